Background: an optimization exercise with open tools, aiming at a short achievable clock period and few clock cycles. Do not read the settings as production practice. In this exercise RTL edits were held to simulation tests only and were not proved equivalent to the original. Order is by start time. A run may have started before the one above it ended, and the first run may already hold edits. The series may have gaps, and a smaller design here may also do less where the tests do not look. Power is estimated from default activity; no workload was simulated.

`flow/config.mk`:
```
export PLATFORM = sky130hd
export DESIGN_NAME = i69_core
export DESIGN_NICKNAME = i69_core
export VERILOG_FILES = /design/flow/design.v
export SDC_FILE = /design/flow/constraint.sdc
export NUM_CORES = 4
export LEC_CHECK = 0
export CAP_MARGIN = 20
export CORE_MARGIN = 2
export CORE_UTILIZATION = 40
export PLACE_DENSITY = 0.6
export SLEW_MARGIN = 20
```
`flow/constraint.sdc`:
```
create_clock -name core_clock -period 10.0 [get_ports {clk}]
set_input_delay 2.0000 -clock core_clock [delete_from_list [all_inputs] [get_ports {clk}]]
set_output_delay 2.0000 -clock core_clock [all_outputs]
set_load 0.01 [all_outputs]
```
`flow/design.v`:
```
module i69_core (
    input  wire        clk,
    input  wire        rst,           
    input  wire [31:0] mem_size,      
    output wire        mem_req,
    output wire        mem_we,
    output wire [31:0] mem_addr,
    output wire [7:0]  mem_wdata,
    input  wire        mem_ready,
    input  wire [7:0]  mem_rdata,
    output reg         out_valid,
    output reg  [7:0]  out_data,
    output wire        halted,
    output wire        faulted,
    output reg  [1:0]  fault_cause,   
    input  wire [3:0]  dbg_sel,
    output reg  [31:0] dbg_data
);
    localparam [1:0] F_DECODE = 2'd1,
                     F_ADDR   = 2'd2,
                     F_BOUNDS = 2'd3;
    localparam [1:0] FS_OP  = 2'd0,    
                     FS_IMM = 2'd1,    
                     FS_LD  = 2'd2,    
                     FS_ST  = 2'd3;    
    reg [7:0]  ra, rb, rc, rd, re, rf;
    reg [31:0] la, lb, lc, ptr, pc;
    reg [1:0]  fs;
    reg        run;         
    reg        hlt, flt;
    reg [31:0] ma;          
    reg [31:0] npc;         
    reg [7:0]  ir;          
    reg [2:0]  cnt;         
    reg [23:0] imm;         
    reg [7:0]  wd;          
    reg [31:0] msz;         
    reg        first;       
    reg [32:0] ea;          
    reg        ea_ok;       
    reg        eas;         
    assign mem_req   = run;
    assign mem_we    = run & (fs == FS_ST);
    assign mem_addr  = ma;
    assign mem_wdata = wd;
    assign halted    = hlt;
    assign faulted   = flt;
    wire        ma_ok  = first ? (|mem_size) : (ma < msz);
    wire [32:0] ma4    = {1'b0, ma} + 33'd4;
    wire        ma4_ok = ~first & (ma4 < {1'b0, msz});
    wire [31:0] ma1    = ma + 32'd1;
    wire [31:0] ma5    = ma + 32'd5;
    wire [7:0] add_r = ra + rb;
    wire [7:0] sub_r = ra - rb;
    wire [7:0] xor_r = ra ^ rb;
    wire       ne_r  = (ra != rb);
    wire [7:0] b  = mem_rdata;
    wire [2:0] bd = b[5:3];
    wire [2:0] bs = b[2:0];
    reg [7:0] src8;
    always @(*) begin
        case (bs)
            3'd1: src8 = ra;
            3'd2: src8 = rb;
            3'd3: src8 = rc;
            3'd4: src8 = rd;
            3'd5: src8 = re;
            3'd6: src8 = rf;
            default: src8 = 8'd0;
        endcase
    end
    reg [31:0] src32;
    always @(*) begin
        case (bs)
            3'd1: src32 = la;
            3'd2: src32 = lb;
            3'd3: src32 = lc;
            3'd4: src32 = lc;
            3'd5: src32 = ptr;
            3'd6: src32 = ma1;
            default: src32 = 32'd0;
        endcase
    end
    wire [8:0]  aptr_lo = {1'b0, ptr[7:0]} + {1'b0, b};
    wire [23:0] ptr_hi1 = ptr[31:8] + 24'd1;
    wire [31:0] aptr_r  = {aptr_lo[8] ? ptr_hi1 : ptr[31:8], aptr_lo[7:0]};
    wire [31:0] imm32 = {b, imm};
    wire        fz    = (rf == 8'd0);
    always @(*) begin
        case (dbg_sel)
            4'd0:  dbg_data = {24'd0, ra};
            4'd1:  dbg_data = {24'd0, rb};
            4'd2:  dbg_data = {24'd0, rc};
            4'd3:  dbg_data = {24'd0, rd};
            4'd4:  dbg_data = {24'd0, re};
            4'd5:  dbg_data = {24'd0, rf};
            4'd6:  dbg_data = la;
            4'd7:  dbg_data = lb;
            4'd8:  dbg_data = lc;
            4'd10: dbg_data = ptr;
            4'd11: dbg_data = pc;
            default: dbg_data = 32'd0;    
        endcase
    end
    reg        go;           
    reg [1:0]  fs_n;
    reg [31:0] ma_n;
    reg        newi;         
    reg        do_flt;
    reg [1:0]  cause_n;
    reg        do_hlt;
    reg        w8;           
    reg [2:0]  w8_d;
    reg [7:0]  w8_v;
    reg        w32;          
    reg [2:0]  w32_d;
    reg [31:0] w32_v;
    reg        wptr_a;       
    reg        do_out;
    reg        set_st;       
    reg [7:0]  wd_n;
    reg        set_npc;
    always @(*) begin
        go      = run & mem_ready;
        fs_n    = fs;
        ma_n    = ma;
        newi    = 1'b0;
        do_flt  = 1'b0;
        cause_n = 2'd0;
        do_hlt  = 1'b0;
        w8      = 1'b0;
        w8_d    = bd;
        w8_v    = src8;
        w32     = 1'b0;
        w32_d   = bd;
        w32_v   = src32;
        wptr_a  = 1'b0;
        do_out  = 1'b0;
        set_st  = 1'b0;
        wd_n    = src8;
        set_npc = 1'b0;
        case (fs)
            FS_OP: begin
                if (!ma_ok) begin
                    do_flt = 1'b1; cause_n = F_BOUNDS;
                end else if (b[7:6] == 2'b01) begin
                    if (bs == 3'd0) begin
                        fs_n = FS_IMM; ma_n = ma1;
                    end else if (bs == 3'd7) begin
                        if (eas) begin
                            go = 1'b0;                   
                        end else if (!ea_ok) begin
                            do_flt = 1'b1; cause_n = F_BOUNDS;
                        end else if (bd == 3'd0) begin
                            do_flt = 1'b1; cause_n = F_ADDR;
                        end else begin
                            fs_n = FS_LD; ma_n = ea[31:0]; set_npc = 1'b1;
                        end
                    end else if (bd == 3'd0) begin
                        do_flt = 1'b1; cause_n = F_ADDR;
                    end else if (bd == 3'd7) begin
                        if (eas) begin
                            go = 1'b0;
                        end else if (!ea_ok) begin
                            do_flt = 1'b1; cause_n = F_BOUNDS;
                        end else begin
                            fs_n = FS_ST; ma_n = ea[31:0]; set_npc = 1'b1;
                            set_st = 1'b1;
                        end
                    end else begin
                        w8 = 1'b1; ma_n = ma1; newi = 1'b1;
                    end
                end else if (b[7:6] == 2'b10) begin
                    if (bs == 3'd0) begin
                        fs_n = FS_IMM; ma_n = ma1;
                    end else if (bs == 3'd7 || bd == 3'd0 || bd == 3'd7) begin
                        do_flt = 1'b1; cause_n = F_ADDR;
                    end else if (bd == 3'd6) begin
                        ma_n = src32; newi = 1'b1;
                    end else begin
                        w32 = 1'b1; ma_n = ma1; newi = 1'b1;
                    end
                end else begin
                    case (b)
                        8'h01: do_hlt = 1'b1;
                        8'h02: begin do_out = 1'b1; ma_n = ma1; newi = 1'b1; end
                        8'h21, 8'h22: begin
                            if (ma4_ok && !(b[0] ? fz : !fz)) begin
                                ma_n = ma5; newi = 1'b1;    
                            end else begin
                                fs_n = FS_IMM; ma_n = ma1;
                            end
                        end
                        8'hC1: begin w8 = 1'b1; w8_d = 3'd6; w8_v = {7'd0, ne_r}; ma_n = ma1; newi = 1'b1; end
                        8'hC2: begin w8 = 1'b1; w8_d = 3'd1; w8_v = add_r; ma_n = ma1; newi = 1'b1; end
                        8'hC3: begin w8 = 1'b1; w8_d = 3'd1; w8_v = sub_r; ma_n = ma1; newi = 1'b1; end
                        8'hC4: begin w8 = 1'b1; w8_d = 3'd1; w8_v = xor_r; ma_n = ma1; newi = 1'b1; end
                        8'hE1: begin fs_n = FS_IMM; ma_n = ma1; end
                        default: begin do_flt = 1'b1; cause_n = F_DECODE; end
                    endcase
                end
            end
            FS_IMM: begin
                if (!ma_ok) begin
                    do_flt = 1'b1; cause_n = F_BOUNDS;
                end else if (cnt != 3'd1) begin
                    ma_n = ma1;
                end else if (ir[7:6] == 2'b01) begin
                    w8_d = ir[5:3];
                    w8_v = b;
                    wd_n = b;
                    if (ir[5:3] == 3'd0) begin
                        do_flt = 1'b1; cause_n = F_ADDR;
                    end else if (ir[5:3] == 3'd7) begin
                        if (eas) begin
                            go = 1'b0;
                        end else if (!ea_ok) begin
                            do_flt = 1'b1; cause_n = F_BOUNDS;
                        end else begin
                            fs_n = FS_ST; ma_n = ea[31:0]; set_npc = 1'b1;
                            set_st = 1'b1;
                        end
                    end else begin
                        w8 = 1'b1; fs_n = FS_OP; ma_n = ma1; newi = 1'b1;
                    end
                end else if (ir[7:6] == 2'b10) begin
                    w32_d = ir[5:3];
                    w32_v = imm32;
                    if (ir[5:3] == 3'd0 || ir[5:3] == 3'd7) begin
                        do_flt = 1'b1; cause_n = F_ADDR;
                    end else if (ir[5:3] == 3'd6) begin
                        fs_n = FS_OP; ma_n = imm32; newi = 1'b1;
                    end else begin
                        w32 = 1'b1; fs_n = FS_OP; ma_n = ma1; newi = 1'b1;
                    end
                end else if (!ir[7]) begin
                    fs_n = FS_OP; newi = 1'b1;
                    if (ir[0] ? fz : !fz) ma_n = imm32;
                    else ma_n = ma1;
                end else begin
                    wptr_a = 1'b1; fs_n = FS_OP; ma_n = ma1; newi = 1'b1;
                end
            end
            FS_LD: begin
                w8_d = ir[5:3];
                w8_v = b;
                wd_n = b;
                if (ir[5:3] == 3'd7) begin
                    fs_n = FS_ST; set_st = 1'b1;
                end else begin
                    w8 = 1'b1; fs_n = FS_OP; ma_n = npc; newi = 1'b1;
                end
            end
            default: begin    
                fs_n = FS_OP; ma_n = npc; newi = 1'b1;
            end
        endcase
    end
    wire wr_cp = go & ((w8 & (w8_d == 3'd3)) | (w32 & (w32_d == 3'd5)) | wptr_a);
    always @(posedge clk) begin
        msz <= mem_size;
        ea  <= {1'b0, ptr} + {25'd0, rc};
        ea_ok <= (({1'b0, ptr} + {25'd0, rc}) < {1'b0, msz});
        if (rst) begin
            ra <= 8'd0; rb <= 8'd0; rc <= 8'd0;
            rd <= 8'd0; re <= 8'd0; rf <= 8'd0;
            la <= 32'd0; lb <= 32'd0; lc <= 32'd0;
            ptr <= 32'd0; pc <= 32'd0;
            fs <= FS_OP; run <= 1'b1; hlt <= 1'b0; flt <= 1'b0;
            ma <= 32'd0; npc <= 32'd0; ir <= 8'd0; cnt <= 3'd0; imm <= 24'd0;
            wd <= 8'd0; first <= 1'b1; eas <= 1'b1;
            fault_cause <= 2'd0;
            out_valid <= 1'b0; out_data <= 8'd0;
        end else begin
            first     <= 1'b0;
            out_valid <= 1'b0;
            if (go) begin
                eas <= wr_cp;
                if (do_flt) begin
                    flt <= 1'b1; run <= 1'b0; fault_cause <= cause_n;
                end else if (do_hlt) begin
                    hlt <= 1'b1; run <= 1'b0; pc <= ma1;
                end else begin
                    fs <= fs_n;
                    ma <= ma_n;
                    if (newi) pc <= ma_n;
                    if (set_npc) npc <= ma1;
                    if (set_st) wd <= wd_n;
                    if (fs == FS_OP) begin
                        ir  <= b;
                        cnt <= (b[7:6] == 2'b10 || b[7:6] == 2'b00) ? 3'd4 : 3'd1;
                    end else if (fs == FS_IMM) begin
                        cnt <= cnt - 3'd1;
                        imm <= {b, imm[23:8]};
                    end
                    if (do_out) begin
                        out_valid <= 1'b1; out_data <= ra;
                    end
                    if (w8) begin
                        case (w8_d)
                            3'd1: ra <= w8_v;
                            3'd2: rb <= w8_v;
                            3'd3: rc <= w8_v;
                            3'd4: rd <= w8_v;
                            3'd5: re <= w8_v;
                            3'd6: rf <= w8_v;
                            default: ;
                        endcase
                    end
                    if (w32) begin
                        case (w32_d)
                            3'd1: la <= w32_v;
                            3'd2: lb <= w32_v;
                            3'd3, 3'd4: lc <= w32_v;
                            3'd5: ptr <= w32_v;
                            default: ;
                        endcase
                    end
                    if (wptr_a) ptr <= aptr_r;
                end
            end else begin
                eas <= 1'b0;
            end
        end
    end
endmodule
```
`flow/run.sh`:
```
#!/bin/bash
# synth_recipe.tcl (not shown) runs the flow's synth.tcl, then flattens the netlist and writes it again
# the make line also repeats each setting of config.mk as NAME=value (left out here)
make -C /OpenROAD-flow-scripts/flow DESIGN_CONFIG=/design/flow/config.mk WORK_HOME=/design/flow/orfs CLKGATE_MAP_FILE= SYNTH_SCRIPT=/design/flow/synth_recipe.tcl finish
```
==> results of run 1 <==
critical path: stages (launching register included):
cell,delay (ps)
dfxtp_1,810
ha_1,530
nand3_1,330
nor4_2,940
nand2_1,270
nor2_1,280
xor2_1,180
ha_1,280
nand4_1,120
or4_1,180
o2111ai_1,140
nor3_1,300
o21a_1,170
buf_4,470
nand2_1,380
a221oi_1,620
nor4_1,110
nor2_1,640
nor2_1,380
a32o_1,300
cell usage after synthesis, drive strengths merged (27+ instances only):
cell | number | area share
inv | 88 | 0.011
nor4 | 40 | 0.0099
o211ai | 43 | 0.011
a21oi | 359 | 0.060
nor2b | 38 | 0.0079
nand3 | 148 | 0.025
xnor2 | 73 | 0.021
o221ai | 49 | 0.014
ha | 137 | 0.057
nor3 | 92 | 0.017
mux2 | 32 | 0.012
nand4 | 47 | 0.010
a31oi | 48 | 0.010
xor2 | 54 | 0.016
o21ai | 275 | 0.046
and3 | 32 | 0.0068
o22ai | 60 | 0.012
a221o | 32 | 0.011
a221oi | 44 | 0.013
nand2 | 381 | 0.048
a21o | 27 | 0.0067
dfxtp | 396 | 0.26
nor2 | 568 | 0.071
buf | 43 | 0.0064
a211oi | 80 | 0.020
clkbuf | 310 | 0.039
a22oi | 91 | 0.023
mux2i | 142 | 0.047
cell families after synthesis:
| family | share of synthesized area |
|---|---|
| fa+ha+maj | 0.0601 |
| flops | 0.263 |
| xor+xnor | 0.0369 |
| simple gates | 0.221 |
| buf+inv | 0.0565 |
| compound gates | 0.301 |
| mux | 0.0614 |
where the power goes:
group          internal (mW)  switching, mW  leakage [nW]
sequential              1.61         0.0355          3.21
clock                   1.07          0.802         0.779
combinational          0.328          0.826          9.12
path summary, 6_finish.rpt:
kind              endpoint
setup / recovery    pc[30]
setup reg to reg    pc[30]
hold reg to reg        flt
hold / removal         flt
per-layer routing:
layer | routed length, microns | vias up | global-route usage
met2 | 69000 | 2934 | 0.605
met4 | 11700 | 10 | 0.233
li1 | - | 15300 | -
met5 | 93 | - | 0
met1 | 69600 | 17100 | 0.579
met3 | 26800 | 629 | 0.174
state kept, by name, indices dropped and copies added, names as in the netlist, 6 cells and up:
register / count
ea: 32
la: 32
lb: 32
lc: 32
ma: 32
msz: 32
npc: 32
pc: 32
ptr: 32
imm: 24
out_data: 8
ra: 8
rb: 8
rc: 8
rd: 8
re: 8
rf: 8
wd: 8
ir: 6
metrics by stage:
stage	instance area [sq um]	util	setup WS, ps
after floorplan	30200	-	4460
after global placement	32900	0.441	2630
after detailed placement	32900	0.441	2470
after CTS	34500	0.462	2710
after global routing	34500	0.462	2250
final	34500	0.462	2420
cells in the final DEF, fill, tap and decap left out, drive strengths merged, types with 90 or more instances in the layout:
master,Yosys,layout
mux2i,142,142
inv,88,90
clkdlybuf4s50,0,130
dfxtp,396,396
nor2,568,568
nand2,381,381
ha,137,137
nor3,92,92
buf,43,184
a21oi,359,359
o21ai,275,275
nand3,148,148
a22oi,91,91
final cells by class:
cell class | instances | area [sq um]
Antenna cell | 8 | 20.0
Multi-Input combinational cell | 3272 | 20700
Tap cell | 969 | 1210
Sequential cell | 396 | 7930
Inverter | 91 | 343
Timing Repair Buffer | 315 | 2720
Clock buffer | 67 | 1380
Fill cell | 7723 | 40100
Clock inverter | 15 | 216
==> metrics.md, run 1 <==
| Metric | Value |
|---|---|
| Status | `finished clean` |
| Clock Latency Late Sink | `650 ps` |
| Rel. slew slack | `0.191` |
| GRT Overall Usage | `0.438` |
| Initial antenna violation count | `14` |
| R2r setup slk | `2420 ps` |
| R2R cell count | `19` |
| Critical Path Fanout Max | `31` |
| Die H | `279 microns` |
| Worst slew pin tran | `1200 ps` |
| Flops & latches, synth | `396` |
| Vias post-DR | `36000` |
| I/O pins | `134` |
| Worst Path Required | `10530 ps` |
| Post-Syn Area per Cell | `7.34 sq um` |
| Final GP Congestion | `1.11` |
| Worst-path clk slew | `60 ps` |
| Endpoint class of the critical path | `flop` |
| Endpoints failing setup | `0` |
| F_max | `132 MHz` |
| Cells after DPL | `5043` |
| Mapped cell area | `0.0302 sq mm` |
| RSZ-0062 raised after global routing | `no` |
| Post-route DRC | `0` |
| Synthesized Nets | `4300` |
| Nets | `4313` |
| Syn Inst Count | `4112` |
| Fin Setup TNS | `0 ps` |
| Total congestion overflow | `0` |
| Clock Tree Buf Depth | `3` |
| Hold Path Origin | `flt` |
| Lkg Pwr | `13.1 nW` |
| WHS Path Cells | `2` |
| CORE AREA | `0.0746 sq mm` |
| Post-DP HPWL | `129000 microns` |
| First-pass GRT wire length | `247000 microns` |
| Largest net degree at the start of global routing | `144` |
| P&R area growth vs syn | `14.3%` |
| Per-cell routed wire length | `34.5 microns` |
| WHS | `483 ps` |
| Number of global-route vias before repair | `32100` |
| Period Utilization, post-route | `0.758` |
| Post-synth EDFFs | `0` |
| Synth unique cells | `95` |
| CTS Sinks | `396` |
| IO Port Bufs | `133` |
| FF-to-FF Start | `ma[3]` |
| Synth Warn # | `1` |
| Worst Hold Class | `reg -> reg` |
| Sequential element share of the synthesized area | `0.263` |
| Pwr Density | `135 mW/mm^2` |
| Total power | `4.67 mW` |
| Ys async rst share | `0` |
| Critical path class | `reg -> reg` |
| Post-CTS Resized | `0` |
| First-pass iteration count of the detailed router | `9` |
| Htree depth | `2` |
| Total CTS buffers | `49` |
| Critical path startpoint category | `flop` |
| Hold_buf cts | `0` |
| CTS Root Cell | `clkbuf_16` |
| Layout Skew | `36.2 ps` |
| Final Hold Vio Count | `0` |
| Post-synth top flop | `dfxtp_1` |
| Die width | `279 microns` |
| Initial Utilization | `0.405` |
| Maximum vdd drop | `0.120 mV` |
| Arrival time worst endpoint | `8100 ps` |
| Rows | `100` |
| Final WL | `177000 microns` |
| Die area | `0.0776 sq mm` |
| Antenna Nets Post-Route | `0` |
| Worst Setup SP | `ma[3]` |
| CTS tree | `built` |
| Maxcap violations | `0` |
| Post-layout min period | `7580 ps` |
| Post-CTS setup buffer count | `0` |
| Initial DRC count | `6464` |
| Vias per cell | `7.01` |
| Post-route non-filler standard cell count | `5133` |
| Slew Viols, Final | `0` |
| Share of cells above drive strength 1 | `0.0847` |
Testbench counts, summed over its fixed seeds: cycles 144,009.
==> run 2: changes to the inputs <==
--- a/flow/config.mk
+++ b/flow/config.mk
@@ -5,8 +5,10 @@
 export SDC_FILE = /design/flow/constraint.sdc
 export NUM_CORES = 4
 export LEC_CHECK = 0
+export ABC_CLOCK_PERIOD_IN_PS = 4000
 export CAP_MARGIN = 20
 export CORE_MARGIN = 2
 export CORE_UTILIZATION = 40
 export PLACE_DENSITY = 0.6
+export SETUP_SLACK_MARGIN = 5
 export SLEW_MARGIN = 20
==> run 2 against run 1 <==
Net effect: maximum frequency grew 37%; utilization is 6.2 points higher; critical path depth fell by 8; cell count up 4.1%; combinational power increased by 18%; clock skew increased by 4.7 ps; die area stayed put; setup slack improved by 2000 ps; total power increased by 6.4%; critical path type is now in -> out.
==> metrics.md, run 2 <==
| Metric | Value |
|---|---|
| Fin Setup TNS | `0 ps` |
| Logic gate share of total power | `0.274` |
| Post-layout min period | `5540 ps` |
| Commonest cells after routing, fill and taps aside | `nor2_1 (539), dfxtp_1 (383), a21oi_1 (354)` |
| Number of global-route vias before repair | `33500` |
| Vias post-DR | `38000` |
| Ys async rst share | `0` |
| P&R area growth vs syn | `29.6%` |
| Synthesized Nets | `4300` |
| Synth unique cells | `95` |
| Initial antenna violation count | `11` |
| Endpoint class of the critical path | `primary output` |
| Rows | `100` |
| Largest area contributor in the netlist | `dfxtp_1` |
| Endpoints failing setup | `0` |
| Critical path startpoint category | `input pin` |
| Initial DRC count | `6935` |
| FF-to-FF Start | `ma[1]` |
| Worst Hold Class | `reg -> reg` |
| GRT Overall Usage | `0.457` |
| Die width | `279 microns` |
| Post-synth top flop | `dfxtp_1` |
| Post-route setup slack | `4460 ps` |
| Commonest non-fill, non-tap cell in the layout | `nor2_1` |
| Final GP Congestion | `1.13` |
| Final WL | `188000 microns` |
| Total congestion overflow | `0` |
| Final Hold Vio Count | `0` |
| Total CTS buffers | `49` |
| Sequential element share of the synthesized area | `0.263` |
| Die area | `0.0776 sq mm` |
| CP max stage cell | `a222oi_1` |
| CTS Root Cell | `clkbuf_16` |
| Post-synth EDFFs | `0` |
| Pwr Density | `127 mW/mm^2` |
| Critical Path Fanout Max | `5` |
| Flop pwr share | `0.334` |
| Maxcap violations | `0` |
| First-pass GRT wire length | `256000 microns` |
| Clock share of power | `0.392` |
| CTS tree | `built` |
| IO Port Bufs | `133` |
| Htree depth | `2` |
| Sw Pwr | `1.78 mW` |
| Post-Syn Area per Cell | `7.34 sq um` |
| Worst Setup SP | `dbg_sel[2]` |
| Hold Path Origin | `flt` |
| Antenna Nets Post-Route | `0` |
| Hold_buf cts | `0` |
| Layout Skew | `41.0 ps` |
| Lkg Pwr | `15.5 nW` |
| Rel. slew slack | `0.125` |
| Post-DP HPWL | `127000 microns` |
| Cell chain of the critical path | `buf_8 > buf_12 > nand2b_4 > nor3_4 > buf_6 > buf_4 > a222oi_1 > nand2_1 > nor2_1 > o21ai_2 > buf_2` |
| CORE AREA | `0.0746 sq mm` |
| Share of cells above drive strength 1 | `0.198` |
| Arrival time worst endpoint | `3540 ps` |
| Per-cell routed wire length | `35.2 microns` |
| Clock Latency Late Sink | `660 ps` |
| Worst Path Required | `8000 ps` |
| First-pass iteration count of the detailed router | `8` |
| Status | `finished clean` |
| Slew Viols, Final | `0` |
| Power Internal | `3.18 mW` |
| RSZ-0062 raised after global routing | `yes` |
| Worst stage delay on the critical path | `310 ps` |
| Post-route DRC | `0` |
| WHS Path Cells | `2` |
| Switching share of power | `0.359` |
| Synth Warn # | `1` |
| Most numerous cell in the Yosys netlist | `nor2_1` |
| Share of the synthesized area in the top cell type | `0.263` |
| Flops & latches, synth | `396` |
| Worst slew pin tran | `1310 ps` |
| Clock Tree Buf Depth | `3` |
| CTS Sinks | `396` |
| Die H | `279 microns` |
| Largest net degree at the start of global routing | `82` |
| Mapped cell area | `0.0302 sq mm` |
| Commonest cells post-synth | `nor2_1 (568), dfxtp_1 (396), nand2_1 (380)` |
| R2R cell count | `15` |
| Maximum vdd drop | `0.100 mV` |
| Initial Utilization | `0.405` |
| Pre-CTS WS | `2700 ps` |
| Nets | `4517` |
| I/O pins | `134` |
| Vias per cell | `7.10` |
| Synth top area cells | `dfxtp_1 (26%), nor2_1 (7.1%), a21oi_1 (6.0%), ha_1 (5.7%), nand2_1 (4.7%)` |
| F_max | `181 MHz` |
| Critical path class | `in -> out` |
| Syn Inst Count | `4112` |
| Worst-path clk slew | `60 ps` |
| Period Utilization, post-route | `0.554` |
[run 2: cell counts after synthesis]
Identical to the previous run, type by type.
[run 2: stage by stage]
stage	util	hold slack (ps)	std cells	power [mW]	cell area [sq um]
floorplan	-	431	4112	2.26	30600
global placement	0.443	465	5034	2.75	33000
detailed placement	0.443	469	5035	2.75	33100
CTS	0.501	480	5263	4.80	37400
global route	0.524	507	5337	5.03	39100
finish	0.524	478	5344	4.97	39100
[run 2: repair_timing]
item / 4_1_cts / 5_1_grt
gates cloned: 17 / 10
gates resized for setup: 461 / 244
endpoints found under the hold margin: 0 / 0
setup buffers: 121 / 64
pin swaps: 79 / 91
endpoints found under the setup margin: 362 / 322
[run 2: routing by layer]
metal | track usage | share of wire | wire length, microns
met5 | 0.00938 | 0.00090 | 170
met3 | 0.195 | 0.16 | 29400
met4 | 0.283 | 0.082 | 15500
met2 | 0.633 | 0.39 | 73200
met1 | 0.579 | 0.37 | 69600
[run 2: power by group through the flow]
stage                     combinational, mW  clock (mW)  sequential [mW]
after CTS                              1.20        1.95             1.66
after floorplan                       0.588           0             1.67
final                                  1.36        1.95             1.66
after detailed placement               1.06           0             1.69
after global routing                   1.36        2.00             1.66
after global placement                 1.07           0             1.69
[run 2: logic make-up (layout without fill, tap and decap cells)]
group / count (synthesis) / after routing / share of synthesized area
AOI/OAI and AO/OA: 1362 / 1363 / 0.301
xor gates and xnor gates: 127 / 127 / 0.0369
adders and majority gates: 143 / 143 / 0.0601
buffers and inverters: 444 / 698 / 0.0565
DFF: 396 / 396 / 0.263
muxes: 177 / 177 / 0.0614
other: 0 / 7 / 0
and+or+nand+nor: 1463 / 1464 / 0.221
[run 2: final cells by class]
type / instances / area (sq um)
Timing Repair Buffer: 517 / 5570
Clock inverter: 26 / 324
Multi-Input combinational cell: 3274 / 22300
Fill cell: 7195 / 35500
Tap cell: 969 / 1210
Clock buffer: 64 / 1360
Inverter: 91 / 387
Antenna cell: 7 / 17.5
Sequential cell: 396 / 7960
[run 2: final timing paths]
check	endpoint	slack [ps]
max	dbg_data[1]	4460
min	flt	480
max reg2reg	ma[18]	4890
min reg2reg	flt	480
[run 2: worst max-delay path: cells and delay by family]
kind	cells	cell delay [ps]
buffers and inverters	5	650
and+or+nand+nor	4	470
AOI/OAI and AO/OA	2	410
==> run 3: changes to the inputs <==
--- a/flow/design.v
+++ b/flow/design.v
@@ -29,6 +29,10 @@
     reg        run;         
     reg        hlt, flt;
     reg [31:0] ma;          
+    reg [31:0] ba;          
+    reg        bpc;         
+    reg [31:0] pf;          
+    reg        lhit;        
     reg [31:0] npc;         
     reg [7:0]  ir;          
     reg [2:0]  cnt;         
@@ -39,24 +43,60 @@
     reg [32:0] ea;          
     reg        ea_ok;       
     reg        eas;         
+    reg [2047:0] mb;
+    reg [255:0]  mv;
     assign mem_req   = run;
     assign mem_we    = run & (fs == FS_ST);
-    assign mem_addr  = ma;
+    assign mem_addr  = ba;
     assign mem_wdata = wd;
     assign halted    = hlt;
     assign faulted   = flt;
     wire        ma_ok  = first ? (|mem_size) : (ma < msz);
-    wire [32:0] ma4    = {1'b0, ma} + 33'd4;
-    wire        ma4_ok = ~first & (ma4 < {1'b0, msz});
-    wire [31:0] ma1    = ma + 32'd1;
+    wire [32:0] ma1x   = {1'b0, ma} + 33'd1;
+    wire [32:0] ma4x   = {1'b0, ma} + 33'd4;
+    wire        ma1_ok = ~first & (ma1x < {1'b0, msz});
+    wire        ma4_ok = ~first & (ma4x < {1'b0, msz});
+    wire [31:0] ma1    = ma1x[31:0];
+    wire [31:0] ma2    = ma + 32'd2;
     wire [31:0] ma5    = ma + 32'd5;
+    wire         lo   = (ma[31:8] == 24'd0);
+    wire [3:0]   rw0  = ma[7:4];
+    wire [3:0]   rw1  = ma[7:4] + 4'd1;
+    wire [127:0] row0 = mb[rw0*128 +: 128];
+    wire [127:0] row1 = mb[rw1*128 +: 128];
+    wire [15:0]  rv0  = mv[rw0*16 +: 16];
+    wire [15:0]  rv1  = mv[rw1*16 +: 16];
+    wire [255:0] rows = {row1, row0} >> {ma[3:0], 3'd0};
+    wire [31:0]  rvs  = {rv1, rv0} >> ma[3:0];
+    wire [7:0]   w [0:9];
+    wire [9:0]   wv;
+    genvar gk;
+    generate
+        for (gk = 0; gk < 10; gk = gk + 1) begin : g_win
+            assign w[gk]  = rows[gk*8 +: 8];
+            assign wv[gk] = rvs[gk] & lo & ({1'b0, ma[7:0]} + gk <= 9'd255);
+        end
+    endgenerate
+    wire [7:0] m0 = w[0];
+    wire [7:0] m1 = w[1];
+    wire [7:0] m2 = w[2];
+    wire [7:0] m3 = w[3];
+    wire [7:0] m4 = w[4];
+    wire       v0 = wv[0];
+    wire       v1 = wv[1];
+    wire       v4 = wv[1] & wv[2] & wv[3] & wv[4];
+    wire       full2 = v1 & ma1_ok;            
+    wire       full5 = v4 & ma4_ok;            
     wire [7:0] add_r = ra + rb;
     wire [7:0] sub_r = ra - rb;
     wire [7:0] xor_r = ra ^ rb;
     wire       ne_r  = (ra != rb);
-    wire [7:0] b  = mem_rdata;
-    wire [2:0] bd = b[5:3];
-    wire [2:0] bs = b[2:0];
+    wire       fz    = (rf == 8'd0);
+    wire [7:0] b   = mem_rdata;
+    wire [7:0] ob  = bpc ? b : m0;
+    wire       oval = bpc | v0;
+    wire [2:0] bd  = ob[5:3];
+    wire [2:0] bs  = ob[2:0];
     reg [7:0] src8;
     always @(*) begin
         case (bs)
@@ -81,11 +121,14 @@
             default: src32 = 32'd0;
         endcase
     end
-    wire [8:0]  aptr_lo = {1'b0, ptr[7:0]} + {1'b0, b};
+    wire        cop_op = (fs == FS_OP);
+    wire [7:0]  cop    = cop_op ? ob : ir;
+    wire [7:0]  c8     = cop_op ? m1 : b;
+    wire [31:0] c32    = cop_op ? {m4, m3, m2, m1} : {b, imm};
+    wire [31:0] cnext  = cop_op ? (ob[7:6] == 2'b10 || ob[7:6] == 2'b00 ? ma5 : ma2) : ma1;
+    wire [8:0]  aptr_lo = {1'b0, ptr[7:0]} + {1'b0, c8};
     wire [23:0] ptr_hi1 = ptr[31:8] + 24'd1;
     wire [31:0] aptr_r  = {aptr_lo[8] ? ptr_hi1 : ptr[31:8], aptr_lo[7:0]};
-    wire [31:0] imm32 = {b, imm};
-    wire        fz    = (rf == 8'd0);
     always @(*) begin
         case (dbg_sel)
             4'd0:  dbg_data = {24'd0, ra};
@@ -103,6 +146,7 @@
         endcase
     end
     reg        go;           
+    reg        fin;          
     reg [1:0]  fs_n;
     reg [31:0] ma_n;
     reg        newi;         
@@ -120,8 +164,10 @@
     reg        set_st;       
     reg [7:0]  wd_n;
     reg        set_npc;
+    reg [31:0] npc_n;
     always @(*) begin
         go      = run & mem_ready;
+        fin     = 1'b0;
         fs_n    = fs;
         ma_n    = ma;
         newi    = 1'b0;
@@ -132,20 +178,24 @@
         w8_d    = bd;
         w8_v    = src8;
         w32     = 1'b0;
-        w32_d   = bd;
+        w32_d   = cop[5:3];
         w32_v   = src32;
         wptr_a  = 1'b0;
         do_out  = 1'b0;
         set_st  = 1'b0;
         wd_n    = src8;
         set_npc = 1'b0;
+        npc_n   = ma1;
         case (fs)
             FS_OP: begin
-                if (!ma_ok) begin
+                if (!oval) begin
+                    go = 1'b0;                           
+                end else if (!ma_ok) begin
                     do_flt = 1'b1; cause_n = F_BOUNDS;
-                end else if (b[7:6] == 2'b01) begin
+                end else if (ob[7:6] == 2'b01) begin
                     if (bs == 3'd0) begin
-                        fs_n = FS_IMM; ma_n = ma1;
+                        if (full2) fin = 1'b1;
+                        else begin fs_n = FS_IMM; ma_n = ma1; end
                     end else if (bs == 3'd7) begin
                         if (eas) begin
                             go = 1'b0;                   
@@ -170,9 +220,10 @@
                     end else begin
                         w8 = 1'b1; ma_n = ma1; newi = 1'b1;
                     end
-                end else if (b[7:6] == 2'b10) begin
+                end else if (ob[7:6] == 2'b10) begin
                     if (bs == 3'd0) begin
-                        fs_n = FS_IMM; ma_n = ma1;
+                        if (full5) fin = 1'b1;
+                        else begin fs_n = FS_IMM; ma_n = ma1; end
                     end else if (bs == 3'd7 || bd == 3'd0 || bd == 3'd7) begin
                         do_flt = 1'b1; cause_n = F_ADDR;
                     end else if (bd == 3'd6) begin
@@ -181,12 +232,14 @@
                         w32 = 1'b1; ma_n = ma1; newi = 1'b1;
                     end
                 end else begin
-                    case (b)
+                    case (ob)
                         8'h01: do_hlt = 1'b1;
                         8'h02: begin do_out = 1'b1; ma_n = ma1; newi = 1'b1; end
                         8'h21, 8'h22: begin
-                            if (ma4_ok && !(b[0] ? fz : !fz)) begin
+                            if (ma4_ok && !(ob[0] ? fz : !fz)) begin
                                 ma_n = ma5; newi = 1'b1;    
+                            end else if (full5) begin
+                                fin = 1'b1;
                             end else begin
                                 fs_n = FS_IMM; ma_n = ma1;
                             end
@@ -195,7 +248,10 @@
                         8'hC2: begin w8 = 1'b1; w8_d = 3'd1; w8_v = add_r; ma_n = ma1; newi = 1'b1; end
                         8'hC3: begin w8 = 1'b1; w8_d = 3'd1; w8_v = sub_r; ma_n = ma1; newi = 1'b1; end
                         8'hC4: begin w8 = 1'b1; w8_d = 3'd1; w8_v = xor_r; ma_n = ma1; newi = 1'b1; end
-                        8'hE1: begin fs_n = FS_IMM; ma_n = ma1; end
+                        8'hE1: begin
+                            if (full2) fin = 1'b1;
+                            else begin fs_n = FS_IMM; ma_n = ma1; end
+                        end
                         default: begin do_flt = 1'b1; cause_n = F_DECODE; end
                     endcase
                 end
@@ -205,40 +261,8 @@
                     do_flt = 1'b1; cause_n = F_BOUNDS;
                 end else if (cnt != 3'd1) begin
                     ma_n = ma1;
-                end else if (ir[7:6] == 2'b01) begin
-                    w8_d = ir[5:3];
-                    w8_v = b;
-                    wd_n = b;
-                    if (ir[5:3] == 3'd0) begin
-                        do_flt = 1'b1; cause_n = F_ADDR;
-                    end else if (ir[5:3] == 3'd7) begin
-                        if (eas) begin
-                            go = 1'b0;
-                        end else if (!ea_ok) begin
-                            do_flt = 1'b1; cause_n = F_BOUNDS;
-                        end else begin
-                            fs_n = FS_ST; ma_n = ea[31:0]; set_npc = 1'b1;
-                            set_st = 1'b1;
-                        end
-                    end else begin
-                        w8 = 1'b1; fs_n = FS_OP; ma_n = ma1; newi = 1'b1;
-                    end
-                end else if (ir[7:6] == 2'b10) begin
-                    w32_d = ir[5:3];
-                    w32_v = imm32;
-                    if (ir[5:3] == 3'd0 || ir[5:3] == 3'd7) begin
-                        do_flt = 1'b1; cause_n = F_ADDR;
-                    end else if (ir[5:3] == 3'd6) begin
-                        fs_n = FS_OP; ma_n = imm32; newi = 1'b1;
-                    end else begin
-                        w32 = 1'b1; fs_n = FS_OP; ma_n = ma1; newi = 1'b1;
-                    end
-                end else if (!ir[7]) begin
-                    fs_n = FS_OP; newi = 1'b1;
-                    if (ir[0] ? fz : !fz) ma_n = imm32;
-                    else ma_n = ma1;
                 end else begin
-                    wptr_a = 1'b1; fs_n = FS_OP; ma_n = ma1; newi = 1'b1;
+                    fin = 1'b1;
                 end
             end
             FS_LD: begin
@@ -255,8 +279,177 @@
                 fs_n = FS_OP; ma_n = npc; newi = 1'b1;
             end
         endcase
+        if (fin) begin
+            npc_n = cnext;
+            if (cop[7:6] == 2'b01) begin
+                w8_d = cop[5:3];
+                w8_v = c8;
+                wd_n = c8;
+                if (cop[5:3] == 3'd0) begin
+                    do_flt = 1'b1; cause_n = F_ADDR;
+                end else if (cop[5:3] == 3'd7) begin
+                    if (eas) begin
+                        go = 1'b0;
+                    end else if (!ea_ok) begin
+                        do_flt = 1'b1; cause_n = F_BOUNDS;
+                    end else begin
+                        fs_n = FS_ST; ma_n = ea[31:0]; set_npc = 1'b1;
+                        set_st = 1'b1;
+                    end
+                end else begin
+                    w8 = 1'b1; fs_n = FS_OP; ma_n = cnext; newi = 1'b1;
+                end
+            end else if (cop[7:6] == 2'b10) begin
+                w32_v = c32;
+                if (cop[5:3] == 3'd0 || cop[5:3] == 3'd7) begin
+                    do_flt = 1'b1; cause_n = F_ADDR;
+                end else if (cop[5:3] == 3'd6) begin
+                    fs_n = FS_OP; ma_n = c32; newi = 1'b1;
+                end else begin
+                    w32 = 1'b1; fs_n = FS_OP; ma_n = cnext; newi = 1'b1;
+                end
+            end else if (!cop[7]) begin
+                fs_n = FS_OP; newi = 1'b1;
+                if (cop[0] ? fz : !fz) ma_n = c32;
+                else ma_n = cnext;
+            end else begin
+                wptr_a = 1'b1; fs_n = FS_OP; ma_n = cnext; newi = 1'b1;
+            end
+        end
+    end
+    wire [32:0] ma9x   = {1'b0, ma} + 33'd9;
+    wire        ma9_ok = ~first & (ma9x < {1'b0, msz});
+    wire        win9   = lo & (ma[7:0] <= 8'd246);
+    wire [31:0] ma3    = ma + 32'd3;
+    wire [31:0] ma4    = ma4x[31:0];
+    wire [31:0] ma6    = ma + 32'd6;
+    wire [31:0] ma7    = ma + 32'd7;
+    wire [31:0] ma10   = ma + 32'd10;
+    wire [2:0] d1     = m0[5:3];
+    wire [2:0] s1     = m0[2:0];
+    wire       mv1    = (m0[7:6] == 2'b01) && (d1 != 3'd0) && (d1 != 3'd7) && (s1 != 3'd7);
+    wire       mv32_1 = (m0[7:6] == 2'b10) && (d1 != 3'd0) && (d1 <= 3'd5) && (s1 != 3'd7);
+    wire       alu1   = (m0 == 8'hC1) || (m0 == 8'hC2) || (m0 == 8'hC3) || (m0 == 8'hC4);
+    wire       out1   = (m0 == 8'h02);
+    wire       aptr1  = (m0 == 8'hE1);
+    wire       jnt1   = ((m0 == 8'h21) && !fz) || ((m0 == 8'h22) && fz);
+    wire       l1_2   = (mv1 && s1 == 3'd0) || aptr1;
+    wire       l1_5   = (mv32_1 && s1 == 3'd0) || jnt1;
+    wire       p1     = v0 & win9 & ma9_ok & (mv1 | mv32_1 | alu1 | out1 | aptr1 | jnt1)
+                        & (~l1_2 | wv[1]) & (~(l1_5 & ~jnt1) | (wv[1] & wv[2] & wv[3] & wv[4]));
+    wire       wa1    = (mv1 && d1 == 3'd1) || (m0 == 8'hC2) || (m0 == 8'hC3) || (m0 == 8'hC4);
+    wire       wb1    = mv1 && d1 == 3'd2;
+    wire       wla1   = mv32_1 && d1 == 3'd1;
+    wire       wlb1   = mv32_1 && d1 == 3'd2;
+    wire       wlc1   = mv32_1 && (d1 == 3'd3 || d1 == 3'd4);
+    wire       wptr1  = (mv32_1 && d1 == 3'd5) || aptr1;
+    wire [7:0] x [0:4];
+    wire [4:0] xv;
+    generate
+        for (gk = 0; gk < 5; gk = gk + 1) begin : g_x
+            assign x[gk]  = l1_5 ? w[gk + 5]  : l1_2 ? w[gk + 2]  : w[gk + 1];
+            assign xv[gk] = l1_5 ? wv[gk + 5] : l1_2 ? wv[gk + 2] : wv[gk + 1];
+        end
+    endgenerate
+    wire [7:0]  x0  = x[0];
+    wire [31:0] x32 = {x[4], x[3], x[2], x[1]};
+    wire [2:0]  d2  = x0[5:3];
+    wire [2:0]  s2  = x0[2:0];
+    wire       mv2    = (x0[7:6] == 2'b01) && (d2 != 3'd0) && (d2 != 3'd7) && (s2 != 3'd7);
+    wire       mv32_2 = (x0[7:6] == 2'b10) && (d2 != 3'd0) && (d2 != 3'd7) && (s2 != 3'd7);
+    wire       alu2   = (x0 == 8'hC1) || (x0 == 8'hC2) || (x0 == 8'hC3) || (x0 == 8'hC4);
+    wire       out2   = (x0 == 8'h02);
+    wire       aptr2  = (x0 == 8'hE1);
+    wire       jcc2   = (x0 == 8'h21) || (x0 == 8'h22);
+    wire       l2_2   = (mv2 && s2 == 3'd0) || aptr2;
+    wire       l2_5   = (mv32_2 && s2 == 3'd0) || jcc2;
+    wire       rd32_2 = mv32_2 && (s2 != 3'd0) && (s2 != 3'd6) &&
+                        ((s2 == 3'd1 && wla1) || (s2 == 3'd2 && wlb1) ||
+                         ((s2 == 3'd3 || s2 == 3'd4) && wlc1) || (s2 == 3'd5 && wptr1));
+    wire       haz2   = (alu2 & (wa1 | wb1)) | (out2 & out1) | rd32_2 | (aptr2 & wptr1);
+    wire       p2     = (mv2 | mv32_2 | alu2 | out2 | aptr2 | jcc2) & ~haz2 & xv[0]
+                        & (~l2_2 | xv[1]) & (~l2_5 | (xv[1] & xv[2] & xv[3] & xv[4]));
+    wire       pair   = (fs == FS_OP) & p1 & p2;
+    wire [7:0] a_1 = (w8 && w8_d == 3'd1) ? w8_v : ra;
+    wire [7:0] b_1 = (w8 && w8_d == 3'd2) ? w8_v : rb;
+    wire [7:0] c_1 = (w8 && w8_d == 3'd3) ? w8_v : rc;
+    wire [7:0] d_1 = (w8 && w8_d == 3'd4) ? w8_v : rd;
+    wire [7:0] e_1 = (w8 && w8_d == 3'd5) ? w8_v : re;
+    wire [7:0] f_1 = (w8 && w8_d == 3'd6) ? w8_v : rf;
+    wire       fz_1 = (f_1 == 8'd0);
+    reg  [7:0] src8_2;
+    always @(*) begin
+        case (s2)
+            3'd0: src8_2 = x[1];
+            3'd1: src8_2 = a_1;
+            3'd2: src8_2 = b_1;
+            3'd3: src8_2 = c_1;
+            3'd4: src8_2 = d_1;
+            3'd5: src8_2 = e_1;
+            3'd6: src8_2 = f_1;
+            default: src8_2 = 8'd0;
+        endcase
+    end
+    wire [31:0] a2   = l1_5 ? ma5  : l1_2 ? ma2 : ma1;    
+    wire [31:0] a2p1 = l1_5 ? ma6  : l1_2 ? ma3 : ma2;
+    wire [31:0] a2p2 = l1_5 ? ma7  : l1_2 ? ma4 : ma3;
+    wire [31:0] a2p5 = l1_5 ? ma10 : l1_2 ? ma7 : ma6;
+    reg  [31:0] src32_2;
+    always @(*) begin
+        case (s2)
+            3'd0: src32_2 = x32;
+            3'd1: src32_2 = la;
+            3'd2: src32_2 = lb;
+            3'd3: src32_2 = lc;
+            3'd4: src32_2 = lc;
+            3'd5: src32_2 = ptr;
+            3'd6: src32_2 = a2p1;
+            default: src32_2 = 32'd0;
+        endcase
     end
-    wire wr_cp = go & ((w8 & (w8_d == 3'd3)) | (w32 & (w32_d == 3'd5)) | wptr_a);
+    wire [8:0]  aptr2_lo = {1'b0, ptr[7:0]} + {1'b0, x[1]};
+    wire [31:0] aptr2_r  = {aptr2_lo[8] ? ptr_hi1 : ptr[31:8], aptr2_lo[7:0]};
+    reg        w8b;
+    reg [2:0]  w8b_d;
+    reg [7:0]  w8b_v;
+    reg        w32b;
+    reg        outb;
+    reg [31:0] ma_p;
+    always @(*) begin
+        w8b   = 1'b0;
+        w8b_d = d2;
+        w8b_v = src8_2;
+        w32b  = 1'b0;
+        outb  = 1'b0;
+        ma_p  = l2_5 ? a2p5 : l2_2 ? a2p2 : a2p1;
+        if (mv2) begin
+            w8b = 1'b1;
+        end else if (mv32_2) begin
+            if (d2 == 3'd6) ma_p = src32_2;
+            else w32b = 1'b1;
+        end else if (alu2) begin
+            w8b = 1'b1;
+            case (x0[1:0])
+                2'd1: begin w8b_d = 3'd6; w8b_v = {7'd0, ne_r}; end
+                2'd2: begin w8b_d = 3'd1; w8b_v = add_r; end
+                2'd3: begin w8b_d = 3'd1; w8b_v = sub_r; end
+                default: begin w8b_d = 3'd1; w8b_v = xor_r; end
+            endcase
+        end else if (out2) begin
+            outb = 1'b1;
+        end else if (jcc2) begin
+            if (x0[0] ? fz_1 : !fz_1) ma_p = x32;
+        end
+    end
+    wire wptr2 = aptr2;
+    wire wr_cp = go & ((w8 & (w8_d == 3'd3)) | (w32 & (w32_d == 3'd5)) | wptr_a |
+                       (pair & ((w8b & (w8b_d == 3'd3)) | (w32b & (d2 == 3'd5)) | wptr2)));
+    wire bgo     = run & mem_ready;                  
+    wire cached  = (fs == FS_OP) ? v0 : ((fs != FS_IMM) & lhit);
+    wire pf_lo   = (pf[31:8] == 24'd0);
+    wire pfetch  = go & ~do_flt & ~do_hlt & (fs_n == FS_OP) & cached & pf_lo;
+    wire ifetch  = bpc & ((fs == FS_OP) | (fs == FS_IMM));    
+    wire pf_adv  = ~bpc | (ifetch & (ba >= pf));
     always @(posedge clk) begin
         msz <= mem_size;
         ea  <= {1'b0, ptr} + {25'd0, rc};
@@ -267,13 +460,22 @@
             la <= 32'd0; lb <= 32'd0; lc <= 32'd0;
             ptr <= 32'd0; pc <= 32'd0;
             fs <= FS_OP; run <= 1'b1; hlt <= 1'b0; flt <= 1'b0;
-            ma <= 32'd0; npc <= 32'd0; ir <= 8'd0; cnt <= 3'd0; imm <= 24'd0;
+            ma <= 32'd0; ba <= 32'd0; bpc <= 1'b1; pf <= 32'd0; lhit <= 1'b0;
+            npc <= 32'd0; ir <= 8'd0; cnt <= 3'd0; imm <= 24'd0;
             wd <= 8'd0; first <= 1'b1; eas <= 1'b1;
             fault_cause <= 2'd0;
             out_valid <= 1'b0; out_data <= 8'd0;
+            mv <= 256'd0;
         end else begin
             first     <= 1'b0;
             out_valid <= 1'b0;
+            if (bgo) begin
+                if (ba[31:8] == 24'd0) begin
+                    mb[ba[7:0]*8 +: 8] <= (fs == FS_ST && bpc) ? wd : b;
+                    mv[ba[7:0]] <= 1'b1;
+                end
+                if (pf_adv) pf <= ba + 32'd1;
+            end
             if (go) begin
                 eas <= wr_cp;
                 if (do_flt) begin
@@ -282,13 +484,17 @@
                     hlt <= 1'b1; run <= 1'b0; pc <= ma1;
                 end else begin
                     fs <= fs_n;
-                    ma <= ma_n;
-                    if (newi) pc <= ma_n;
-                    if (set_npc) npc <= ma1;
+                    ma <= pair ? ma_p : ma_n;
+                    ba <= pfetch ? pf_n_w : (pair ? ma_p : ma_n);
+                    bpc <= ~pfetch;
+                    if (pair) pc <= ma_p;
+                    else if (newi) pc <= ma_n;
+                    if (set_npc) npc <= npc_n;
                     if (set_st) wd <= wd_n;
                     if (fs == FS_OP) begin
-                        ir  <= b;
-                        cnt <= (b[7:6] == 2'b10 || b[7:6] == 2'b00) ? 3'd4 : 3'd1;
+                        ir   <= ob;
+                        lhit <= v0;
+                        cnt  <= (ob[7:6] == 2'b10 || ob[7:6] == 2'b00) ? 3'd4 : 3'd1;
                     end else if (fs == FS_IMM) begin
                         cnt <= cnt - 3'd1;
                         imm <= {b, imm[23:8]};
@@ -296,6 +502,9 @@
                     if (do_out) begin
                         out_valid <= 1'b1; out_data <= ra;
                     end
+                    if (pair & outb) begin
+                        out_valid <= 1'b1; out_data <= a_1;
+                    end
                     if (w8) begin
                         case (w8_d)
                             3'd1: ra <= w8_v;
@@ -317,10 +526,36 @@
                         endcase
                     end
                     if (wptr_a) ptr <= aptr_r;
+                    if (pair & w8b) begin
+                        case (w8b_d)
+                            3'd1: ra <= w8b_v;
+                            3'd2: rb <= w8b_v;
+                            3'd3: rc <= w8b_v;
+                            3'd4: rd <= w8b_v;
+                            3'd5: re <= w8b_v;
+                            3'd6: rf <= w8b_v;
+                            default: ;
+                        endcase
+                    end
+                    if (pair & w32b) begin
+                        case (d2)
+                            3'd1: la <= src32_2;
+                            3'd2: lb <= src32_2;
+                            3'd3, 3'd4: lc <= src32_2;
+                            3'd5: ptr <= src32_2;
+                            default: ;
+                        endcase
+                    end
+                    if (pair & wptr2) ptr <= aptr2_r;
                 end
             end else begin
                 eas <= 1'b0;
+                if (bgo && run) begin
+                    ba  <= ma;
+                    bpc <= 1'b1;
+                end
             end
         end
     end
+    wire [31:0] pf_n_w = (bgo & pf_adv) ? ba + 32'd1 : pf;
 endmodule
--- a/flow/config.mk
+++ b/flow/config.mk
@@ -10,5 +10,6 @@
 export CORE_MARGIN = 2
 export CORE_UTILIZATION = 40
 export PLACE_DENSITY = 0.6
-export SETUP_SLACK_MARGIN = 5
+export SETUP_SLACK_MARGIN = 4
 export SLEW_MARGIN = 20
+export TNS_END_PERCENT = 10
==> run 3 against run 2 <==
Net effect: flip-flop and latch count grew 2370; clock skew grew 78 ps; critical path depth grew 13; register-to-register slack lost 2600 ps; via count grew to 4.7 times the previous value; synthesized cell count grew to 4.6 times the previous value; combinational power grew to 14 times the previous value; wire length grew to 5.7 times the previous value; synthesized area grew to 6.0 times the previous value; highest routed layer unchanged.
==> metrics.md, run 3 <==
| Metric | Value |
|---|---|
| Pre-CTS WS | `298 ps` |
| Clock Tree Buf Depth | `4` |
| Post-route DRC | `0` |
| Vias per cell | `6.90` |
| Period Utilization, post-route | `0.767` |
| Per-cell routed wire length | `41.2 microns` |
| Final WL | `1070000 microns` |
| R2R cell count | `24` |
| Share of cells above drive strength 1 | `0.215` |
| Cell mode on critical path | `buf_12` |
| Status | `finished clean` |
| Endpoint class of the critical path | `flop` |
| Final Hold Vio Count | `0` |
| Cell chain of the critical path | `buf_12 > buf_8 > ha_4 > buf_12 > buf_12 > buf_12 > buf_8 > bufbuf_16 > mux4_2 > mux4_2 > nand2_1 > nand2_1 > mux4_2 > a21oi_1 > mux2i_1 > mux2_2 > nand3_1 > o221ai_1 > a21oi_1 > nand2_1 > and3_1 > o21bai_2 > buf_4 > o211ai_1` |
| Largest area contributor in the netlist | `edfxtp_1` |
| Number of global-route vias before repair | `161000` |
| Maxcap violations | `0` |
| Post-Syn Area per Cell | `9.52 sq um` |
| Post-route non-filler standard cell count | `26100` |
| Layout Skew | `119 ps` |
| Die area | `0.459 sq mm` |
| Flops & latches, synth | `2766` |
| Synth Warn # | `1` |
| Synthesized Nets | `19400` |
| Sequential element share of the synthesized area | `0.418` |
| Lkg Pwr | `77.5 nW` |
| GRT Overall Usage | `0.445` |
| Fillers | `42800` |
| Storage element area | `0.0759 sq mm` |
| Initial DRC count | `29700` |
| Logic gate share of total power | `0.428` |
| Rows | `247` |
| Vias post-DR | `180000` |
| Largest net degree at the start of global routing | `184` |
| Worst stage delay on the critical path | `780 ps` |
| Commonest cells post-synth | `nor2_1 (2608), nand2_1 (2189), a21oi_1 (2108)` |
| Worst Hold Class | `reg -> reg` |
| Pwr Density | `203 mW/mm^2` |
| WHS Path Cells | `2` |
| Initial Utilization | `0.401` |
| Slew Viols, Final | `0` |
| Maximum vdd drop | `0.185 mV` |
| Clock share of power | `0.285` |
| Post-layout min period | `7670 ps` |
| Htree depth | `5` |
| CTS Root Cell | `clkbuf_16` |
| Critical Path Fanout Max | `15` |
| CTS tree | `built` |
| Syn Inst Count | `19100` |
| Power Internal | `25.4 mW` |
| Critical path startpoint category | `flop` |
| Critical path class | `reg -> reg` |
| Synth top area cells | `edfxtp_1 (34%), mux4_2 (9.2%), dfxtp_1 (7.9%), a21oi_1 (5.8%), nor2_1 (5.4%)` |
| Multi-input gate area | `0.103 sq mm` |
| Switching share of power | `0.429` |
| First-pass iteration count of the detailed router | `13` |
| Post-route setup slack | `2330 ps` |
| First-pass GRT wire length | `1420000 microns` |
| Antenna Nets Post-Route | `0` |
| Total power | `44.4 mW` |
| Clock Latency Late Sink | `1070 ps` |
| Total CTS buffers | `331` |
| Commonest non-fill, non-tap cell in the layout | `nor2_1` |
| Die H | `678 microns` |
| Initial antenna violation count | `87` |
| Share of the synthesized area in the top cell type | `0.339` |
| Max reg flops | `2048` |
| Post-synth top flop | `edfxtp_1` |
| Worst-path clk slew | `60 ps` |
| Cells after DPL | `24800` |
| Rel. slew slack | `0.0871` |
| Post-synth EDFFs | `2048` |
| Endpoints failing setup | `0` |
| CTS Sinks | `2766` |
| Worst Path Required | `10830 ps` |
| Hold_buf cts | `0` |
| P&R area growth vs syn | `20.7%` |
| Commonest cells after routing, fill and taps aside | `nor2_1 (2482), nand2_1 (2143), a21oi_1 (2067)` |
| Final GP Congestion | `1.10` |
| Fin Setup TNS | `0 ps` |
| Die width | `678 microns` |
| Total congestion overflow | `0` |
| I/O pins | `134` |
| Arrival time worst endpoint | `8500 ps` |
| CORE AREA | `0.452 sq mm` |
| F_max | `130 MHz` |
| Post-DP HPWL | `766000 microns` |
| CP max stage cell | `a21oi_1` |
| Synth unique cells | `141` |
| Nets | `20000` |
| Worst slew pin tran | `1360 ps` |
| Most numerous cell in the Yosys netlist | `nor2_1` |
| RSZ-0062 raised after global routing | `yes` |
| IO Port Bufs | `133` |
| Sw Pwr | `19.0 mW` |
| Mapped cell area | `0.182 sq mm` |
| Flop pwr share | `0.286` |
| Ys async rst share | `0` |
==> run 3: cell count changes after synthesis, sizes merged, moves of 322 or more <==
cell,delta
buf,+429
nand2,+1808
clkbuf,+883
a21oi,+1752
edfxtp,+2048
dfxtp,+322
mux2i,+838
o21ai,+1206
mux4,+768
nor2,+2042
==> run 3: logic make-up after synthesis <==
| family | synth area share |
|---|---|
| AOI/OAI and AO/OA | 0.193 |
| xor gates and xnor gates | 0.0132 |
| adders and majority gates | 0.0177 |
| buffers and inverters | 0.0477 |
| DFF | 0.418 |
| muxes | 0.164 |
| and+or+nand+nor | 0.147 |
==> run 3: final timing paths <==
check                           start  slack (ps)  endpoint
worst max-delay path            ma[5]        2330     pc[5]
worst min-delay path              flt         450       flt
worst max register to register  ma[5]        2330     pc[5]
worst min register to register    flt         450       flt
==> run 3: power groups by stage <==
| stage | clock network (mW) | registers (mW) | logic [mW] |
|---|---|---|---|
| 2_1_floorplan | 0 | 12.8 | 7.44 |
| 3_3_place_gp | 0 | 13.0 | 15.9 |
| 3_5_place_dp | 0 | 13.0 | 15.9 |
| 4_1_cts | 12.7 | 12.7 | 17.1 |
| 5_1_grt | 13.1 | 12.7 | 18.6 |
| 6_report | 12.7 | 12.7 | 19.0 |
==> run 3: final cells by class <==
cell class,instances,area share
Timing Repair Buffer,2010,0.0961
Multi-Input combinational cell,14400,0.469
Sequential cell,2766,0.346
Clock buffer,417,0.0411
Tap cell,5976,0.0341
Antenna cell,71,0.000811
Clock inverter,180,0.00892
Inverter,219,0.00407
==> run 3: per-stage QoR <==
stage	hold slack, ps	instance area, sq um	util
3_3_place_gp	434	195000	0.431
6_report	454	219000	0.484
4_1_cts	457	214000	0.473
3_5_place_dp	448	195000	0.431
5_1_grt	472	219000	0.484
2_1_floorplan	428	182000	-
==> run 3: repair_timing <==
action | CTS | global route
cloned | 55 | 31
setup buffers | 275 | 205
endpoints found under the setup margin | 397 | 397
resized for setup | 722 | 494
pin swaps | 110 | 126
==> run 3: per-layer routing <==
metal,wire [microns],vias to the layer above,GRT usage
li1,-,73200,-
met1,379000,88200,0.547
met2,433000,14500,0.627
met3,142000,3801,0.144
met4,118000,54,0.384
met5,356,-,0.000208
==> run 3: worst max-delay path, delay by kind of cell (launching register included) <==
kind | cells | cell delay [ps]
multiplexers | 5 | 2300
AO/OA/AOI/OAI | 5 | 2020
buffers and inverters | 8 | 1440
AND/OR/NAND/NOR | 5 | 970
flip-flops | 1 | 360
adder cells (fa/ha/maj) | 1 | 280
Testbench counts for the RTL of run 3, summed over its fixed seeds: cycles 70,228.
==> run 4: changes to the inputs <==
--- a/flow/design.v
+++ b/flow/design.v
@@ -43,8 +43,11 @@
     reg [32:0] ea;          
     reg        ea_ok;       
     reg        eas;         
-    reg [2047:0] mb;
-    reg [255:0]  mv;
+    localparam integer MW  = 8;
+    localparam integer MSZ = 1 << MW;
+    localparam integer NR  = MSZ / 16;
+    reg [MSZ*8-1:0] mb;
+    reg [MSZ-1:0]   mv;
     assign mem_req   = run;
     assign mem_we    = run & (fs == FS_ST);
     assign mem_addr  = ba;
@@ -59,13 +62,14 @@
     wire [31:0] ma1    = ma1x[31:0];
     wire [31:0] ma2    = ma + 32'd2;
     wire [31:0] ma5    = ma + 32'd5;
-    wire         lo   = (ma[31:8] == 24'd0);
-    wire [3:0]   rw0  = ma[7:4];
-    wire [3:0]   rw1  = ma[7:4] + 4'd1;
+    wire         lo   = (ma[31:MW] == 0);
+    wire [MW-5:0] rw0 = ma[MW-1:4];
+    wire [MSZ*8-1:0] mbr = {mb[127:0], mb[MSZ*8-1:128]};
+    wire [MSZ-1:0]   mvr = {mv[15:0], mv[MSZ-1:16]};
     wire [127:0] row0 = mb[rw0*128 +: 128];
-    wire [127:0] row1 = mb[rw1*128 +: 128];
+    wire [127:0] row1 = mbr[rw0*128 +: 128];
     wire [15:0]  rv0  = mv[rw0*16 +: 16];
-    wire [15:0]  rv1  = mv[rw1*16 +: 16];
+    wire [15:0]  rv1  = mvr[rw0*16 +: 16];
     wire [255:0] rows = {row1, row0} >> {ma[3:0], 3'd0};
     wire [31:0]  rvs  = {rv1, rv0} >> ma[3:0];
     wire [7:0]   w [0:9];
@@ -74,7 +78,7 @@
     generate
         for (gk = 0; gk < 10; gk = gk + 1) begin : g_win
             assign w[gk]  = rows[gk*8 +: 8];
-            assign wv[gk] = rvs[gk] & lo & ({1'b0, ma[7:0]} + gk <= 9'd255);
+            assign wv[gk] = rvs[gk] & lo & ({1'b0, ma[MW-1:0]} + gk <= MSZ - 1);
         end
     endgenerate
     wire [7:0] m0 = w[0];
@@ -319,7 +323,7 @@
     end
     wire [32:0] ma9x   = {1'b0, ma} + 33'd9;
     wire        ma9_ok = ~first & (ma9x < {1'b0, msz});
-    wire        win9   = lo & (ma[7:0] <= 8'd246);
+    wire        win9   = lo & (ma[MW-1:0] <= MSZ - 10);
     wire [31:0] ma3    = ma + 32'd3;
     wire [31:0] ma4    = ma4x[31:0];
     wire [31:0] ma6    = ma + 32'd6;
@@ -359,15 +363,14 @@
     wire       mv32_2 = (x0[7:6] == 2'b10) && (d2 != 3'd0) && (d2 != 3'd7) && (s2 != 3'd7);
     wire       alu2   = (x0 == 8'hC1) || (x0 == 8'hC2) || (x0 == 8'hC3) || (x0 == 8'hC4);
     wire       out2   = (x0 == 8'h02);
-    wire       aptr2  = (x0 == 8'hE1);
     wire       jcc2   = (x0 == 8'h21) || (x0 == 8'h22);
-    wire       l2_2   = (mv2 && s2 == 3'd0) || aptr2;
+    wire       l2_2   = mv2 && s2 == 3'd0;
     wire       l2_5   = (mv32_2 && s2 == 3'd0) || jcc2;
     wire       rd32_2 = mv32_2 && (s2 != 3'd0) && (s2 != 3'd6) &&
                         ((s2 == 3'd1 && wla1) || (s2 == 3'd2 && wlb1) ||
                          ((s2 == 3'd3 || s2 == 3'd4) && wlc1) || (s2 == 3'd5 && wptr1));
-    wire       haz2   = (alu2 & (wa1 | wb1)) | (out2 & out1) | rd32_2 | (aptr2 & wptr1);
-    wire       p2     = (mv2 | mv32_2 | alu2 | out2 | aptr2 | jcc2) & ~haz2 & xv[0]
+    wire       haz2   = (alu2 & (wa1 | wb1)) | (out2 & out1) | rd32_2;
+    wire       p2     = (mv2 | mv32_2 | alu2 | out2 | jcc2) & ~haz2 & xv[0]
                         & (~l2_2 | xv[1]) & (~l2_5 | (xv[1] & xv[2] & xv[3] & xv[4]));
     wire       pair   = (fs == FS_OP) & p1 & p2;
     wire [7:0] a_1 = (w8 && w8_d == 3'd1) ? w8_v : ra;
@@ -407,8 +410,6 @@
             default: src32_2 = 32'd0;
         endcase
     end
-    wire [8:0]  aptr2_lo = {1'b0, ptr[7:0]} + {1'b0, x[1]};
-    wire [31:0] aptr2_r  = {aptr2_lo[8] ? ptr_hi1 : ptr[31:8], aptr2_lo[7:0]};
     reg        w8b;
     reg [2:0]  w8b_d;
     reg [7:0]  w8b_v;
@@ -441,12 +442,11 @@
             if (x0[0] ? fz_1 : !fz_1) ma_p = x32;
         end
     end
-    wire wptr2 = aptr2;
     wire wr_cp = go & ((w8 & (w8_d == 3'd3)) | (w32 & (w32_d == 3'd5)) | wptr_a |
-                       (pair & ((w8b & (w8b_d == 3'd3)) | (w32b & (d2 == 3'd5)) | wptr2)));
+                       (pair & ((w8b & (w8b_d == 3'd3)) | (w32b & (d2 == 3'd5)))));
     wire bgo     = run & mem_ready;                  
     wire cached  = (fs == FS_OP) ? v0 : ((fs != FS_IMM) & lhit);
-    wire pf_lo   = (pf[31:8] == 24'd0);
+    wire pf_lo   = (pf[31:MW] == 0);
     wire pfetch  = go & ~do_flt & ~do_hlt & (fs_n == FS_OP) & cached & pf_lo;
     wire ifetch  = bpc & ((fs == FS_OP) | (fs == FS_IMM));    
     wire pf_adv  = ~bpc | (ifetch & (ba >= pf));
@@ -465,14 +465,14 @@
             wd <= 8'd0; first <= 1'b1; eas <= 1'b1;
             fault_cause <= 2'd0;
             out_valid <= 1'b0; out_data <= 8'd0;
-            mv <= 256'd0;
+            mv <= {MSZ{1'b0}};
         end else begin
             first     <= 1'b0;
             out_valid <= 1'b0;
             if (bgo) begin
-                if (ba[31:8] == 24'd0) begin
-                    mb[ba[7:0]*8 +: 8] <= (fs == FS_ST && bpc) ? wd : b;
-                    mv[ba[7:0]] <= 1'b1;
+                if (ba[31:MW] == 0) begin
+                    mb[ba[MW-1:0]*8 +: 8] <= (fs == FS_ST && bpc) ? wd : b;
+                    mv[ba[MW-1:0]] <= 1'b1;
                 end
                 if (pf_adv) pf <= ba + 32'd1;
             end
@@ -546,7 +546,6 @@
                             default: ;
                         endcase
                     end
-                    if (pair & wptr2) ptr <= aptr2_r;
                 end
             end else begin
                 eas <= 1'b0;
--- a/flow/config.mk
+++ b/flow/config.mk
@@ -8,8 +8,8 @@
 export ABC_CLOCK_PERIOD_IN_PS = 4000
 export CAP_MARGIN = 20
 export CORE_MARGIN = 2
-export CORE_UTILIZATION = 40
-export PLACE_DENSITY = 0.6
+export CORE_UTILIZATION = 60
+export PLACE_DENSITY = 0.7
 export SETUP_SLACK_MARGIN = 4
 export SLEW_MARGIN = 20
 export TNS_END_PERCENT = 10
==> run 4 against run 3 <==
Net effect: the run now fails in 5_1_grt; synthesized area shrank 0.26%; synthesized cell count grew 0.25%.
==> metrics.md, run 4 <==
| Metric | Value |
|---|---|
| Synthesized Nets | `19400` |
| Halt Stage | `5_1_grt` |
| Die H | `553 microns` |
| Simple-Gate Fraction of Synth Area | `0.140` |
| I/O pins | `134` |
| Rows | `201` |
| First Err | `[ERROR GRT-0116] Global routing finished with congestion. Check the congestion regions in the DRC Viewer.` |
| First-pass GRT wire length | `1750000 microns` |
| Mux contribution to synthesized area | `0.155` |
| Status | `aborted with a tool error` |
| IO Port Bufs | `133` |
| CTS Root Cell | `clkbuf_16` |
| CTS Sinks | `2766` |
| Largest area contributor in the netlist | `edfxtp_1` |
| Synth top area cells | `edfxtp_1 (34%), mux4_2 (8.1%), dfxtp_1 (7.9%), a21oi_1 (7.0%), nor2_1 (6.0%)` |
| Hold_buf cts | `0` |
| Total congestion overflow | `618` |
| Post-synth top flop | `edfxtp_1` |
| Flops & latches, synth | `2766` |
| Htree depth | `5` |
| Post-synth EDFFs | `2048` |
| Compound-Gate Fraction of Synth Area | `0.209` |
| Initial Utilization | `0.604` |
| Ys async rst share | `0` |
| Adder-Cell Fraction of Synth Area | `0.0169` |
| Post-DP HPWL | `738000 microns` |
| Synth Warn # | `1` |
| Post-Syn Area per Cell | `9.48 sq um` |
| Share of the synthesized area in the top cell type | `0.339` |
| Commonest cells post-synth | `nor2_1 (2874), a21oi_1 (2540), edfxtp_1 (2048)` |
| Final GP Congestion | `1.25` |
| Syn Inst Count | `19100` |
| Largest net degree at the start of global routing | `228` |
| GRT Overall Usage | `0.797` |
| Largest family of logic cells by synthesized area | `compound AO/OA/AOI/OAI gates` |
| Most numerous cell in the Yosys netlist | `nor2_1` |
| Clock Tree Buf Depth | `4` |
| Number of global-route vias before repair | `209000` |
| XOR/XNOR Fraction of Synth Area | `0.0133` |
| Die width | `553 microns` |
| Total CTS buffers | `304` |
| Synth unique cells | `135` |
| Sequential element share of the synthesized area | `0.419` |
| Pre-CTS WS | `499 ps` |
| Mapped cell area | `0.181 sq mm` |
run 4: changes by cell type after synthesis, moves of 47 or more:
cell | previous run | this run
mux4_2 | 745 | 651
a22oi_1 | 319 | 366
a22o_1 | 69 | 305
and3_1 | 132 | 79
o221ai_1 | 51 | 110
nor2_1 | 2608 | 2874
buf_2 | 130 | 195
mux2i_1 | 976 | 1075
a21oi_1 | 2108 | 2540
nand2_1 | 2189 | 1737
clkbuf_1 | 1185 | 1129
o21ai_0 | 1458 | 1075
a221oi_1 | 172 | 111
run 4: worst min path at each step:
stage | slack [ps] | to | cells past startpoint
2_1_floorplan | 430 | mv[116] | 2
3_3_place_gp | 440 | npc[25] | 2
3_5_place_dp | 450 | npc[14] | 2
4_1_cts | 450 | npc[6] | 2
run 4: per-stage QoR:
| step | std cells | hold slack (ps) | util | instance area, sq um |
|---|---|---|---|---|
| after floorplan | 19100 | 431 | - | 181000 |
| after global placement | 22800 | 441 | 0.639 | 192000 |
| after detailed placement | 22800 | 446 | 0.640 | 192000 |
| after CTS | 23900 | 454 | 0.711 | 213000 |
run 4: logic make-up after synthesis:
kind of cell             Yosys count
AO/OA/AOI/OAI                   6062
XOR/XNOR                         275
adder cells (fa/ha/maj)          242
buffers and inverters           1858
flip-flops                      2766
multiplexers                    1960
AND/OR/NAND/NOR                 5956
run 4: timing repair:
action	CTS
setup buffers	449
cloned	69
resized for setup	1143
endpoints found under the setup margin	397
pin swaps	181
run 4: routing by layer:
| metal | overflow | global-route usage |
|---|---|---|
| met1 | 11 | 0.811 |
| met3 | 18 | 0.674 |
| met4 | 274 | 0.766 |
| met2 | 311 | 0.934 |
| met5 | 4 | 0.343 |
run 4: power by group through the flow:
stage	logic (mW)	registers [mW]	clock network, mW
floorplan	9.69	13.0	0
global placement	19.3	13.3	0
detailed placement	19.4	13.3	0
CTS	21.7	13.0	11.6
Testbench counts for the RTL of run 4, summed over its fixed seeds: cycles 70,611.
==> run 5: changes to the inputs <==
==> flow/design.v: back to that of run 3 <==
--- a/flow/config.mk
+++ b/flow/config.mk
@@ -8,8 +8,8 @@
 export ABC_CLOCK_PERIOD_IN_PS = 4000
 export CAP_MARGIN = 20
 export CORE_MARGIN = 2
-export CORE_UTILIZATION = 60
-export PLACE_DENSITY = 0.7
-export SETUP_SLACK_MARGIN = 4
+export CORE_UTILIZATION = 40
+export PLACE_DENSITY = 0.6
+export SETUP_SLACK_MARGIN = 3
 export SLEW_MARGIN = 20
-export TNS_END_PERCENT = 10
+export TNS_END_PERCENT = 100
==> run 5 against run 4 <==
Net effect: the run now finishes clean; synthesized cell count shrank 0.25%; synthesized area up 0.26%.
==> metrics.md, run 5 <==
| Metric | Value |
|---|---|
| Status | `finished clean` |
| Post-route DRC | `0` |
| Nets | `20200` |
| Critical Path Fanout Max | `8` |
| Pre-CTS WS | `298 ps` |
| CTS Root Cell | `clkbuf_16` |
| Worst-path clk slew | `50 ps` |
| Endpoint class of the critical path | `flop` |
| Highest metal used | `met5` |
| Number of global-route vias before repair | `164000` |
| WHS Path Cells | `2` |
| Initial DRC count | `29700` |
| CTS Sinks | `2766` |
| Clock Latency Late Sink | `1080 ps` |
| Total CTS buffers | `331` |
| R2r setup slk | `2550 ps` |
| FF-to-FF Start | `ma[4]` |
| Initial antenna violation count | `95` |
| Fillers | `42300` |
| Sequential element share of the synthesized area | `0.418` |
| Most numerous cell in the Yosys netlist | `nor2_1` |
| Critical path startpoint category | `flop` |
| Clock Tree Buf Depth | `4` |
| Pwr Density | `201 mW/mm^2` |
| Worst Hold Class | `reg -> reg` |
| Routed wl met3 | `145000 microns` |
| Antenna Nets Post-Route | `0` |
| F_max | `134 MHz` |
| Largest area contributor in the netlist | `edfxtp_1` |
| Flops & latches, synth | `2766` |
| Critical path class | `reg -> reg` |
| Synth top area cells | `edfxtp_1 (34%), mux4_2 (9.2%), dfxtp_1 (7.9%), a21oi_1 (5.8%), nor2_1 (5.4%)` |
| Rows | `247` |
| P&R area growth vs syn | `23.4%` |
| First-pass iteration count of the detailed router | `10` |
| Die H | `678 microns` |
| Final Hold Vio Count | `0` |
| CORE AREA | `0.452 sq mm` |
| CP max stage cell | `mux4_2` |
| Sw Pwr | `19.4 mW` |
| Worst stage delay on the critical path | `630 ps` |
| Maximum vdd drop | `0.185 mV` |
| Lkg Pwr | `79.4 nW` |
| Synth unique cells | `141` |
| Largest net degree at the start of global routing | `184` |
| Hold_buf cts | `0` |
| Total congestion overflow | `0` |
| Worst Path Required | `10850 ps` |
| Maxcap violations | `0` |
| R2R cell count | `30` |
| I/O pins | `134` |
| Synthesized Nets | `19400` |
| Post-synth EDFFs | `2048` |
| CTS tree | `built` |
| Post-route core utilization | `0.496` |
| Die area | `0.459 sq mm` |
| Met1 wire length | `381000 microns` |
| Period Utilization, post-route | `0.745` |
| GRT Overall Usage | `0.452` |
| Share of cells above drive strength 1 | `0.240` |
| First-pass GRT wire length | `1440000 microns` |
| Fin Setup TNS | `0 ps` |
| Post-route setup slack | `2550 ps` |
| Rel. slew slack | `0.0839` |
| Per-cell routed wire length | `41.3 microns` |
| Arrival time worst endpoint | `8300 ps` |
| Hold Path Origin | `flt` |
| Power Internal | `25.7 mW` |
| Post-Syn Area per Cell | `9.52 sq um` |
| Worst R2R End | `pc[8]` |
| Hold EP | `flt` |
| Wire length on met2 | `434000 microns` |
| Vias per cell | `6.89` |
| Die width | `678 microns` |
| Clock share of power | `0.282` |
| Post-layout min period | `7450 ps` |
| RSZ-0062 raised after global routing | `yes` |
| Vias post-DR | `180000` |
| Switching share of power | `0.430` |
| Post-synth top flop | `edfxtp_1` |
| Final WL | `1080000 microns` |
| Commonest cells after routing, fill and taps aside | `nor2_1 (2433), nand2_1 (2099), edfxtp_1 (2048)` |
| Final GP Congestion | `1.10` |
| Htree depth | `5` |
| Mapped cell area | `0.182 sq mm` |
| IO Port Bufs | `133` |
| Logic gate share of total power | `0.436` |
| Commonest non-fill, non-tap cell in the layout | `nor2_1` |
| Commonest cells post-synth | `nor2_1 (2608), nand2_1 (2189), a21oi_1 (2108)` |
| Initial Utilization | `0.401` |
| Share of the synthesized area in the top cell type | `0.339` |
| Post-DP HPWL | `766000 microns` |
| Layout Skew | `108 ps` |
| Flop pwr share | `0.282` |
| Syn Inst Count | `19100` |
| Max reg flops | `2048` |
| Worst slew pin tran | `1360 ps` |
| Ys async rst share | `0` |
| Synth Warn # | `1` |
| Endpoints failing setup | `0` |
| Slew Viols, Final | `0` |
-- run 5: cell count changes after synthesis, sizes merged, moves of 42 or more --
cell,delta
o221ai,-59
buf,-61
nand2,+448
a22o,-237
a21oi,-435
a22oi,-49
and3,+52
nor2,-267
mux2i,-96
clkbuf,+61
mux4,+120
o22ai,-42
o21ai,+365
a221oi,+69
-- run 5: metal layers --
metal | vias up | track usage
met3 | 3965 | 0.153
met2 | 14500 | 0.633
li1 | 73600 | -
met5 | - | 0.00448
met1 | 88500 | 0.552
met4 | 44 | 0.397
-- run 5: final cells by class --
class / instances / area, sq um / share of cell area
well taps: 5976 / 7480 / 0.0333
clock buffers: 417 / 9010 / 0.0402
repair buffers: 2151 / 23600 / 0.105
inverters: 219 / 893 / 0.00398
flip-flops and latches: 2766 / 75900 / 0.339
diodes: 64 / 160 / 0.000714
clock inverters: 180 / 1950 / 0.00872
multi-input cells: 14400 / 105000 / 0.469
-- run 5: power groups by stage --
stage / Clock (mW) / Sequential (mW) / Combinational [mW]
3_5_place_dp: 0 / 13.0 / 15.9
2_1_floorplan: 0 / 12.8 / 7.44
6_report: 12.7 / 12.7 / 19.6
5_1_grt: 13.1 / 12.7 / 19.2
3_3_place_gp: 0 / 13.0 / 15.9
4_1_cts: 12.7 / 12.7 / 17.8
-- run 5: critical path: cells and delay by family, from the launching register on --
family                 cells  cell delay, ps
AO/OA/AOI/OAI              9            1850
buffers and inverters     14            2390
flip-flops                 1             400
multiplexers               3            1250
AND/OR/NAND/NOR            4            1340
-- run 5: kinds of logic after synthesis --
kind of cell / after synthesis / share of synthesized area
flops: 2766 / 0.418
fa+ha+maj: 255 / 0.0177
simple gates: 6242 / 0.147
mux: 1967 / 0.164
buf+inv: 1889 / 0.0477
compound gates: 5680 / 0.193
xor+xnor: 273 / 0.0132
-- run 5: worst max-delay path by stage --
stage | startpoint | end | slack (ps)
floorplan | rst | mb[0] | -6990
global route | ma[4] | lc[19] | 2480
CTS | ma[5] | pc[18] | 2820
global placement | ma[6] | ba[27] | 10
detailed placement | ma[4] | ma[27] | 300
finish | ma[4] | pc[8] | 2550
-- run 5: metrics by stage --
stage / power, mW / hold slack [ps] / instances / cell area (sq um)
5_1_grt: 45.0 / 472 / 26100 / 224000
3_3_place_gp: 28.9 / 434 / 24800 / 195000
2_1_floorplan: 20.3 / 428 / 19100 / 182000
4_1_cts: 43.2 / 457 / 26000 / 219000
3_5_place_dp: 28.8 / 448 / 24800 / 195000
6_report: 45.1 / 455 / 26200 / 224000
-- run 5: timing repair --
| action | in CTS | in global routing |
|---|---|---|
| endpoints found under the setup margin | 396 | 306 |
| setup buffers | 462 | 131 |
| cloned | 102 | 17 |
| pin swaps | 228 | 307 |
| resized for setup | 1269 | 673 |
Testbench counts for the RTL of run 5, summed over its fixed seeds: cycles 70,228.

-- what the ideal ports hide --
In the flow no input, the clock included, has a driving cell. The finished layouts below were timed again as built, in two steps. Step 1 assumes that a clkbuf_16 drives the clock port and a buf_2 every other input. Step 2 moves the port delays by t, midway between the first and last clock arrival at a register: inputs arrive t later, outputs are due t later. That takes back most of the time a late clock gives input paths. Slacks: ideal / step 1 / step 2; pairs: ideal / step 1.
run | t (ns) | setup slack, ns | hold WS [ns] | cell pins on the clock port's net
run 1 | 0.700 | 2.423 / 2.423 / 2.095 | 0.483 / 0.483 / 0.483 | 1
run 2 | 0.702 | 4.463 / 4.414 / 4.243 | 0.478 / 0.478 / 0.478 | 1
run 3 | 1.142 | 2.330 / 2.330 / 1.932 | 0.454 / 0.454 / 0.454 | 1
run 5 | 1.154 | 2.555 / 2.555 / 1.917 | 0.455 / 0.455 / 0.455 | 1
After both steps setup and hold are still met in every run listed. The setup slack of run 5, which loses most, moves by 0.000 ns with the drivers and by -0.638 ns with both steps.
